Source: an optimization exercise on an open RTL-to-GDS flow (aim: small area, a short achievable clock period and few clock cycles per item). Production flows keep margins and buffers that such runs may drop. Only simulation tests tie the RTL to the original design; equivalence was not proved. Runs are listed by start time; runs that overlapped did not see each other's results, and the first one shown may already differ from the original design. The series may have gaps, and a smaller design here may also do less where the tests do not look.

### flow/constraint.sdc
create_clock -name core_clock -period 13.0 [get_ports {clk}]
set_input_delay 2.6000 -clock core_clock [delete_from_list [all_inputs] [get_ports {clk}]]
set_output_delay 2.6000 -clock core_clock [all_outputs]
set_load 0.01 [all_outputs]
### flow/run.sh
#!/bin/bash
# synth_recipe.tcl (not shown) runs the flow's synth.tcl, then flattens the netlist and writes it again
# the make line also repeats each setting of config.mk as NAME=value (left out here)
make -C /OpenROAD-flow-scripts/flow DESIGN_CONFIG=/design/flow/config.mk WORK_HOME=/design/flow/orfs CLKGATE_MAP_FILE= SYNTH_SCRIPT=/design/flow/synth_recipe.tcl finish
### flow/design.v
module lzss_comp #(
    parameter SMAX = 64,    
    parameter LMAX = 16     
) (
    input             clk,
    input             rst,         
    input             start,
    input      [11:0] cfg_s,
    input      [11:0] cfg_l,
    input      [4:0]  cfg_w,
    input      [12:0] cfg_n,
    input             in_valid,
    input      [15:0] in_data,
    output            in_ready,
    output            out_valid,
    output     [7:0]  out_data,
    output            out_last,
    input             out_ready,
    output reg        done,
    output reg [1:0]  err,         
    output     [12:0] res_lit,
    output     [12:0] res_match,
    output     [16:0] res_bits,
    output     [13:0] res_bytes
);
    localparam HN = SMAX - 1;      
    localparam [2:0] ST_IDLE   = 3'd0,
                     ST_HDR    = 3'd1,
                     ST_FILL   = 3'd2,
                     ST_SEARCH = 3'd3,
                     ST_EMIT   = 3'd4,
                     ST_ADV    = 3'd5,
                     ST_FIN    = 3'd6,
                     ST_DONE   = 3'd7;
    reg [2:0]  state;
    reg [6:0]  s_r;
    reg [4:0]  l_r;
    reg [4:0]  w_r;
    reg [12:0] n_r;
    reg [2:0]  ob_r;               
    reg [2:0]  lb_r;               
    reg [15:0] wmask;
    reg [12:0] taken;              
    reg [12:0] pos;                
    reg [1:0]  hdr_idx;
    reg        final_put;          
    reg [16*HN-1:0]   hist;
    reg [16*LMAX-1:0] la;
    reg [4:0]         la_cnt;
    reg [16*LMAX-1:0] win;
    reg [5:0]         off;
    reg [4:0]         best_len;
    reg [5:0]         best_off;
    reg [4:0]         adv_cnt;
    reg [31:0] acc;
    reg [5:0]  acc_n;
    reg [12:0] cnt_lit;
    reg [12:0] cnt_match;
    reg [16:0] cnt_bits;
    reg [13:0] cnt_bytes;
    assign res_lit   = cnt_lit;
    assign res_match = cnt_match;
    assign res_bits  = cnt_bits;
    assign res_bytes = cnt_bytes;
    function [2:0] b2r7;
        input [6:0] v;
        begin
            if      (v[6]) b2r7 = 3'd7;
            else if (v[5]) b2r7 = 3'd6;
            else if (v[4]) b2r7 = 3'd5;
            else if (v[3]) b2r7 = 3'd4;
            else if (v[2]) b2r7 = 3'd3;
            else if (v[1]) b2r7 = 3'd2;
            else if (v[0]) b2r7 = 3'd1;
            else           b2r7 = 3'd0;
        end
    endfunction
    wire s_bad = (cfg_s == 12'd0) || (cfg_s > SMAX);
    wire l_bad = (cfg_l == 12'd0) || (cfg_l > LMAX);
    wire w_bad = (cfg_w == 5'd0) || (cfg_w > 5'd16);
    wire n_bad = (cfg_n > 13'd4096);
    wire [1:0] start_err = (s_bad || l_bad) ? 2'd1 :
                           w_bad            ? 2'd2 :
                           n_bad            ? 2'd1 : 2'd0;
    wire la_full = (la_cnt == l_r) || (taken == n_r);
    assign in_ready = (state == ST_FILL) && !la_full;
    wire in_fire = in_valid && in_ready;
    assign out_valid = (acc_n >= 6'd8) || (final_put && acc_n != 6'd0);
    assign out_last  = final_put && (acc_n <= 6'd8);
    assign out_data  = acc[31:24];
    wire out_fire = out_valid && out_ready;
    wire can_put  = (acc_n < 6'd8);    
    reg [4:0] cur_len;
    reg       alive;
    integer k;
    always @(*) begin
        cur_len = 5'd0;
        alive   = 1'b1;
        for (k = 0; k < LMAX; k = k + 1) begin
            alive = alive && (k < la_cnt) && (k < off) &&
                    (win[16*k +: 16] == la[16*k +: 16]);
            if (alive) cur_len = cur_len + 5'd1;
        end
    end
    wire [16*SMAX-1:0] hist_ext = {16'd0, hist};
    wire [15:0] hist_next = hist_ext[16*off +: 16];
    wire [8:0] lit_cost   = (w_r + 5'd1) * best_len;
    wire [4:0] match_cost = 5'd1 + ob_r + lb_r;
    wire       is_match   = (best_len != 5'd0) && ({4'd0, match_cost} <= lit_cost);
    wire [4:0] tok_n      = is_match ? match_cost : (w_r + 5'd1);
    wire [4:0] fld_n      = {2'd0, ob_r} + {2'd0, lb_r};
    wire [31:0] tok_v     = is_match ? ((32'd1 << fld_n) | ({26'd0, best_off} << lb_r) | {27'd0, best_len})
                                     : {16'd0, la[15:0]};
    wire [4:0] tok_adv    = is_match ? best_len : 5'd1;
    reg [11:0] hdr_v;
    always @(*) begin
        case (hdr_idx)
            2'd0: hdr_v = {5'd0, s_r};
            2'd1: hdr_v = {7'd0, l_r};
            2'd2: hdr_v = {7'd0, w_r};
            default: hdr_v = n_r[11:0] - 12'd1;
        endcase
    end
    always @(posedge clk) begin
        done <= 1'b0;
        if (rst) begin
            state     <= ST_IDLE;
            err       <= 2'd0;
            acc_n     <= 6'd0;
            final_put <= 1'b0;
            cnt_lit   <= 13'd0;
            cnt_match <= 13'd0;
            cnt_bits  <= 17'd0;
            cnt_bytes <= 14'd0;
        end else begin
            if (out_fire) begin
                acc       <= acc << 8;
                acc_n     <= (acc_n > 6'd8) ? acc_n - 6'd8 : 6'd0;
                cnt_bytes <= cnt_bytes + 14'd1;
            end
            case (state)
            ST_IDLE: begin
                if (start) begin
                    s_r       <= cfg_s[6:0];
                    l_r       <= cfg_l[4:0];
                    w_r       <= cfg_w;
                    n_r       <= cfg_n;
                    ob_r      <= b2r7(cfg_s[6:0]);
                    lb_r      <= b2r7({2'd0, cfg_l[4:0]});
                    wmask     <= ~(16'hFFFF << cfg_w);
                    err       <= start_err;
                    taken     <= 13'd0;
                    pos       <= 13'd0;
                    hdr_idx   <= 2'd0;
                    final_put <= 1'b0;
                    hist      <= {16*HN{1'b0}};
                    la_cnt    <= 5'd0;
                    acc       <= 32'd0;
                    acc_n     <= 6'd0;
                    cnt_lit   <= 13'd0;
                    cnt_match <= 13'd0;
                    cnt_bits  <= 17'd0;
                    cnt_bytes <= 14'd0;
                    state     <= (start_err != 2'd0) ? ST_DONE : ST_HDR;
                end
            end
            ST_HDR: begin
                if (can_put) begin
                    acc     <= acc | ({20'd0, hdr_v} << (6'd20 - acc_n));
                    acc_n   <= acc_n + 6'd12;
                    hdr_idx <= hdr_idx + 2'd1;
                    if (hdr_idx == 2'd3) begin
                        if (n_r == 13'd0) begin
                            final_put <= 1'b1;
                            state     <= ST_FIN;
                        end else begin
                            state     <= ST_FILL;
                        end
                    end
                end
            end
            ST_FILL: begin
                if (la_full) begin
                    best_len <= 5'd0;
                    best_off <= 6'd0;
                    off      <= 6'd1;
                    win[15:0] <= hist[15:0];
                    state    <= (s_r == 7'd1) ? ST_EMIT : ST_SEARCH;
                end else if (in_fire) begin
                    la[16*la_cnt +: 16] <= in_data & wmask;
                    la_cnt <= la_cnt + 5'd1;
                    taken  <= taken + 13'd1;
                end
            end
            ST_SEARCH: begin
                if (cur_len > best_len) begin
                    best_len <= cur_len;
                    best_off <= off;
                end
                if ({1'b0, off} == s_r - 7'd1) begin
                    state <= ST_EMIT;
                end else begin
                    off <= off + 6'd1;
                    win <= {win[16*LMAX-17:0], hist_next};
                end
            end
            ST_EMIT: begin
                if (can_put) begin
                    acc      <= acc | (tok_v << (6'd32 - acc_n - {1'b0, tok_n}));
                    acc_n    <= acc_n + {1'b0, tok_n};
                    cnt_bits <= cnt_bits + {12'd0, tok_n};
                    if (is_match) cnt_match <= cnt_match + 13'd1;
                    else          cnt_lit   <= cnt_lit + 13'd1;
                    adv_cnt  <= tok_adv;
                    if (pos + {8'd0, tok_adv} == n_r) final_put <= 1'b1;
                    state    <= ST_ADV;
                end
            end
            ST_ADV: begin
                hist    <= {hist[16*HN-17:0], la[15:0]};
                la      <= {16'd0, la[16*LMAX-1:16]};
                la_cnt  <= la_cnt - 5'd1;
                pos     <= pos + 13'd1;
                adv_cnt <= adv_cnt - 5'd1;
                if (adv_cnt == 5'd1)
                    state <= final_put ? ST_FIN : ST_FILL;
            end
            ST_FIN: begin
                if (acc_n == 6'd0 || (out_fire && acc_n <= 6'd8))
                    state <= ST_DONE;
            end
            ST_DONE: begin
                done      <= 1'b1;
                final_put <= 1'b0;
                state     <= ST_IDLE;
            end
            default: state <= ST_IDLE;
            endcase
        end
    end
endmodule
### flow/config.mk
export PLATFORM = sky130hd
export DESIGN_NAME = lzss_comp
export DESIGN_NICKNAME = lzss_comp
export VERILOG_FILES = /design/flow/design.v
export SDC_FILE = /design/flow/constraint.sdc
export NUM_CORES = 4
export LEC_CHECK = 0
export CAP_MARGIN = 20
export CORE_MARGIN = 2
export CORE_UTILIZATION = 40
export SLEW_MARGIN = 20
==> results_dict.tcl, run 1 <==
set metrics [dict create \
    synth_top_area_cell "edfxtp_1" \
    synth_async_sr_flop_share_pct 0 \
    setup_ws_ns 0.8033 \
    num_io_pins 134 \
    slowest_delay_ns 0.48 \
    ys_types 93 \
    period_share_pct 93.82 \
    grt_start_max_net_pins 303 \
    overflow 0 \
    worst-setup-path-type "flip-flop to flip-flop" \
    drc 0 \
    synth_nets 7001 \
    synthTopCellsByArea "edfxtp_1, mux4_2, and2_1, nand2_1, xor2_1" \
    max-cap-violations 0 \
    cp.required_ns 13.54 \
    cts_hold_buffers 0 \
    numCtsBuffers 183 \
    dp_hpwl_mm 135.3 \
    port_buffers 133 \
    drt_iter0_markers 5508 \
    numClockSinks 1728 \
    hold_viol 0 \
    worstMarginPinSlew_ns 1.129 \
    cts_tree "built" \
    cts_max_level 4 \
    avgSynthCellArea_um2 12.65 \
    min_period_ns 12.20 \
    hold_path.class "flip-flop to flip-flop" \
    fp.dieW_um 468.6 \
    vias_per_cell 5.513 \
    fill_cells 19230 \
    clockRootBuffer "clkbuf_16" \
    die_h_um 468.6 \
    drtAntennaViolNets 0 \
    area_growth_pct 12.03 \
    fin_skew_ns 0.03782 \
    synth-seq-cells 1728 \
    grt_first_pass_wirelength_mm 329.6 \
    clk_path_buf_depth 3 \
    arrival_ns 12.73 \
    grt_pass1_vias 53410 \
    worstSetupEndpointType "flip-flop" \
    synth_edf_count 1658 \
    synth.top_cell.area_share_pct 57.65 \
    wirelength_mm 213.4 \
    place_congestion 0.8954 \
    path_clk_slew_ns 0.06 \
    grt_usage_pct 19.18 \
    drv_slew 0 \
    synthCells 6825 \
    fmaxAchievable_ghz 0.08199 \
    num_rows 170 \
    netlist_area_um2 86360 \
    yosysSeqAreaShare_pct 59.28 \
    coreArea_um2 214600 \
    startpoint_type "flip-flop" \
    max_slew_margin_pct 24.74 \
    yosysWarnings 1 \
    wire_per_inst_um 21.74 \
    path_max_fanout 6 \
    vias 54110 \
    synthFlopType "edfxtp_1" \
    status "timing/DRC/antenna clean" \
    path_common_cell "ha_1" \
    die_area_um2 219600 \
    yosys-top-cells-count "edfxtp_1, and2_1, nand2_1, nor2_1, o21ai_0" \
    firstDrtPassIters 8 \
    cpMaxStageDelayCell "edfxtp_1" \
    antenna_found_initial 7 \
    clkLatencyLatePin_ns 0.85 \
    post-synth-top-count-cell "edfxtp_1" \
    fin_nets 7007 \
    drive_gt1_share_pct 11.45 \
    initial_core_util_pct 40.24 \
    setup_viol 0 \
    pre_cts_slack_ns 0.1925 \
]
critical path: cells and delay by family, from the launching register on:
family                     cells  cell delay [ns]
adders and majority gates     15             4.22
and+or+nand+nor               16             2.71
muxes                          9             2.03
AOI/OAI and AO/OA             12             1.46
xor gates and xnor gates       3             0.61
DFF                            1             0.48
buffers and inverters          3             0.37
cell usage in the layout (no fill, tap or decap), types with 107 or more instances in the layout:
cell / netlist / routed
and2_1: 1056 / 1055
a21oi_1: 353 / 352
clkbuf_16: 0 / 186
mux4_2: 297 / 297
xor2_1: 220 / 220
inv_1: 107 / 107
clkdlybuf4s50_1: 0 / 132
edfxtp_1: 1658 / 1658
xnor2_1: 210 / 209
nand2_1: 569 / 559
nor2_1: 479 / 474
mux2i_1: 167 / 164
o21ai_0: 376 / 374
sequential cells by signal, indices dropped and copies added (netlist names), 7 cells and up:
signal / cells
cnt_lit: 13
taken: 13
hist: 1008
acc: 32
win: 256
cnt_bytes: 14
cnt_match: 13
cnt_bits: 17
s_r: 7
la: 256
pos: 13
wmask: 16
n_r: 13
cell families (layout without fill, tap and decap cells):
kind of cell	after synthesis	in the layout	synth area share (%)
and+or+nand+nor	2525	2525	15.24
DFF	1728	1728	59.28
AOI/OAI and AO/OA	971	971	6.401
buffers and inverters	535	687	2.389
muxes	517	517	10.39
xor gates and xnor gates	436	436	4.507
adders and majority gates	113	113	1.794
other	0	1	0
through the flow:
stage	std cells	setup TNS, ns	utilization [%]	cell area, µm²	hold WS, ns
floorplan	6825	-7481.36	-	86410	0.4473
global placement	9478	0	42.22	90610	0.4543
detailed placement	9478	0	42.22	90610	0.4554
CTS	9809	0	44.97	96520	0.4554
global route	9816	-0.007025	45.08	96750	0.4709
finish	9816	0	45.08	96750	0.4598
final timing paths:
kind | slack (ns) | start | end | cells past startpoint
min | 0.46 | win[160]$_DFFE_PP_ | win[176]$_DFFE_PP_ | 0
max | 0.80 | la[3]$_DFFE_PP_ | best_off[4]$_SDFFCE_PN0P_ | 58
max reg2reg | 0.80 | la[3]$_DFFE_PP_ | best_off[4]$_SDFFCE_PN0P_ | 58
min reg2reg | 0.46 | win[160]$_DFFE_PP_ | win[176]$_DFFE_PP_ | 0
layer usage:
| metal | vias to the layer above | GRT usage (%) | part of all wire [%] |
|---|---|---|---|
| met5 | - | 0 | 0.0098 |
| met4 | 4 | 5.247 | 2.5 |
| met3 | 337 | 2.804 | 5.3 |
| met2 | 1452 | 29.71 | 46 |
| met1 | 27450 | 28.12 | 46 |
| li1 | 24870 | - | - |
what timing repair did:
action | in CTS | in global routing
setup endpoints to repair | 0 | 12
setup buffers | 0 | 3
gates resized for setup | 0 | 29
layout make-up:
| class | instances | area (µm²) | share of cell area (%) |
|---|---|---|---|
| clock inverters | 103 | 1076 | 1.112 |
| well taps | 2838 | 3551 | 3.670 |
| inverters | 111 | 416.7 | 0.4307 |
| repair buffers | 245 | 2327 | 2.405 |
| flip-flops and latches | 1728 | 51190 | 52.91 |
| clock buffers | 228 | 4832 | 4.995 |
| multi-input cells | 4562 | 33350 | 34.47 |
| diodes | 1 | 2.502 | 0.002587 |
Testbench counts, summed over its fixed seeds: cycles 605,713, units 42,556.
Power of run 1 is not shown: the default activity estimate is doubtful for this run.
==> inputs of run 2 (changes only) <==
==> flow/design.v (replaced) <==
module lzss_comp #(
    parameter SMAX = 64,    
    parameter LMAX = 16     
) (
    input             clk,
    input             rst,         
    input             start,
    input      [11:0] cfg_s,
    input      [11:0] cfg_l,
    input      [4:0]  cfg_w,
    input      [12:0] cfg_n,
    input             in_valid,
    input      [15:0] in_data,
    output            in_ready,
    output            out_valid,
    output     [7:0]  out_data,
    output            out_last,
    input             out_ready,
    output reg        done,
    output reg [1:0]  err,         
    output     [12:0] res_lit,
    output     [12:0] res_match,
    output     [16:0] res_bits,
    output     [13:0] res_bytes
);
    localparam HN = SMAX - 1;      
    function [2:0] b2r7;
        input [6:0] v;
        begin
            if      (v[6]) b2r7 = 3'd7;
            else if (v[5]) b2r7 = 3'd6;
            else if (v[4]) b2r7 = 3'd5;
            else if (v[3]) b2r7 = 3'd4;
            else if (v[2]) b2r7 = 3'd3;
            else if (v[1]) b2r7 = 3'd2;
            else if (v[0]) b2r7 = 3'd1;
            else           b2r7 = 3'd0;
        end
    endfunction
    function [63:0] therm6;
        input [5:0] v;
        reg [7:0] oh, ol, gh, gl;
        integer i;
        begin
            for (i = 0; i < 8; i = i + 1) begin
                oh[i] = (v[5:3] == i);
                ol[i] = (v[2:0] == i);
            end
            gh[7] = 1'b0;
            gl[7] = ol[7];
            for (i = 6; i >= 0; i = i - 1) begin
                gh[i] = gh[i+1] | oh[i+1];     
                gl[i] = gl[i+1] | ol[i];       
            end
            for (i = 0; i < 64; i = i + 1)
                therm6[i] = gh[i/8] | (oh[i/8] & gl[i%8]);
        end
    endfunction
    function [2:0] inc6;
        input [2:0] v;
        begin
            case (v)
                3'd0:    inc6 = 3'd1;
                3'd1:    inc6 = 3'd2;
                3'd2:    inc6 = 3'd3;
                3'd3:    inc6 = 3'd4;
                3'd4:    inc6 = 3'd5;
                default: inc6 = 3'd6;
            endcase
        end
    endfunction
    function [7:1] tge_of;
        input [4:0] w;
        input [3:0] cost;
        integer i;
        begin
            for (i = 1; i <= 7; i = i + 1)
                tge_of[i] = 1'b1;
            case (cost)
                4'd3:  if (w < 2)  tge_of[1] = 1'b0;
                4'd4:  if (w < 3)  tge_of[1] = 1'b0;
                4'd5:  begin if (w < 4)  tge_of[1] = 1'b0; if (w < 2) tge_of[2] = 1'b0; end
                4'd6:  begin if (w < 5)  tge_of[1] = 1'b0; if (w < 2) tge_of[2] = 1'b0; end
                4'd7:  begin if (w < 6)  tge_of[1] = 1'b0; if (w < 3) tge_of[2] = 1'b0;
                             if (w < 2)  tge_of[3] = 1'b0; end
                4'd8:  begin if (w < 7)  tge_of[1] = 1'b0; if (w < 3) tge_of[2] = 1'b0;
                             if (w < 2)  tge_of[3] = 1'b0; end
                4'd9:  begin if (w < 8)  tge_of[1] = 1'b0; if (w < 4) tge_of[2] = 1'b0;
                             if (w < 2)  tge_of[3] = 1'b0; if (w < 2) tge_of[4] = 1'b0; end
                4'd10: begin if (w < 9)  tge_of[1] = 1'b0; if (w < 4) tge_of[2] = 1'b0;
                             if (w < 3)  tge_of[3] = 1'b0; if (w < 2) tge_of[4] = 1'b0; end
                4'd11: begin if (w < 10) tge_of[1] = 1'b0; if (w < 5) tge_of[2] = 1'b0;
                             if (w < 3)  tge_of[3] = 1'b0; if (w < 2) tge_of[4] = 1'b0;
                             if (w < 2)  tge_of[5] = 1'b0; end
                4'd12: begin if (w < 11) tge_of[1] = 1'b0; if (w < 5) tge_of[2] = 1'b0;
                             if (w < 3)  tge_of[3] = 1'b0; if (w < 2) tge_of[4] = 1'b0;
                             if (w < 2)  tge_of[5] = 1'b0; end
                4'd13: begin if (w < 12) tge_of[1] = 1'b0; if (w < 6) tge_of[2] = 1'b0;
                             if (w < 4)  tge_of[3] = 1'b0; if (w < 3) tge_of[4] = 1'b0;
                             if (w < 2)  tge_of[5] = 1'b0; if (w < 2) tge_of[6] = 1'b0; end
                default: ;
            endcase
        end
    endfunction
    reg        run;                
    reg        bad;                
    reg        su;                 
    reg        t_ok;               
    reg [6:0]  s_r;
    reg [4:0]  l_r;
    reg [4:0]  w_r;
    reg [12:0] n_r;
    reg [11:0] nm1_r;              
    reg [5:0]  sm1;                
    reg [15:0] wmask;              
    reg [2:0]  ob_r;               
    reg [3:0]  cost_r;             
    reg [3:0]  sh_off;             
    reg [3:0]  sh_len;             
    reg [3:0]  sh_lit;             
    reg [7:1]  tge;                
    reg        ir;                 
    reg [12:0] ntake;              
    reg        nt0;                
    reg        xv, yv;
    reg [15:0] x, y;
    reg [5:0]  vcnt;               
    reg [4:0]  k;                  
    reg [5:0]  bestd;              
    reg        ev_alive_r;         
    reg [15:0] h [1:HN];           
    reg [2:0]  c [1:HN];           
    reg [HN:1] a;                  
    reg        tv;
    reg        tm;
    reg [16:0] tl;
    reg [4:0]  tn;
    reg [39:0] acc;
    reg [5:0]  acc_n;
    reg [2:0]  hidx;               
    reg        hdr;                
    reg        ov;
    reg        ol;
    reg [7:0]  od;
    reg [12:0] cnt_lit;
    reg [12:0] cnt_match;
    reg [16:0] cnt_bits;
    reg [13:0] cnt_bytes;
    assign in_ready  = ir;
    assign out_valid = ov;
    assign out_last  = ol;
    assign out_data  = od;
    assign res_lit   = cnt_lit;
    assign res_match = cnt_match;
    assign res_bits  = cnt_bits;
    assign res_bytes = cnt_bytes;
    wire s_bad = (cfg_s == 12'd0) || (cfg_s > SMAX);
    wire l_bad = (cfg_l == 12'd0) || (cfg_l > LMAX);
    wire w_bad = (cfg_w == 5'd0) || (cfg_w > 5'd16);
    wire n_bad = (cfg_n > 13'd4096);
    wire [1:0] start_err = (s_bad || l_bad) ? 2'd1 :
                           w_bad            ? 2'd2 :
                           n_bad            ? 2'd1 : 2'd0;
    wire [5:0] n_fl    = acc_n + (tv ? {1'b0, tn} : 6'd0);
    wire       ce      = !(n_fl[5] || (n_fl[4] && n_fl[3]));   
    wire       kz      = (k == 5'd0);
    wire       all_abs = nt0 && !xv;
    wire       t1      = tge[1];
    wire       absorb  = run && xv && ce && (kz || (t_ok && (!t1 || ev_alive_r)));
    wire       in_fire = in_valid && ir;
    wire [15:0] xin    = in_data & wmask;
    wire [63:0] vld = therm6(vcnt);    
    wire [63:0] smk = therm6(sm1);     
    wire xz = (x == 16'd0);
    reg [HN:1] e;
    integer d;
    always @(*) begin
        for (d = 1; d <= HN; d = d + 1)
            e[d] = smk[d] && (vld[d] ? (x == h[d]) : xz);
    end
    reg [16:0] koh;                    
    reg [17:0] kle;                    
    always @(*) begin
        for (d = 0; d <= 16; d = d + 1)
            koh[d] = (k == d);
        kle[0] = koh[0];
        for (d = 1; d <= 16; d = d + 1)
            kle[d] = kle[d-1] | koh[d];
        kle[17] = 1'b1;
    end
    wire k_small = kle[7];
    wire k_le8   = kle[8];
    wire alive   = |a;
    reg [5:0] pe;                      
    always @(*) begin
        pe = 6'd0;
        for (d = HN; d >= 1; d = d - 1)
            if (a[d]) pe = d;
    end
    wire ev      = run && !kz && ce && t_ok;
    wire cap_hit = (k == l_r) || all_abs;
    wire ge_t    = !k_small || (|(koh[7:1] & tge[7:1]));    
    wire gt_t    = !k_le8   || (|(koh[8:2] & tge[7:1]));    
    wire cont    = ev && alive && !cap_hit;
    wire mcap    = ev && alive && cap_hit && ge_t;
    wire mdie    = ev && !alive && gt_t;
    wire is_m    = mcap || mdie;
    wire emit    = ev && !cont;
    wire keep    = !ev || cont;        
    wire [4:0] k_p1 = k + 5'd1;
    wire [4:0] k_m1 = k - 5'd1;
    wire [4:0] k_nx = absorb ? (keep ? k_p1 : is_m ? (mcap ? 5'd1 : 5'd2) : k)
                             : (keep ? k    : is_m ? (mcap ? 5'd0 : 5'd1) : k_m1);
    wire [7:0] kle1 = kle[8:1];        
    reg [HN:1] g1, gk, dk, dk1, dkp;
    always @(*) begin
        for (d = 1; d <= HN; d = d + 1) begin
            g1[d]  = (c[d] != 3'd0);                       
            gk[d]  = kle1[c[d]];                           
            dk[d]  = (d >= 8)  || kle[d];                  
            dk1[d] = (d >= 8)  || kle[d+1];                
            dkp[d] = (d >= 16) || kle[d-1];                
        end
    end
    reg [HN:1] a_nx;
    always @(*) begin
        for (d = 1; d <= HN; d = d + 1) begin
            if (absorb)
                a_nx[d] = e[d] && (kz ? 1'b1 :
                                   keep ? (a[d] && dkp[d]) :
                                   !is_m ? (gk[d] && dk[d]) :
                                   mdie ? (g1[d] && (d >= 2)) : 1'b1);
            else
                a_nx[d] = keep ? a[d] :
                          !is_m ? (gk[d] && dk1[d]) : g1[d];
        end
    end
    wire [15:0] lit_r  = h[k[2:0] == 3'd0 ? 1 : k[2:0]];
    wire [15:0] lit_l  = lit_r << sh_lit;
    wire [5:0]  m_off  = alive ? pe : bestd;
    wire [4:0]  m_len  = alive ? k : k_m1;
    wire [15:0] m_fld  = ({10'd0, m_off} << sh_off) | ({11'd0, m_len} << sh_len);
    wire fin      = all_abs && kz && !tv;
    wire src_v    = hdr || (acc_n >= 6'd8) || (fin && acc_n != 6'd0);
    wire src_last = hdr ? (hidx == 3'd5 && fin && acc_n == 6'd0) : (fin && acc_n <= 6'd8);
    reg [7:0] hdr_byte;
    always @(*) begin
        case (hidx)
            3'd0:    hdr_byte = {5'd0, s_r[6:4]};
            3'd1:    hdr_byte = {s_r[3:0], 4'd0};
            3'd2:    hdr_byte = {3'd0, l_r};
            3'd3:    hdr_byte = {7'd0, w_r[4]};
            3'd4:    hdr_byte = {w_r[3:0], nm1_r[11:8]};
            default: hdr_byte = nm1_r[7:0];
        endcase
    end
    wire ob_take = !ov || out_ready;           
    wire ld      = run && ob_take && src_v;
    wire acc_pop = ld && !hdr;
    wire [39:0] acc_ins = acc | (tv ? ({tl, 23'd0} >> acc_n[4:0]) : 40'd0);
    wire [5:0]  n_dec   = (n_fl > 6'd8) ? n_fl - 6'd8 : 6'd0;
    wire [17:0] bytes_c = {1'b0, cnt_bits} + 18'd55;
    always @(posedge clk) begin
        done <= 1'b0;
        if (rst) begin
            run        <= 1'b0;
            bad        <= 1'b0;
            err        <= 2'd0;
            ir         <= 1'b0;
            ov         <= 1'b0;
            ol         <= 1'b0;
            acc        <= 40'd0;
            acc_n      <= 6'd0;
            tv         <= 1'b0;
            hdr        <= 1'b0;
            xv         <= 1'b0;
            yv         <= 1'b0;
            k          <= 5'd0;
            vcnt       <= 6'd0;
            t_ok       <= 1'b0;
            ev_alive_r <= 1'b0;
            cnt_lit    <= 13'd0;
            cnt_match  <= 13'd0;
            cnt_bits   <= 17'd0;
            cnt_bytes  <= 14'd0;
        end else if (!run) begin
            if (start) begin
                s_r        <= cfg_s[6:0];
                l_r        <= cfg_l[4:0];
                w_r        <= cfg_w;
                n_r        <= cfg_n;
                wmask      <= ~(16'hFFFF << cfg_w);
                err        <= start_err;
                bad        <= (start_err != 2'd0);
                ntake      <= cfg_n;
                nt0        <= (cfg_n == 13'd0);
                ir         <= (start_err == 2'd0) && (cfg_n != 13'd0);
                xv         <= 1'b0;
                yv         <= 1'b0;
                k          <= 5'd0;
                vcnt       <= 6'd0;
                hidx       <= 3'd0;
                hdr        <= 1'b1;
                su         <= 1'b0;
                t_ok       <= 1'b0;
                tv         <= 1'b0;
                ev_alive_r <= 1'b0;
                cnt_lit    <= 13'd0;
                cnt_match  <= 13'd0;
                cnt_bits   <= 17'd0;
                cnt_bytes  <= 14'd0;
                if (start_err != 2'd0) done <= 1'b1;
                else                   run  <= 1'b1;
            end
        end else begin
            if (!t_ok) begin
                su <= 1'b1;
                if (!su) begin
                    ob_r   <= b2r7(s_r);
                    cost_r <= 4'd1 + {1'b0, b2r7(s_r)} + {1'b0, b2r7({2'd0, l_r})};
                    sm1    <= s_r[5:0] - 6'd1;
                    nm1_r  <= n_r[11:0] - 12'd1;
                    sh_lit <= 4'd0 - w_r[3:0];
                end else begin
                    t_ok   <= 1'b1;
                    tge    <= tge_of(w_r, cost_r);
                    sh_off <= 4'd0 - {1'b0, ob_r};
                    sh_len <= 4'd1 - cost_r;
                end
            end
            if (in_fire) begin
                ntake <= ntake - 13'd1;
                nt0   <= (ntake == 13'd1);
            end
            if (absorb) begin
                if (yv) begin
                    x <= y;
                    if (in_fire) y <= xin;
                    else         yv <= 1'b0;
                end else if (in_fire) begin
                    x <= xin;
                end else begin
                    xv <= 1'b0;
                end
            end else if (in_fire) begin
                if (!xv) begin x <= xin; xv <= 1'b1; end
                else     begin y <= xin; yv <= 1'b1; end
            end
            ir <= !(in_fire ? (xv && !absorb) || yv : yv && !absorb) &&
                  !(in_fire ? (ntake == 13'd1) : nt0);
            if (absorb && vcnt != 6'd63) vcnt <= vcnt + 6'd1;
            k <= k_nx;
            a <= a_nx;
            if (ev && alive) bestd <= pe;
            ev_alive_r <= cont && !absorb;
            tv <= emit;
            if (emit) begin
                tm <= is_m;
                tl <= is_m ? {1'b1, m_fld} : {1'b0, lit_l};
                tn <= is_m ? {1'b0, cost_r} : (w_r + 5'd1);
            end
            if (tv) begin
                cnt_bits <= cnt_bits + {12'd0, tn};
                if (tm) cnt_match <= cnt_match + 13'd1;
                else    cnt_lit   <= cnt_lit + 13'd1;
            end
            cnt_bytes <= bytes_c[16:3];
            if (ob_take) begin
                ov <= src_v;
                ol <= src_last;
                od <= hdr ? hdr_byte : acc[39:32];
            end
            if (ld && hdr) begin
                hidx <= hidx + 3'd1;
                if (hidx == 3'd5) hdr <= 1'b0;
            end
            if (acc_pop) begin
                acc   <= acc_ins << 8;
                acc_n <= n_dec;
            end else begin
                acc   <= acc_ins;
                acc_n <= n_fl;
            end
            if (ov && ol && out_ready) begin
                done <= 1'b1;
                run  <= 1'b0;
                ov   <= 1'b0;
                ir   <= 1'b0;
            end
        end
    end
    genvar g;
    generate
        for (g = 1; g <= HN; g = g + 1) begin : gh
            if (g == 1) begin : gh1
                always @(posedge clk) if (absorb) h[g] <= x;
            end else begin : ghn
                always @(posedge clk) if (absorb) h[g] <= h[g-1];
            end
            always @(posedge clk) begin
                if (!run)
                    c[g] <= 3'd0;
                else if (absorb)
                    c[g] <= e[g] ? inc6(c[g]) : 3'd0;
            end
        end
    endgenerate
endmodule
==> run 2 against run 1 <==
Still clean on timing, DRC and antenna. Worst setup slack improved by 5.2 ns. Wire length up 3.0%. Non-clock buffer count is 14 lower. Final cell count fell by 4.3%. Critical path type unchanged.
==> results_dict.tcl, run 2 <==
set metrics [dict create \
    synthCells 6875 \
    seq_area_um2 43690 \
    cts_setup_buffers 0 \
    reg2reg_from "tv$_SDFFE_PP0N_" \
    slowest_delay_ns 0.86 \
    numClockSinks 1560 \
    synth.top_cell.area_share_pct 48.57 \
    crit_path_start "tv$_SDFFE_PP0N_" \
    whs_endpoint "h[61][15]$_DFFE_PP_" \
    max_slew_margin_pct 10.21 \
    synthFlopType "edfxtp_1" \
    fmaxAchievable_ghz 0.1437 \
    min_period_ns 6.958 \
    synthTopCellsByArea "edfxtp_1, dfxtp_1, xnor2_1, xor2_1, a21oi_1" \
    port_buffers 133 \
    synth_async_sr_flop_share_pct 0 \
    area_growth_pct 11.85 \
    ctsResizeCount 0 \
    clk_path_buf_depth 3 \
    largest_reg_flops 1008 \
    arrival_ns 7.37 \
    firstDrtPassIters 8 \
    num_rows 160 \
    worstSetupEndpointType "flip-flop" \
    vias_per_cell 5.858 \
    path_max_fanout 200 \
    final_cell_mix "edfxtp_1, xnor2_1, a21oi_1" \
    crit_cells 15 \
    synth_top_area_cell "edfxtp_1" \
    synth_nets 6983 \
    fin_skew_ns 0.04454 \
    cpMaxStageDelayCell "a2111oi_2" \
    yosysWarnings 157 \
    path_buf_inv 5 \
    worst-setup-path-type "flip-flop to flip-flop" \
    num_io_pins 134 \
    yosysSeqAreaShare_pct 56.79 \
    cp.required_ns 13.41 \
    hold_viol 0 \
    regToRegSetupSlack_ns 6.04 \
    drtAntennaViolNets 0 \
    r2r_cells 15 \
    netlist_area_um2 76910 \
    grt_usage_pct 21.65 \
    r2r-end "h[59][8]$_DFFE_PP_" \
    place_congestion 0.9510 \
    drv_slew 0 \
    path_delay_family "buffers and inverters" \
    holdPathStages 0 \
    yosys-top-cells-count "edfxtp_1, xnor2_1, a21oi_1, nor2_1, xor2_1" \
    fin_nets 6846 \
    regMostFlops "h" \
    die_h_um 442.5 \
    numCtsBuffers 169 \
    multi_input_area_um2 31080 \
    vias 55020 \
    largestRegisters "h: 1008 flops, c: 189 flops, a: 63 flops" \
    hold_path.class "flip-flop to flip-flop" \
    fill_cells 17290 \
    cts_tree "built" \
    wirelength_mm 219.8 \
    cts_hold_buffers 0 \
    min_from "h[60][15]$_DFFE_PP_" \
    path_clk_slew_ns 0.06 \
    ys_types 89 \
    dp_hpwl_mm 140.2 \
    post-synth-top-count-cell "edfxtp_1" \
    path_cells "and2_1, ha_1, inv_1, fa_1, inv_1, a21o_1, a21oi_1, xnor2_1, ha_1, nand2b_1, a2111oi_2, nand2_4, inv_8, buf_12, buf_12" \
    cts_max_level 4 \
    status "timing/DRC/antenna clean" \
    rsz0062_at_grt "no" \
    worstMarginPinSlew_ns 1.347 \
    period_share_pct 53.52 \
    drc 0 \
    grt_pass1_vias 52960 \
    clockRootBuffer "clkbuf_16" \
    antenna_found_initial 2 \
    synth-seq-cells 1560 \
    drt_iter0_markers 5919 \
    drive_gt1_share_pct 7.137 \
    die_area_um2 195800 \
    avgSynthCellArea_um2 11.19 \
    wire_per_inst_um 23.40 \
    overflow 0 \
    max-cap-violations 0 \
    setup_tns_ns 0 \
    setup_viol 0 \
    clkLatencyLatePin_ns 0.82 \
    initial_core_util_pct 40.36 \
    layout_commonest_cell "edfxtp_1" \
    grt_first_pass_wirelength_mm 327.9 \
    fp.dieW_um 442.5 \
    synth_edf_count 1244 \
    grt_start_max_net_pins 201 \
    startpoint_type "flip-flop" \
    coreArea_um2 190600 \
]
-- run 2: cell count changes in the layout (fill, tap and decap cells not counted), sizes merged, moves of 122 or more --
cell    delta
a211oi   +122
a21oi    +215
and2    -1016
dfxtp    +246
edfxtp   -414
mux4     -272
nand2    -133
nor4     +134
xnor2    +371
xor2     +290
-- run 2: cell families after synthesis --
kind of cell               share of synthesized area (%)
xor gates and xnor gates                           12.48
adders and majority gates                         0.7613
buffers and inverters                              3.057
and+or+nand+nor                                    11.18
muxes                                              2.235
DFF                                                56.79
AOI/OAI and AO/OA                                  13.49
-- run 2: through the flow --
| step | std cells | utilization (%) | hold WS (ns) | setup WS, ns | cell area (µm²) |
|---|---|---|---|---|---|
| after floorplan | 6875 | - | 0.4064 | 2.026 | 76920 |
| after global placement | 9077 | 42.20 | 0.4413 | 6.507 | 80420 |
| after detailed placement | 9077 | 42.21 | 0.4388 | 6.413 | 80450 |
| after CTS | 9390 | 45.12 | 0.4433 | 6.339 | 85990 |
| after global routing | 9392 | 45.14 | 0.4600 | 5.849 | 86030 |
| final | 9392 | 45.14 | 0.4453 | 6.042 | 86030 |
-- run 2: routing by layer --
layer	vias up	global-route usage (%)	routed length (µm)
li1	25170	-	-
met1	27150	29.20	92840
met2	2299	35.00	102500
met3	401	3.694	16840
met4	2	7.937	7566
met5	-	0	14
-- run 2: worst max-delay path by stage --
| stage | endpoint | slack (ns) |
|---|---|---|
| final | h[59][8]$_DFFE_PP_ | 6.04 |
| after CTS | h[52][15]$_DFFE_PP_ | 6.34 |
| after global routing | h[58][4]$_DFFE_PP_ | 5.85 |
| after floorplan | a[5]$_DFFE_PP_ | 2.03 |
| after detailed placement | h[51][9]$_DFFE_PP_ | 6.41 |
| after global placement | h[51][5]$_DFFE_PP_ | 6.51 |
-- run 2: final cells by class --
| type | count | share of cell area [%] |
|---|---|---|
| Antenna cell | 1 | 0.002909 |
| Clock buffer | 222 | 5.300 |
| Clock inverter | 91 | 1.139 |
| Inverter | 74 | 0.3345 |
| Multi-Input combinational cell | 4702 | 36.13 |
| Sequential cell | 1560 | 50.79 |
| Tap cell | 2511 | 3.652 |
| Timing Repair Buffer | 231 | 2.659 |
Testbench counts for the RTL of run 2, summed over its fixed seeds: cycles 43,486, units 42,556.
Power of run 2 is not shown: the default activity estimate is doubtful for this run.
==> inputs of run 3 (changes only) <==
--- a/flow/design.v
+++ b/flow/design.v
@@ -109,16 +109,14 @@
     reg [6:0]  s_r;
     reg [4:0]  l_r;
     reg [4:0]  w_r;
-    reg [12:0] n_r;
     reg [11:0] nm1_r;              
-    reg [5:0]  sm1;                
-    reg [15:0] wmask;              
     reg [2:0]  ob_r;               
     reg [3:0]  cost_r;             
     reg [3:0]  sh_off;             
     reg [3:0]  sh_len;             
     reg [3:0]  sh_lit;             
     reg [7:1]  tge;                
+    reg        ce;                 
     reg        ir;                 
     reg [12:0] ntake;              
     reg        nt0;                
@@ -162,15 +160,16 @@
                            w_bad            ? 2'd2 :
                            n_bad            ? 2'd1 : 2'd0;
     wire [5:0] n_fl    = acc_n + (tv ? {1'b0, tn} : 6'd0);
-    wire       ce      = !(n_fl[5] || (n_fl[4] && n_fl[3]));   
     wire       kz      = (k == 5'd0);
     wire       all_abs = nt0 && !xv;
     wire       t1      = tge[1];
     wire       absorb  = run && xv && ce && (kz || (t_ok && (!t1 || ev_alive_r)));
     wire       in_fire = in_valid && ir;
+    wire [15:0] wmask  = ~(16'hFFFF << w_r);
     wire [15:0] xin    = in_data & wmask;
     wire [63:0] vld = therm6(vcnt);    
-    wire [63:0] smk = therm6(sm1);     
+    wire [63:0] st6 = therm6(s_r[5:0]);
+    wire [63:0] smk = {s_r[6], s_r[6] ? 63'h7fffffffffffffff : st6[63:1]};    
     wire xz = (x == 16'd0);
     reg [HN:1] e;
     integer d;
@@ -260,6 +259,10 @@
     wire [39:0] acc_ins = acc | (tv ? ({tl, 23'd0} >> acc_n[4:0]) : 40'd0);
     wire [5:0]  n_dec   = (n_fl > 6'd8) ? n_fl - 6'd8 : 6'd0;
     wire [17:0] bytes_c = {1'b0, cnt_bits} + 18'd55;
+    wire [6:0]  nf_m    = {1'b0, n_fl} + {3'd0, cost_r};
+    wire [6:0]  nf_l    = {1'b0, n_fl} + {2'd0, w_r} + 7'd1;
+    wire [6:0]  nf_x    = !emit ? {1'b0, n_fl} : is_m ? nf_m : nf_l;
+    wire        ce_nx   = acc_pop ? (nf_x < 7'd32) : (nf_x < 7'd24);
     always @(posedge clk) begin
         done <= 1'b0;
         if (rst) begin
@@ -271,6 +274,7 @@
             ol         <= 1'b0;
             acc        <= 40'd0;
             acc_n      <= 6'd0;
+            ce         <= 1'b1;
             tv         <= 1'b0;
             hdr        <= 1'b0;
             xv         <= 1'b0;
@@ -288,8 +292,8 @@
                 s_r        <= cfg_s[6:0];
                 l_r        <= cfg_l[4:0];
                 w_r        <= cfg_w;
-                n_r        <= cfg_n;
-                wmask      <= ~(16'hFFFF << cfg_w);
+                nm1_r      <= cfg_n[11:0] - 12'd1;
+                ce         <= 1'b1;
                 err        <= start_err;
                 bad        <= (start_err != 2'd0);
                 ntake      <= cfg_n;
@@ -318,8 +322,6 @@
                 if (!su) begin
                     ob_r   <= b2r7(s_r);
                     cost_r <= 4'd1 + {1'b0, b2r7(s_r)} + {1'b0, b2r7({2'd0, l_r})};
-                    sm1    <= s_r[5:0] - 6'd1;
-                    nm1_r  <= n_r[11:0] - 12'd1;
                     sh_lit <= 4'd0 - w_r[3:0];
                 end else begin
                     t_ok   <= 1'b1;
@@ -374,6 +376,7 @@
                 hidx <= hidx + 3'd1;
                 if (hidx == 3'd5) hdr <= 1'b0;
             end
+            ce <= ce_nx;
             if (acc_pop) begin
                 acc   <= acc_ins << 8;
                 acc_n <= n_dec;
==> flow/flow/run.sh (new file) <==
#!/bin/bash
set -euo pipefail
export SETUP_SLACK_MARGIN=8.5
bash standard.sh > standard.log 2>&1
==> flow/standard.sh (new file) <==
#!/bin/bash
# synth_recipe.tcl (not shown) runs the flow's synth.tcl, then flattens the netlist and writes it again
# the make line also repeats each setting of config.mk as NAME=value (left out here)
make -C /OpenROAD-flow-scripts/flow DESIGN_CONFIG=/design/flow/config.mk WORK_HOME=/design/flow/orfs CLKGATE_MAP_FILE= SYNTH_SCRIPT=/design/flow/synth_recipe.tcl "${@:-finish}"
removed: flow/run.sh
==> run 3 against run 2 <==
Global-route usage rose by 0.75 points. Clock skew rose by 0.0088 ns. Non-clock buffer count rose by 3. Fmax rose by 56%. Flip-flop and latch count fell by 32.
==> results_dict.tcl, run 3 <==
set metrics [dict create \
    status "timing/DRC/antenna clean" \
    path_clk_slew_ns 0.06 \
    path_delay_family "simple AND/OR/NAND/NOR gates" \
    worst-setup-path-type "flip-flop to flip-flop" \
    antenna_found_initial 2 \
    grt_pass1_vias 53020 \
    worstMarginPinSlew_ns 1.183 \
    netlist_area_um2 76060 \
    largestRegisters "h: 1008 flops, c: 189 flops, a: 63 flops" \
    yosys-top-cells-count "edfxtp_1, xor2_1, a21oi_1, nor2_1, xnor2_1" \
    period_share_pct 34.36 \
    place_congestion 0.9134 \
    min_period_ns 4.467 \
    hold_path.class "flip-flop to flip-flop" \
    vias_per_cell 5.826 \
    path_common_cell "buf_4" \
    cp.required_ns 13.76 \
    drt_iter0_markers 5643 \
    clkLatencyLatePin_ns 0.83 \
    dp_hpwl_mm 142.9 \
    clk_path_buf_depth 3 \
    die_area_um2 193600 \
    drc 0 \
    drtAntennaViolNets 0 \
    max_slew_margin_pct 19.09 \
    synth-seq-cells 1528 \
    fin_nets 6882 \
    grt_start_max_net_pins 194 \
    yosysSeqAreaShare_pct 56.16 \
    firstDrtPassIters 6 \
    hold_viol 0 \
    startpoint_type "flip-flop" \
    cts_max_level 4 \
    synth_async_sr_flop_share_pct 0 \
    path_cells "buf_4, buf_4, xnor2_1, nand4_1, nor4_1, nor2_1, a211oi_2, and2_1, o21ai_0, a21oi_1" \
    synth.top_cell.area_share_pct 47.81 \
    worstSetupEndpointType "flip-flop" \
    coreArea_um2 189600 \
    avgSynthCellArea_um2 11.06 \
    largest_reg_flops 1008 \
    arrival_ns 5.23 \
    layout_commonest_cell "edfxtp_1" \
    max-cap-violations 0 \
    cts_tree "built" \
    cts_hold_buffers 0 \
    initial_core_util_pct 40.12 \
    final_cell_mix "edfxtp_1, xor2_1, a21oi_1" \
    setup_tns_ns 0 \
    clockRootBuffer "clkbuf_16" \
    wire_per_inst_um 23.68 \
    synth_top_area_cell "edfxtp_1" \
    path_buf_inv 2 \
    rsz0062_at_grt "yes" \
    synthFlopType "edfxtp_1" \
    numCtsBuffers 167 \
    synthCells 6876 \
    fill_cells 17160 \
    die_h_um 440.1 \
    synth_edf_count 1211 \
    setup_viol 0 \
    regMostFlops "h" \
    fin_skew_ns 0.05334 \
    numClockSinks 1528 \
    num_rows 160 \
    overflow 0 \
    grt_usage_pct 22.41 \
    post-synth-top-count-cell "edfxtp_1" \
    num_io_pins 134 \
    wirelength_mm 222.9 \
    grt_first_pass_wirelength_mm 331.4 \
    area_growth_pct 12.30 \
    cpMaxStageDelayCell "edfxtp_1" \
    fmaxAchievable_ghz 0.2239 \
    drive_gt1_share_pct 7.968 \
    yosysWarnings 157 \
    vias 54850 \
    port_buffers 133 \
    synth_nets 6991 \
    drv_slew 0 \
    fp.dieW_um 440.1 \
    ys_types 86 \
    path_max_fanout 28 \
    slowest_delay_ns 0.83 \
    synthTopCellsByArea "edfxtp_1, dfxtp_1, xor2_1, xnor2_1, a21oi_1" \
]
==> run 3: layer usage <==
layer / vias to the layer above / track usage, % / part of all wire, %
li1: 25130 / - / -
met1: 26980 / 29.30 / 41
met2: 2283 / 36.83 / 47
met3: 456 / 4.007 / 7.8
met4: 0 / 8.843 / 4.0
met5: - / 0 / 0
==> run 3: what timing repair did <==
item | CTS | global route
gates cloned | 0 | 1
setup buffers | 0 | 0
gates resized for setup | 45 | 27
setup endpoints to repair | 936 | 501
pin swaps | 0 | 2
hold endpoints to repair | 0 | 0
==> run 3: through the flow <==
step / instance area [µm²] / utilization [%] / std cells / worst slack, ns / hold slack (ns)
5_1_grt: 85410 / 45.05 / 9415 / 8.477 / 0.4544
3_3_place_gp: 79590 / 41.98 / 9106 / 7.137 / 0.4386
6_report: 85410 / 45.05 / 9415 / 8.533 / 0.4297
3_5_place_dp: 79610 / 41.99 / 9108 / 7.035 / 0.4424
2_1_floorplan: 76240 / - / 6876 / 7.990 / 0.4064
4_1_cts: 85260 / 44.97 / 9413 / 8.504 / 0.4376
==> run 3: cell type report <==
class                      count  area, µm²  area share (%)
timing repair buffer         234       2354           2.756
clock buffer                 227       4518           5.290
multi-input combinational   4740      31290           36.63
clock inverter                78      973.4           1.140
antenna                        1      2.502        0.002930
inverter                      96      400.4          0.4688
sequential                  1528      42730           50.03
tap                         2511       3142           3.678
==> run 3: worst paths after layout <==
| kind | startpoint | endpoint | slack (ns) | cells past startpoint |
|---|---|---|---|---|
| max reg2reg | x[0]$_DFFE_PP_ | c[27][1]$_SDFFE_PN0P_ | 8.53 | 10 |
| min | h[21][2]$_DFFE_PP_ | h[22][2]$_DFFE_PP_ | 0.43 | 0 |
| min reg2reg | h[21][2]$_DFFE_PP_ | h[22][2]$_DFFE_PP_ | 0.43 | 0 |
| max | x[0]$_DFFE_PP_ | c[27][1]$_SDFFE_PN0P_ | 8.53 | 10 |
==> run 3: logic make-up (layout without fill, tap and decap cells) <==
| family | Yosys count | count (layout) | share of synthesized area [%] |
|---|---|---|---|
| AOI/OAI and AO/OA | 1656 | 1656 | 13.63 |
| xor gates and xnor gates | 1096 | 1096 | 12.62 |
| adders and majority gates | 54 | 54 | 0.9114 |
| buffers and inverters | 609 | 635 | 3.121 |
| DFF | 1528 | 1528 | 56.16 |
| muxes | 114 | 114 | 1.800 |
| other | 0 | 1 | 0 |
| and+or+nand+nor | 1819 | 1820 | 11.76 |
Testbench counts for the RTL of run 3, summed over its fixed seeds: cycles 43,486, units 42,556.
Power of run 3 is not shown: the default activity estimate is doubtful for this run.
==> inputs of run 4 (changes only) <==
--- a/flow/design.v
+++ b/flow/design.v
@@ -112,9 +112,6 @@
     reg [11:0] nm1_r;              
     reg [2:0]  ob_r;               
     reg [3:0]  cost_r;             
-    reg [3:0]  sh_off;             
-    reg [3:0]  sh_len;             
-    reg [3:0]  sh_lit;             
     reg [7:1]  tge;                
     reg        ce;                 
     reg        ir;                 
@@ -124,6 +121,8 @@
     reg [15:0] x, y;
     reg [5:0]  vcnt;               
     reg [4:0]  k;                  
+    reg        kz;                 
+    reg        absorb;             
     reg [5:0]  bestd;              
     reg        ev_alive_r;         
     reg [15:0] h [1:HN];           
@@ -160,12 +159,13 @@
                            w_bad            ? 2'd2 :
                            n_bad            ? 2'd1 : 2'd0;
     wire [5:0] n_fl    = acc_n + (tv ? {1'b0, tn} : 6'd0);
-    wire       kz      = (k == 5'd0);
     wire       all_abs = nt0 && !xv;
     wire       t1      = tge[1];
-    wire       absorb  = run && xv && ce && (kz || (t_ok && (!t1 || ev_alive_r)));
     wire       in_fire = in_valid && ir;
     wire [15:0] wmask  = ~(16'hFFFF << w_r);
+    wire [3:0]  sh_off = 4'd0 - {1'b0, ob_r};         
+    wire [3:0]  sh_len = 4'd1 - cost_r;                
+    wire [3:0]  sh_lit = 4'd0 - w_r[3:0];              
     wire [15:0] xin    = in_data & wmask;
     wire [63:0] vld = therm6(vcnt);    
     wire [63:0] st6 = therm6(s_r[5:0]);
@@ -263,6 +263,12 @@
     wire [6:0]  nf_l    = {1'b0, n_fl} + {2'd0, w_r} + 7'd1;
     wire [6:0]  nf_x    = !emit ? {1'b0, n_fl} : is_m ? nf_m : nf_l;
     wire        ce_nx   = acc_pop ? (nf_x < 7'd32) : (nf_x < 7'd24);
+    wire       xv_nx   = absorb ? (yv || in_fire) : (xv || in_fire);
+    wire [7:1] tge_nx  = tge_of(w_r, cost_r);
+    wire       t1_nx   = t_ok ? t1 : tge_nx[1];
+    wire       eva_nx  = cont && !absorb;
+    wire       kz_nx   = (k_nx == 5'd0);
+    wire       ab_nx   = xv_nx && ce_nx && (kz_nx || ((t_ok || su) && (!t1_nx || eva_nx)));
     always @(posedge clk) begin
         done <= 1'b0;
         if (rst) begin
@@ -280,6 +286,8 @@
             xv         <= 1'b0;
             yv         <= 1'b0;
             k          <= 5'd0;
+            kz         <= 1'b1;
+            absorb     <= 1'b0;
             vcnt       <= 6'd0;
             t_ok       <= 1'b0;
             ev_alive_r <= 1'b0;
@@ -302,6 +310,8 @@
                 xv         <= 1'b0;
                 yv         <= 1'b0;
                 k          <= 5'd0;
+                kz         <= 1'b1;
+                absorb     <= 1'b0;
                 vcnt       <= 6'd0;
                 hidx       <= 3'd0;
                 hdr        <= 1'b1;
@@ -322,12 +332,9 @@
                 if (!su) begin
                     ob_r   <= b2r7(s_r);
                     cost_r <= 4'd1 + {1'b0, b2r7(s_r)} + {1'b0, b2r7({2'd0, l_r})};
-                    sh_lit <= 4'd0 - w_r[3:0];
                 end else begin
                     t_ok   <= 1'b1;
-                    tge    <= tge_of(w_r, cost_r);
-                    sh_off <= 4'd0 - {1'b0, ob_r};
-                    sh_len <= 4'd1 - cost_r;
+                    tge    <= tge_nx;
                 end
             end
             if (in_fire) begin
@@ -352,6 +359,8 @@
                   !(in_fire ? (ntake == 13'd1) : nt0);
             if (absorb && vcnt != 6'd63) vcnt <= vcnt + 6'd1;
             k <= k_nx;
+            kz <= kz_nx;
+            absorb <= ab_nx;
             a <= a_nx;
             if (ev && alive) bestd <= pe;
             ev_alive_r <= cont && !absorb;
==> flow/flow/run.sh (replaced) <==
#!/bin/bash
set -euo pipefail
export SETUP_SLACK_MARGIN=9.0
bash standard.sh > standard.log 2>&1
==> run 4 against run 3 <==
Global-route usage is essentially flat. Fmax grew 12%. Flip-flop and latch count shrank 11. Sequential share of layout area up 0.17 points. Non-clock buffer count rose by 45. Die area fell by 1.2%. Final cell count fell by 0.45%. Register-to-register slack better by 0.52 ns. Critical path depth down 5. Via count fell by 0.28%. Area after synthesis decreased by 1.2%. Design area decreased by 0.92%. Highest routed layer is now met5.
==> results_dict.tcl, run 4 <==
set metrics [dict create \
    wire_per_inst_um 23.62 \
    synth-xor-area-share_pct 12.84 \
    grt_usage_pct 22.39 \
    synthTopCellsByArea "edfxtp_1, dfxtp_1, xnor2_1, xor2_1, a21oi_1" \
    area_growth_pct 12.59 \
    cp.required_ns 13.44 \
    port_buffers 133 \
    synth.top_cell.area_share_pct 47.90 \
    avgSynthCellArea_um2 11.00 \
    fin_nets 6862 \
    wirelength_mm 221.4 \
    drv_slew 0 \
    path_max_fanout 64 \
    worstMarginPinSlew_ns 1.288 \
    status "timing/DRC/antenna clean" \
    clockRootBuffer "clkbuf_16" \
    vias_per_cell 5.836 \
    netlist_area_um2 75160 \
    initial_core_util_pct 40.15 \
    max-cap-violations 0 \
    yosysSeqAreaShare_pct 56.37 \
    synth_top_area_cell "edfxtp_1" \
    cts_max_level 4 \
    min_period_ns 4.002 \
    grt_start_max_net_pins 213 \
    drt_iter0_markers 5553 \
    die_h_um 437.5 \
    hold_path.class "flip-flop to flip-flop" \
    numClockSinks 1517 \
    synth-seq-cells 1517 \
    yosysWarnings 157 \
    dp_hpwl_mm 140.5 \
    vias 54700 \
    period_share_pct 30.79 \
    fmaxAchievable_ghz 0.2499 \
    layout_commonest_cell "edfxtp_1" \
    setup_viol 0 \
    cts_tree "built" \
    clk_path_buf_depth 3 \
    ys_types 87 \
    worstSetupEndpointType "flip-flop" \
    num_rows 159 \
    fill_cells 17110 \
    max_slew_margin_pct 14.12 \
    arrival_ns 4.44 \
    antenna_found_initial 6 \
    synthMuxAreaShare_pct 1.593 \
    synth_edf_count 1199 \
    drtAntennaViolNets 0 \
    setup_tns_ns 0 \
    largest_reg_flops 1008 \
    synthAdderAreaFrac_pct 0.9256 \
    regMostFlops "h" \
    num_io_pins 134 \
    seq_area_um2 42490 \
    coreArea_um2 187200 \
    firstDrtPassIters 6 \
    largestRegisters "h: 1008 flops, c: 189 flops, a: 63 flops" \
    synthFlopType "edfxtp_1" \
    synth_compound_area_share_pct 13.90 \
    clkLatencyLatePin_ns 0.82 \
    synthCells 6830 \
    die_area_um2 191400 \
    path_clk_slew_ns 0.06 \
    synth_nets 6946 \
    synth_comb_area_leader "compound AO/OA/AOI/OAI gates" \
    overflow 0 \
    worst-setup-path-type "primary input to flip-flop" \
    rsz0062_at_grt "yes" \
    synth_async_sr_flop_share_pct 0 \
    hold_viol 0 \
    synthSimpleGateAreaFrac_pct 11.33 \
    fin_skew_ns 0.02928 \
    drc 0 \
    fp.dieW_um 437.5 \
    final_cell_mix "edfxtp_1, xnor2_1, nand2_1" \
    post-synth-top-count-cell "edfxtp_1" \
    numCtsBuffers 164 \
    cts_hold_buffers 0 \
    multi_input_area_um2 31030 \
    grt_pass1_vias 52810 \
    yosys-top-cells-count "edfxtp_1, xnor2_1, nand2_1, a21oi_1, o21ai_0" \
    grt_first_pass_wirelength_mm 330.7 \
    place_congestion 0.8756 \
    startpoint_type "primary input" \
    drive_gt1_share_pct 9.510 \
]
run 4: cell families after synthesis:
| group | Yosys count |
|---|---|
| XOR/XNOR | 1102 |
| adder cells (fa/ha/maj) | 54 |
| buffers and inverters | 599 |
| multiplexers | 96 |
| AO/OA/AOI/OAI | 1699 |
| AND/OR/NAND/NOR | 1763 |
| flip-flops | 1517 |
run 4: final timing paths:
path	from	to	slack, ns	depth (start not counted)
worst max-delay path	rst	bestd[3]$_DFFE_PP_	9.00	5
worst min-delay path	h[40][3]$_DFFE_PP_	h[41][3]$_DFFE_PP_	0.44	0
worst max register to register	k[3]$_SDFFE_PP0N_	a[4]$_DFFE_PP_	9.05	10
worst min register to register	h[40][3]$_DFFE_PP_	h[41][3]$_DFFE_PP_	0.44	0
run 4: what timing repair did:
| item | in CTS | in global routing |
|---|---|---|
| pin swaps | 10 | 6 |
| setup buffers | 31 | 15 |
| gates resized for setup | 424 | 53 |
| hold endpoints to repair | 0 | 0 |
| setup endpoints to repair | 357 | 323 |
| gates cloned | 2 | 1 |
run 4: final cells by class:
type	count	share of cell area [%]
timing repair buffer	279	2.920
inverter	69	0.3238
antenna	1	0.002957
clock inverter	80	0.8975
sequential	1517	50.21
multi-input combinational	4715	36.67
tap	2495	3.689
clock buffer	217	5.290
run 4: stage by stage:
step | hold slack [ns] | cells | setup slack, ns | utilization (%) | cell area, µm²
2_1_floorplan | 0.4244 | 6830 | 3.822 | - | 75280
3_3_place_gp | 0.4280 | 9023 | 7.589 | 42.03 | 78670
3_5_place_dp | 0.4454 | 9025 | 7.514 | 42.04 | 78690
4_1_cts | 0.4378 | 9355 | 8.835 | 45.02 | 84270
5_1_grt | 0.4475 | 9373 | 8.856 | 45.20 | 84620
6_report | 0.4387 | 9373 | 8.998 | 45.20 | 84620
run 4: critical path, cell delays in order:
cell,delay [ns]
buf_2,0.10
buf_6,0.25
nand2b_1,0.23
buf_4,0.28
nor3_1,0.91
run 4: metal layers:
layer	part of all wire (%)	track usage, %	wire length (µm)	vias up
li1	-	-	-	25020
met1	41	29.34	91190	26950
met2	47	36.60	104400	2273
met3	7.2	3.518	15890	444
met4	4.5	9.939	9880	8
met5	0.026	0	57	-
Testbench counts for the RTL of run 4, summed over its fixed seeds: cycles 43,486, units 42,556.
Power of run 4 is not shown: the default activity estimate is doubtful for this run.
==> inputs of run 5 (changes only) <==
--- a/flow/design.v
+++ b/flow/design.v
@@ -129,7 +129,6 @@
     reg [2:0]  c [1:HN];           
     reg [HN:1] a;                  
     reg        tv;
-    reg        tm;
     reg [16:0] tl;
     reg [4:0]  tn;
     reg [39:0] acc;
@@ -366,13 +365,12 @@
             ev_alive_r <= cont && !absorb;
             tv <= emit;
             if (emit) begin
-                tm <= is_m;
                 tl <= is_m ? {1'b1, m_fld} : {1'b0, lit_l};
                 tn <= is_m ? {1'b0, cost_r} : (w_r + 5'd1);
             end
             if (tv) begin
                 cnt_bits <= cnt_bits + {12'd0, tn};
-                if (tm) cnt_match <= cnt_match + 13'd1;
+                if (tl[16]) cnt_match <= cnt_match + 13'd1;
                 else    cnt_lit   <= cnt_lit + 13'd1;
             end
             cnt_bytes <= bytes_c[16:3];
==> flow/flow/run.sh (replaced) <==
#!/bin/bash
set -euo pipefail
export SETUP_SLACK_MARGIN=9.0
export BUFFER_PORTS_ARGS="-buffer_cell sky130_fd_sc_hd__buf_2"
bash standard.sh > standard.log 2>&1
--- a/flow/config.mk
+++ b/flow/config.mk
@@ -7,5 +7,7 @@
 export LEC_CHECK = 0
 export CAP_MARGIN = 20
 export CORE_MARGIN = 2
-export CORE_UTILIZATION = 40
+export CORE_UTILIZATION = 55
+export CTS_CLUSTER_DIAMETER = 100
+export CTS_CLUSTER_SIZE = 20
 export SLEW_MARGIN = 20
==> run 5 against run 4 <==
Critical path type is now flip-flop to flip-flop. Critical endpoint is now tl[6]$_DFFE_PP_. Sequential share of layout area up 2.1 points. Wire length about the same. Worst hold slack better by 0.019 ns. Worst setup slack worse by 0.0087 ns. Largest cell class unchanged. Global-route usage is 8.3 points higher. Fmax shrank 0.22%.
==> results_dict.tcl, run 5 <==
set metrics [dict create \
    status "timing/DRC/antenna clean" \
    yosys-top-cells-count "edfxtp_1, xnor2_1, a21oi_1, nand2_1, nor2_1" \
    worst-setup-path-type "flip-flop to flip-flop" \
    use_met1_pct 44.36 \
    setup_ws_ns 8.989 \
    rsz0062_at_grt "yes" \
    port_buffers 133 \
    path_max_fanout 5 \
    min_period_ns 4.011 \
    dp_hpwl_mm 142.2 \
    antenna_found_initial 5 \
    area_growth_pct 6.789 \
    synth_nets 7037 \
    wire_per_inst_um 25.85 \
    r2r_cells 8 \
    synthFlopType "edfxtp_1" \
    coreArea_um2 137200 \
    holdPathStages 2 \
    yosysWarnings 157 \
    die_h_um 375.4 \
    worstSetupEndpointType "flip-flop" \
    fp.dieW_um 375.4 \
    pre_cts_slack_ns 7.763 \
    regToRegSetupSlack_ns 8.99 \
    regMostFlops "h" \
    period_share_pct 30.85 \
    ys_types 93 \
    cts_hold_buffers 0 \
    final_cell_mix "edfxtp_1, xnor2_1, a21oi_1" \
    slowest_delay_ns 0.93 \
    post-synth-top-count-cell "edfxtp_1" \
    numClockSinks 1517 \
    path_buf_inv 0 \
    path_cells "or4_4, or4_4, o31ai_1, nor2_1, a21o_1, a211o_1, a32oi_1, a21oi_1" \
    startpoint_type "flip-flop" \
    max-cap-violations 0 \
    largestRegisters "h: 1008 flops, c: 189 flops, a: 63 flops" \
    cp.required_ns 13.47 \
    firstDrtPassIters 7 \
    arrival_ns 4.49 \
    cts_tree "built" \
    met3_usage_pct 4.186 \
    worstMarginPinSlew_ns 1.176 \
    whs_endpoint "cnt_bytes[12]$_SDFFE_PP0N_" \
    grt_first_pass_wirelength_mm 329.3 \
    num_rows 136 \
    yosysSeqAreaShare_pct 55.85 \
    place_congestion 0.9221 \
    synthCells 6921 \
    drc 0 \
    clk_path_buf_depth 3 \
    reg2reg_from "a[42]$_DFFE_PP_" \
    path_clk_slew_ns 0.09 \
    min_from "cnt_bytes[12]$_SDFFE_PP0N_" \
    setup_tns_ns 0 \
    path_common_cell "or4_4" \
    avgSynthCellArea_um2 10.96 \
    met2_usage_pct 47.72 \
    netlist_area_um2 75860 \
    die_area_um2 140900 \
    initial_core_util_pct 55.31 \
    fill_cells 11290 \
    numCtsBuffers 86 \
    path_delay_family "compound AO/OA/AOI/OAI gates" \
    drive_gt1_share_pct 8.383 \
    hold_viol 0 \
    overflow 0 \
    vias 54590 \
    fin_nets 6861 \
    largest_reg_flops 1008 \
    r2r-end "tl[6]$_DFFE_PP_" \
    max_slew_margin_pct 21.42 \
    setup_viol 0 \
    fmaxAchievable_ghz 0.2493 \
    cts_max_level 3 \
    grt_start_max_net_pins 210 \
    clockRootBuffer "clkbuf_16" \
    num_io_pins 134 \
    synth_edf_count 1199 \
    busiest_layer "met2" \
    grt_pass1_vias 51510 \
    wirelength_mm 221.5 \
    drtAntennaViolNets 0 \
    synth_top_area_cell "edfxtp_1" \
    clkLatencyLatePin_ns 0.75 \
    fin_skew_ns 0.03301 \
    synthTopCellsByArea "edfxtp_1, dfxtp_1, xnor2_1, xor2_1, a21oi_1" \
    hold_path.class "flip-flop to flip-flop" \
    drt_iter0_markers 6216 \
    grt_usage_pct 30.67 \
    drv_slew 0 \
    vias_per_cell 6.369 \
    cpMaxStageDelayCell "o31ai_1" \
    synth.top_cell.area_share_pct 47.46 \
    synth_async_sr_flop_share_pct 0 \
    synth-seq-cells 1517 \
    layout_commonest_cell "edfxtp_1" \
]
-- run 5: changes by cell type in the layout (fill, tap and decap cells not counted), moves of 29 or more --
cell             change
dfxtp_1             +34
xnor2_1             -35
nand2_1             -49
a211o_1             +38
clkbuf_16           -77
clkdlybuf4s50_1     -55
nand4_1             -33
a221oi_1            +29
a22oi_1             -30
nand3_1             +37
nor2_1             +101
xor2_1              +31
buf_2               +70
-- run 5: per-stage QoR --
step	hold WS (ns)	cell area, µm²	utilization (%)	std cells
after floorplan	0.4244	75930	-	6921
after global placement	0.4356	77760	56.70	8419
after detailed placement	0.4413	77760	56.70	8419
after CTS	0.4608	80650	58.80	8551
after global routing	0.4773	81010	59.06	8570
final	0.4573	81010	59.07	8571
-- run 5: cells by family after synthesis --
group                      synth area share [%]
muxes                                     1.988
and+or+nand+nor                           11.29
adders and majority gates                0.9039
AOI/OAI and AO/OA                         14.13
buffers and inverters                     3.165
xor gates and xnor gates                  12.67
DFF                                       55.85
-- run 5: area by class of cell --
| cell class | instances | area, µm² | area share, % |
|---|---|---|---|
| antenna | 1 | 2.502 | 0.003089 |
| clock buffer | 110 | 2285 | 2.820 |
| clock inverter | 9 | 160.2 | 0.1977 |
| inverter | 83 | 342.8 | 0.4232 |
| multi-input combinational | 4789 | 31530 | 38.92 |
| sequential | 1517 | 42400 | 52.34 |
| tap | 1794 | 2245 | 2.771 |
| timing repair buffer | 267 | 2043 | 2.522 |
| timing repair inverter | 1 | 5.005 | 0.006178 |
-- run 5: worst register-to-register path: stages, from the launching register on --
cell      delay, ns
edfxtp_1       0.52
or4_4          0.59
or4_4          0.60
o31ai_1        0.93
nor2_1         0.09
a21o_1         0.25
a211o_1        0.34
a32oi_1        0.30
a21oi_1        0.16
-- run 5: metal layers --
layer | up-vias | wire length [µm]
li1 | 25040 | -
met1 | 27010 | 97150
met2 | 2183 | 100300
met3 | 350 | 16010
met4 | 4 | 8070
met5 | - | 26
-- run 5: how the worst max path moves through the flow --
stage / slack, ns / end / startpoint / cells past startpoint
floorplan: 3.84 / a[10]$_DFFE_PP_ / absorb$_SDFFE_PP0N_ / 4
global placement: 7.76 / a[55]$_DFFE_PP_ / rst / 6
detailed placement: 7.76 / a[56]$_DFFE_PP_ / rst / 6
CTS: 9.00 / acc[33]$_SDFFE_PP0P_ / out_ready / 9
global route: 8.95 / ir$_SDFFE_PP0N_ / cfg_n[9] / 9
finish: 8.99 / tl[6]$_DFFE_PP_ / a[42]$_DFFE_PP_ / 8
-- run 5: timing repair --
| action | 4_1_cts | 5_1_grt |
|---|---|---|
| endpoints found under the setup margin | 366 | 212 |
| pin swaps | 4 | 6 |
| cloned | 5 | 3 |
| resized for setup | 72 | 51 |
| setup buffers | 8 | 16 |
Testbench counts for the RTL of run 5, summed over its fixed seeds: cycles 43,486, units 42,556.
Power of run 5 is not shown: the default activity estimate is doubtful for this run.
==> inputs of run 6 (changes only) <==
--- a/flow/design.v
+++ b/flow/design.v
@@ -109,7 +109,6 @@
     reg [6:0]  s_r;
     reg [4:0]  l_r;
     reg [4:0]  w_r;
-    reg [11:0] nm1_r;              
     reg [2:0]  ob_r;               
     reg [3:0]  cost_r;             
     reg [7:1]  tge;                
@@ -131,13 +130,10 @@
     reg        tv;
     reg [16:0] tl;
     reg [4:0]  tn;
-    reg [39:0] acc;
+    reg [47:0] acc;
     reg [5:0]  acc_n;
-    reg [2:0]  hidx;               
-    reg        hdr;                
-    reg        ov;
-    reg        ol;
-    reg [7:0]  od;
+    reg        ov;                 
+    reg        ol;                 
     reg [12:0] cnt_lit;
     reg [12:0] cnt_match;
     reg [16:0] cnt_bits;
@@ -145,7 +141,7 @@
     assign in_ready  = ir;
     assign out_valid = ov;
     assign out_last  = ol;
-    assign out_data  = od;
+    assign out_data  = acc[47:40];
     assign res_lit   = cnt_lit;
     assign res_match = cnt_match;
     assign res_bits  = cnt_bits;
@@ -157,6 +153,17 @@
     wire [1:0] start_err = (s_bad || l_bad) ? 2'd1 :
                            w_bad            ? 2'd2 :
                            n_bad            ? 2'd1 : 2'd0;
+    reg [11:0] n_m1;
+    reg        n_lz;               
+    integer j;
+    always @(*) begin
+        n_lz = 1'b1;
+        for (j = 0; j < 12; j = j + 1) begin
+            n_m1[j] = cfg_n[j] ^ n_lz;
+            n_lz    = n_lz && !cfg_n[j];
+        end
+    end
+    wire [47:0] header = {cfg_s, cfg_l, 7'd0, cfg_w, n_m1};
     wire [5:0] n_fl    = acc_n + (tv ? {1'b0, tn} : 6'd0);
     wire       all_abs = nt0 && !xv;
     wire       t1      = tge[1];
@@ -238,36 +245,25 @@
     wire [5:0]  m_off  = alive ? pe : bestd;
     wire [4:0]  m_len  = alive ? k : k_m1;
     wire [15:0] m_fld  = ({10'd0, m_off} << sh_off) | ({11'd0, m_len} << sh_len);
-    wire fin      = all_abs && kz && !tv;
-    wire src_v    = hdr || (acc_n >= 6'd8) || (fin && acc_n != 6'd0);
-    wire src_last = hdr ? (hidx == 3'd5 && fin && acc_n == 6'd0) : (fin && acc_n <= 6'd8);
-    reg [7:0] hdr_byte;
-    always @(*) begin
-        case (hidx)
-            3'd0:    hdr_byte = {5'd0, s_r[6:4]};
-            3'd1:    hdr_byte = {s_r[3:0], 4'd0};
-            3'd2:    hdr_byte = {3'd0, l_r};
-            3'd3:    hdr_byte = {7'd0, w_r[4]};
-            3'd4:    hdr_byte = {w_r[3:0], nm1_r[11:8]};
-            default: hdr_byte = nm1_r[7:0];
-        endcase
-    end
-    wire ob_take = !ov || out_ready;           
-    wire ld      = run && ob_take && src_v;
-    wire acc_pop = ld && !hdr;
-    wire [39:0] acc_ins = acc | (tv ? ({tl, 23'd0} >> acc_n[4:0]) : 40'd0);
+    wire        pop     = ov && out_ready;
+    wire [47:0] acc_ins = acc | (tv ? ({tl, 31'd0} >> acc_n[4:0]) : 48'd0);
     wire [5:0]  n_dec   = (n_fl > 6'd8) ? n_fl - 6'd8 : 6'd0;
+    wire [5:0]  n_nx    = pop ? n_dec : n_fl;
+    wire        fin_nx  = nt0_nx && !xv_nx && kz_nx && !emit;    
+    wire        ov_nx   = (n_nx >= 6'd8) || (fin_nx && n_nx != 6'd0);
+    wire        ol_nx   = fin_nx && (n_nx <= 6'd8);
     wire [17:0] bytes_c = {1'b0, cnt_bits} + 18'd55;
     wire [6:0]  nf_m    = {1'b0, n_fl} + {3'd0, cost_r};
     wire [6:0]  nf_l    = {1'b0, n_fl} + {2'd0, w_r} + 7'd1;
     wire [6:0]  nf_x    = !emit ? {1'b0, n_fl} : is_m ? nf_m : nf_l;
-    wire        ce_nx   = acc_pop ? (nf_x < 7'd32) : (nf_x < 7'd24);
+    wire        ce_nx   = pop ? (nf_x < 7'd40) : (nf_x < 7'd32);
     wire       xv_nx   = absorb ? (yv || in_fire) : (xv || in_fire);
     wire [7:1] tge_nx  = tge_of(w_r, cost_r);
     wire       t1_nx   = t_ok ? t1 : tge_nx[1];
     wire       eva_nx  = cont && !absorb;
     wire       kz_nx   = (k_nx == 5'd0);
-    wire       ab_nx   = xv_nx && ce_nx && (kz_nx || ((t_ok || su) && (!t1_nx || eva_nx)));
+    wire       nt0_nx  = in_fire ? (ntake == 13'd1) : nt0;
+    wire       ab_nx   = xv_nx && (kz_nx || (ce_nx && (t_ok || su) && (!t1_nx || eva_nx)));
     always @(posedge clk) begin
         done <= 1'b0;
         if (rst) begin
@@ -277,11 +273,10 @@
             ir         <= 1'b0;
             ov         <= 1'b0;
             ol         <= 1'b0;
-            acc        <= 40'd0;
+            acc        <= 48'd0;
             acc_n      <= 6'd0;
             ce         <= 1'b1;
             tv         <= 1'b0;
-            hdr        <= 1'b0;
             xv         <= 1'b0;
             yv         <= 1'b0;
             k          <= 5'd0;
@@ -295,25 +290,33 @@
             cnt_bits   <= 17'd0;
             cnt_bytes  <= 14'd0;
         end else if (!run) begin
+            err <= 2'd0;
+            ir  <= 1'b0;
+            ov  <= 1'b0;
+            ol  <= 1'b0;
+            acc <= 48'd0;
+            acc_n <= 6'd0;
             if (start) begin
                 s_r        <= cfg_s[6:0];
                 l_r        <= cfg_l[4:0];
                 w_r        <= cfg_w;
-                nm1_r      <= cfg_n[11:0] - 12'd1;
-                ce         <= 1'b1;
+                ce         <= 1'b0;
                 err        <= start_err;
                 bad        <= (start_err != 2'd0);
                 ntake      <= cfg_n;
                 nt0        <= (cfg_n == 13'd0);
                 ir         <= (start_err == 2'd0) && (cfg_n != 13'd0);
+                if (start_err == 2'd0) begin
+                    acc   <= header;
+                    acc_n <= 6'd48;
+                    ov    <= 1'b1;
+                end
                 xv         <= 1'b0;
                 yv         <= 1'b0;
                 k          <= 5'd0;
                 kz         <= 1'b1;
                 absorb     <= 1'b0;
                 vcnt       <= 6'd0;
-                hidx       <= 3'd0;
-                hdr        <= 1'b1;
                 su         <= 1'b0;
                 t_ok       <= 1'b0;
                 tv         <= 1'b0;
@@ -326,6 +329,7 @@
                 else                   run  <= 1'b1;
             end
         end else begin
+            err <= 2'd0;
             if (!t_ok) begin
                 su <= 1'b1;
                 if (!su) begin
@@ -374,24 +378,12 @@
                 else    cnt_lit   <= cnt_lit + 13'd1;
             end
             cnt_bytes <= bytes_c[16:3];
-            if (ob_take) begin
-                ov <= src_v;
-                ol <= src_last;
-                od <= hdr ? hdr_byte : acc[39:32];
-            end
-            if (ld && hdr) begin
-                hidx <= hidx + 3'd1;
-                if (hidx == 3'd5) hdr <= 1'b0;
-            end
-            ce <= ce_nx;
-            if (acc_pop) begin
-                acc   <= acc_ins << 8;
-                acc_n <= n_dec;
-            end else begin
-                acc   <= acc_ins;
-                acc_n <= n_fl;
-            end
-            if (ov && ol && out_ready) begin
+            ce    <= ce_nx;
+            acc   <= pop ? acc_ins << 8 : acc_ins;
+            acc_n <= n_nx;
+            ov    <= ov_nx;
+            ol    <= ol_nx;
+            if (pop && ol) begin
                 done <= 1'b1;
                 run  <= 1'b0;
                 ov   <= 1'b0;
==> flow/flow/run.sh (replaced) <==
#!/bin/bash
set -euo pipefail
export SETUP_SLACK_MARGIN=9.2
export BUFFER_PORTS_ARGS="-buffer_cell sky130_fd_sc_hd__buf_2"
bash standard.sh > standard.log 2>&1
==> run 6 against run 5 <==
Design area up 1.2%. Final cell count down 0.68%. First-iteration DRC count shrank 1.6%. Non-clock buffer count grew 105. Critical path depth is 3 higher. Via count fell by 0.64%. Synthesized cell count decreased by 2.8%. Fmax is 2.2% higher.
==> results_dict.tcl, run 6 <==
set metrics [dict create \
    wl_met2_mm 100.8 \
    met1_length_mm 95.91 \
    final_cell_count_no_fill 8513 \
    synth.top_cell.area_share_pct 47.49 \
    startpoint_type "flip-flop" \
    stdcell_area_um2 81940 \
    multi_input_area_um2 31490 \
    met3_length_mm 16.47 \
    area_growth_pct 10.21 \
    fill_cells 10790 \
    cts_max_level 3 \
    hold_path.class "flip-flop to flip-flop" \
    arrival_ns 4.51 \
    status "timing/DRC/antenna clean" \
    die_h_um 371.7 \
    fin_skew_ns 0.04978 \
    antenna_found_initial 1 \
    max_slew_margin_pct 17.86 \
    overflow 0 \
    drt_iter0_markers 6115 \
    wirelength_mm 222.4 \
    highest_layer "met4" \
    clkLatencyLatePin_ns 0.74 \
    path_clk_slew_ns 0.09 \
    fp.dieW_um 371.7 \
    synth-seq-cells 1501 \
    hold_viol 0 \
    die_area_um2 138100 \
    firstDrtPassIters 8 \
    synthTopCellsByArea "edfxtp_1, xnor2_1, dfxtp_1, xor2_1, a21oi_1" \
    numCtsBuffers 85 \
    vias_per_cell 6.371 \
    dpl_cell_area_um2 76490 \
    synth_top_area_cell "edfxtp_1" \
    pre_cts_slack_ns 7.679 \
    cts_tree "built" \
    min_period_ns 3.923 \
    synthFlopType "edfxtp_1" \
    dp_hpwl_mm 143.6 \
    fin_nets 6832 \
    wire_per_inst_um 26.12 \
    synthCells 6724 \
    yosysSeqAreaShare_pct 56.24 \
    post-synth-top-count-cell "edfxtp_1" \
    ys_types 93 \
    holdPathStages 2 \
    avgSynthCellArea_um2 11.06 \
    r2r_cells 11 \
    worstSetupEndpointType "flip-flop" \
    worst-setup-path-type "flip-flop to flip-flop" \
    drv_slew 0 \
    place_congestion 0.9641 \
    drtAntennaViolNets 0 \
    clk_path_buf_depth 3 \
    cts_hold_buffers 0 \
    path_common_cell "or4_4" \
    fmaxAchievable_ghz 0.2549 \
    cpMaxStageDelayCell "or4b_4" \
    max-cap-violations 0 \
    layout_commonest_cell "edfxtp_1" \
    seq_area_um2 41980 \
    num_rows 134 \
    setup_viol 0 \
    netlist_area_um2 74350 \
    drc 0 \
    dp_cells 8269 \
    grt_first_pass_wirelength_mm 326.3 \
    num_io_pins 134 \
    rsz0062_at_grt "yes" \
    grt_start_max_net_pins 90 \
    cp.required_ns 13.58 \
    largest_reg_flops 1008 \
    path_max_fanout 5 \
    regMostFlops "h" \
    port_buffers 133 \
    yosysWarnings 157 \
    numClockSinks 1501 \
    synth_async_sr_flop_share_pct 0 \
    slowest_delay_ns 0.62 \
    drive_gt1_share_pct 11.68 \
    largestRegisters "h: 1008 flops, c: 189 flops, a: 63 flops" \
    yosys-top-cells-count "edfxtp_1, xnor2_1, nand2_1, a21oi_1, nor2_1" \
    grt_pass1_vias 50930 \
    grt_usage_pct 31.31 \
    coreArea_um2 133800 \
    vias 54240 \
    final_cell_mix "edfxtp_1, xnor2_1, nand2_1" \
    path_cells "or4_4, or4b_4, or4_4, buf_4, buf_6, or3_4, a21oi_4, a2111oi_2, a221o_1, o31ai_2, a21o_1" \
    initial_core_util_pct 55.57 \
    synth_nets 6844 \
    clockRootBuffer "clkbuf_16" \
    setup_ws_ns 9.077 \
    setup_tns_ns 0 \
    synth_edf_count 1176 \
    worstMarginPinSlew_ns 1.219 \
    period_share_pct 30.18 \
]
## run 6: cell count changes after synthesis, moves of 23 or more
cell,delta
edfxtp_1,-23
a32oi_1,-24
xnor2_1,+111
a21oi_1,-92
a211o_1,-33
nand2_1,+36
nor2_1,-52
xor2_1,-119
mux2i_1,+51
clkbuf_1,-56
## run 6: through the flow
stage / hold slack [ns] / util (%)
3_3_place_gp: 0.4229 / 57.17
5_1_grt: 0.4692 / 61.25
2_1_floorplan: 0.4064 / -
4_1_cts: 0.4534 / 60.45
3_5_place_dp: 0.4339 / 57.17
6_report: 0.4459 / 61.25
## run 6: logic make-up (layout without fill, tap and decap cells)
| kind of cell | Yosys count | after routing | synth area share, % |
|---|---|---|---|
| AND/OR/NAND/NOR | 1791 | 1795 | 11.44 |
| AO/OA/AOI/OAI | 1574 | 1574 | 13.11 |
| flip-flops | 1501 | 1501 | 56.24 |
| XOR/XNOR | 1090 | 1090 | 12.86 |
| buffers and inverters | 554 | 570 | 2.903 |
| multiplexers | 156 | 156 | 2.442 |
| adder cells (fa/ha/maj) | 58 | 58 | 1.005 |
| other | 0 | 1 | 0 |
## run 6: final cells by class
class | count | share of cell area, %
timing repair buffer | 372 | 4.291
inverter | 78 | 0.3894
timing repair inverter | 1 | 0.01374
sequential | 1501 | 51.24
antenna | 1 | 0.003054
clock buffer | 111 | 2.741
multi-input combinational | 4673 | 38.43
clock inverter | 8 | 0.1939
tap | 1768 | 2.700
## run 6: timing repair
item,CTS,global route
setup buffers,73,33
resized for setup,308,137
gates cloned,6,10
setup endpoints to repair,739,566
pin swaps,24,60
## run 6: worst max-delay path: cells and delay by family (launching register included)
kind,cells,cell delay (ns)
AND/OR/NAND/NOR,4,2.14
AO/OA/AOI/OAI,5,0.93
flip-flops,1,0.40
buffers and inverters,2,0.30
## run 6: path summary, 6_finish.rpt
kind / endpoint / from / slack [ns]
hold reg to reg: cnt_bytes[2]$_SDFFE_PP0N_ / cnt_bytes[2]$_SDFFE_PP0N_ / 0.45
setup reg to reg: tl[4]$_DFFE_PP_ / a[53]$_DFFE_PP_ / 9.08
setup / recovery: tl[4]$_DFFE_PP_ / a[53]$_DFFE_PP_ / 9.08
hold / removal: cnt_bytes[2]$_SDFFE_PP0N_ / cnt_bytes[2]$_SDFFE_PP0N_ / 0.45
## run 6: metal layers
metal | global-route usage [%] | up-vias
met5 | 0 | -
met4 | 11.38 | 0
met3 | 4.719 | 401
met2 | 48.87 | 2290
met1 | 44.49 | 26940
li1 | - | 24610
Testbench counts for the RTL of run 6, summed over its fixed seeds: cycles 43,104, units 42,556.
Power of run 6 is not shown: the default activity estimate is doubtful for this run.
==> inputs of run 7 (changes only) <==
--- a/flow/design.v
+++ b/flow/design.v
@@ -103,6 +103,8 @@
         end
     endfunction
     reg        run;                
+    reg        pend;               
+    reg [1:0]  err_r;              
     reg        bad;                
     reg        su;                 
     reg        t_ok;               
@@ -159,11 +161,11 @@
     always @(*) begin
         n_lz = 1'b1;
         for (j = 0; j < 12; j = j + 1) begin
-            n_m1[j] = cfg_n[j] ^ n_lz;
-            n_lz    = n_lz && !cfg_n[j];
+            n_m1[j] = ntake[j] ^ n_lz;
+            n_lz    = n_lz && !ntake[j];
         end
     end
-    wire [47:0] header = {cfg_s, cfg_l, 7'd0, cfg_w, n_m1};
+    wire [47:0] header = {5'd0, s_r, 7'd0, l_r, 7'd0, w_r, n_m1};
     wire [5:0] n_fl    = acc_n + (tv ? {1'b0, tn} : 6'd0);
     wire       all_abs = nt0 && !xv;
     wire       t1      = tge[1];
@@ -242,32 +244,54 @@
     end
     wire [15:0] lit_r  = h[k[2:0] == 3'd0 ? 1 : k[2:0]];
     wire [15:0] lit_l  = lit_r << sh_lit;
-    wire [5:0]  m_off  = alive ? pe : bestd;
-    wire [4:0]  m_len  = alive ? k : k_m1;
-    wire [15:0] m_fld  = ({10'd0, m_off} << sh_off) | ({11'd0, m_len} << sh_len);
+    wire [15:0] fld_a  = ({10'd0, pe} << sh_off) | ({11'd0, k} << sh_len);
+    wire [15:0] fld_d  = ({10'd0, bestd} << sh_off) | ({11'd0, k_m1} << sh_len);
+    wire [16:0] tl_a   = ge_t ? {1'b1, fld_a} : {1'b0, lit_l};
+    wire [16:0] tl_d   = gt_t ? {1'b1, fld_d} : {1'b0, lit_l};
+    wire [4:0]  wp1    = w_r + 5'd1;
+    wire [4:0]  tn_a   = ge_t ? {1'b0, cost_r} : wp1;
+    wire [4:0]  tn_d   = gt_t ? {1'b0, cost_r} : wp1;
     wire        pop     = ov && out_ready;
     wire [47:0] acc_ins = acc | (tv ? ({tl, 31'd0} >> acc_n[4:0]) : 48'd0);
     wire [5:0]  n_dec   = (n_fl > 6'd8) ? n_fl - 6'd8 : 6'd0;
     wire [5:0]  n_nx    = pop ? n_dec : n_fl;
     wire        fin_nx  = nt0_nx && !xv_nx && kz_nx && !emit;    
+    wire        k1      = koh[1];
     wire        ov_nx   = (n_nx >= 6'd8) || (fin_nx && n_nx != 6'd0);
     wire        ol_nx   = fin_nx && (n_nx <= 6'd8);
     wire [17:0] bytes_c = {1'b0, cnt_bits} + 18'd55;
     wire [6:0]  nf_m    = {1'b0, n_fl} + {3'd0, cost_r};
     wire [6:0]  nf_l    = {1'b0, n_fl} + {2'd0, w_r} + 7'd1;
-    wire [6:0]  nf_x    = !emit ? {1'b0, n_fl} : is_m ? nf_m : nf_l;
-    wire        ce_nx   = pop ? (nf_x < 7'd40) : (nf_x < 7'd32);
+    wire        c0_32   = ({1'b0, n_fl} < 7'd32);
+    wire        c0_40   = ({1'b0, n_fl} < 7'd40);
+    wire        cm_32   = (nf_m < 7'd32);
+    wire        cm_40   = (nf_m < 7'd40);
+    wire        cl_32   = (nf_l < 7'd32);
+    wire        cl_40   = (nf_l < 7'd40);
+    wire        c0_p    = pop ? c0_40 : c0_32;
+    wire        cm_p    = pop ? cm_40 : cm_32;
+    wire        cl_p    = pop ? cl_40 : cl_32;
+    wire        ce_a    = !(ev && cap_hit) ? c0_p : ge_t ? cm_p : cl_p;
+    wire        ce_d    = !ev ? c0_p : gt_t ? cm_p : cl_p;
+    wire        ce_nx   = alive ? ce_a : ce_d;
     wire       xv_nx   = absorb ? (yv || in_fire) : (xv || in_fire);
     wire [7:1] tge_nx  = tge_of(w_r, cost_r);
     wire       t1_nx   = t_ok ? t1 : tge_nx[1];
-    wire       eva_nx  = cont && !absorb;
-    wire       kz_nx   = (k_nx == 5'd0);
+    wire       kz_a    = !(ev && cap_hit) ? kz : ge_t ? 1'b1 : k1;
+    wire       kz_d    = !ev ? kz : gt_t ? 1'b0 : k1;
+    wire       kz_nx   = !absorb && (alive ? kz_a : kz_d);
     wire       nt0_nx  = in_fire ? (ntake == 13'd1) : nt0;
-    wire       ab_nx   = xv_nx && (kz_nx || (ce_nx && (t_ok || su) && (!t1_nx || eva_nx)));
+    wire       tok     = t_ok || su;
+    wire       ab_a    = (!absorb && (!(ev && cap_hit) ? kz : ge_t ? 1'b1 : k1)) ||
+                         (ce_a && tok && (!t1_nx || (ev && !cap_hit && !absorb)));
+    wire       ab_d    = (!absorb && (!ev ? kz : gt_t ? 1'b0 : k1)) ||
+                         (ce_d && tok && !t1_nx);
+    wire       ab_nx   = xv_nx && (alive ? ab_a : ab_d);
     always @(posedge clk) begin
         done <= 1'b0;
         if (rst) begin
             run        <= 1'b0;
+            pend       <= 1'b0;
             bad        <= 1'b0;
             err        <= 2'd0;
             ir         <= 1'b0;
@@ -296,21 +320,27 @@
             ol  <= 1'b0;
             acc <= 48'd0;
             acc_n <= 6'd0;
-            if (start) begin
+            pend <= 1'b0;
+            if (pend) begin
+                if (err_r != 2'd0) begin
+                    done  <= 1'b1;
+                    err   <= err_r;
+                end else begin
+                    run   <= 1'b1;
+                    ir    <= 1'b1;
+                    acc   <= header;
+                    acc_n <= 6'd48;
+                    ov    <= 1'b1;
+                end
+            end else if (start) begin
+                pend       <= 1'b1;
+                err_r      <= start_err;
                 s_r        <= cfg_s[6:0];
                 l_r        <= cfg_l[4:0];
                 w_r        <= cfg_w;
                 ce         <= 1'b0;
-                err        <= start_err;
-                bad        <= (start_err != 2'd0);
                 ntake      <= cfg_n;
                 nt0        <= (cfg_n == 13'd0);
-                ir         <= (start_err == 2'd0) && (cfg_n != 13'd0);
-                if (start_err == 2'd0) begin
-                    acc   <= header;
-                    acc_n <= 6'd48;
-                    ov    <= 1'b1;
-                end
                 xv         <= 1'b0;
                 yv         <= 1'b0;
                 k          <= 5'd0;
@@ -325,8 +355,6 @@
                 cnt_match  <= 13'd0;
                 cnt_bits   <= 17'd0;
                 cnt_bytes  <= 14'd0;
-                if (start_err != 2'd0) done <= 1'b1;
-                else                   run  <= 1'b1;
             end
         end else begin
             err <= 2'd0;
@@ -368,10 +396,8 @@
             if (ev && alive) bestd <= pe;
             ev_alive_r <= cont && !absorb;
             tv <= emit;
-            if (emit) begin
-                tl <= is_m ? {1'b1, m_fld} : {1'b0, lit_l};
-                tn <= is_m ? {1'b0, cost_r} : (w_r + 5'd1);
-            end
+            tl <= alive ? tl_a : tl_d;
+            tn <= alive ? tn_a : tn_d;
             if (tv) begin
                 cnt_bits <= cnt_bits + {12'd0, tn};
                 if (tl[16]) cnt_match <= cnt_match + 13'd1;
==> flow/flow/run.sh (replaced) <==
#!/bin/bash
set -euo pipefail
export SETUP_SLACK_MARGIN=9.3
export BUFFER_PORTS_ARGS="-buffer_cell sky130_fd_sc_hd__buf_2"
bash standard.sh > standard.log 2>&1
==> run 7 against run 6 <==
Still clean on timing, DRC and antenna. Worst hold slack gained 0.017 ns. Final cell count up 3.6%. Worst setup slack better by 0.073 ns. Synthesized cell count grew 3.4%. Wire length grew 9.4%. Core utilization rose by 0.34 points. Via count up 6.1%. Clock skew shrank 0.0052 ns. Area after synthesis up 2.2%. Sequential share of layout area shrank 1.5 points. Critical path type is now flip-flop to output port.
==> results_dict.tcl, run 7 <==
set metrics [dict create \
    synth_nets 7074 \
    antenna_found_initial 6 \
    drtAntennaViolNets 0 \
    netlist_area_um2 75990 \
    worst-setup-path-type "flip-flop to output port" \
    synth_top_area_cell "edfxtp_1" \
    status "timing/DRC/antenna clean" \
    port_buffers 133 \
    avgSynthCellArea_um2 10.93 \
    fp.dieW_um 375.7 \
    synthCells 6954 \
    cts_max_level 3 \
    max-cap-violations 0 \
    clkLatencyLatePin_ns 0.76 \
    path_max_fanout 2 \
    fin_util_pct 61.58 \
    setup_tns_ns 0 \
    clockRootBuffer "clkbuf_16" \
    path_delay_family "flip-flops" \
    drv_slew 0 \
    cts_tree "built" \
    layout_commonest_cell "edfxtp_1" \
    area_growth_pct 11.29 \
    numCtsBuffers 86 \
    cp.required_ns 10.40 \
    synth_compound_area_share_pct 14.61 \
    synthMuxAreaShare_pct 2.142 \
    fill_cells 10920 \
    num_io_pins 134 \
    multi_input_area_um2 32920 \
    synthTopCellsByArea "edfxtp_1, dfxtp_1, xnor2_1, xor2_1, a21oi_1" \
    synth_comb_area_leader "compound AO/OA/AOI/OAI gates" \
    fmaxAchievable_ghz 0.2597 \
    die_h_um 375.7 \
    dp_hpwl_mm 155.6 \
    slowest_delay_ns 0.40 \
    grt_start_max_net_pins 179 \
    overflow 0 \
    min_period_ns 3.851 \
    wirelength_mm 243.2 \
    drive_gt1_share_pct 12.91 \
    hold_viol 0 \
    yosysSeqAreaShare_pct 55.14 \
    final_cell_count_no_fill 8821 \
    worstMarginPinSlew_ns 1.132 \
    die_area_um2 141200 \
    final_cell_mix "edfxtp_1, xnor2_1, nand2_1" \
    dp_cells 8474 \
    worstSetupEndpointType "output port" \
    max_slew_margin_pct 24.37 \
    vias 57550 \
    arrival_ns 1.25 \
    path_cells "buf_6" \
    yosys-top-cells-count "edfxtp_1, xnor2_1, nand2_1, a21oi_1, xor2_1" \
    seq_area_um2 42060 \
    synthSimpleGateAreaFrac_pct 11.52 \
    grt_usage_pct 33.41 \
    fin_skew_ns 0.04457 \
    synthFlopType "edfxtp_1" \
    fin_nets 7084 \
    vias_per_cell 6.524 \
    post-synth-top-count-cell "edfxtp_1" \
    synth_async_sr_flop_share_pct 0 \
    largestRegisters "h: 1008 flops, c: 189 flops, a: 63 flops" \
    largest_reg_flops 1008 \
    rsz0062_at_grt "yes" \
    synth.top_cell.area_share_pct 46.55 \
    ys_types 92 \
    grt_first_pass_wirelength_mm 354.9 \
    cpMaxStageDelayCell "dfxtp_4" \
    synthAdderAreaFrac_pct 0.9813 \
    clk_path_buf_depth 3 \
    setup_viol 0 \
    synth-xor-area-share_pct 12.49 \
    drc 0 \
    drt_iter0_markers 6709 \
    firstDrtPassIters 8 \
    synth_edf_count 1178 \
    hold_path.class "flip-flop to flip-flop" \
    regMostFlops "h" \
    yosysWarnings 157 \
    synth-seq-cells 1504 \
    path_clk_slew_ns 0.09 \
    numClockSinks 1504 \
    coreArea_um2 137300 \
    path_buf_inv 1 \
    initial_core_util_pct 55.34 \
    period_share_pct 29.62 \
    num_rows 136 \
    wire_per_inst_um 27.58 \
    grt_pass1_vias 54310 \
    place_congestion 0.9826 \
    startpoint_type "flip-flop" \
]
==> run 7: cell count changes in the layout (fill, tap and decap cells not counted), moves of 33 or more <==
cell and delta:
nor4_1 +33, buf_4 +54, a21oi_1 +81, nor2_1 -41, xor2_1 +161, xnor2_1 -165
mux2i_1 -47
==> run 7: cell type report <==
cell class                 count  area share, %
inverter                      78         0.3699
clock buffer                 137          2.808
sequential                  1504          49.73
multi-input combinational   4846          38.93
clock inverter                13         0.2486
tap                         1794          2.654
antenna                        1       0.002959
timing repair buffer         448          5.252
==> run 7: per-layer routing <==
| layer | track usage (%) | wire length (µm) | share of wire, % |
|---|---|---|---|
| met5 | 0 | 52 | 0.021 |
| met4 | 12.96 | 11230 | 4.6 |
| met3 | 6.171 | 21500 | 8.8 |
| met2 | 52.96 | 111000 | 46 |
| met1 | 45.63 | 99470 | 41 |
==> run 7: path summary, 6_finish.rpt <==
path / startpoint / to / slack [ns] / cells past startpoint
max: ov$_SDFF_PP0_ / out_valid / 9.15 / 1
min: h[37][11]$_DFFE_PP_ / h[38][11]$_DFFE_PP_ / 0.46 / 0
max reg2reg: a[50]$_DFFE_PP_ / a[28]$_DFFE_PP_ / 9.21 / 14
min reg2reg: h[37][11]$_DFFE_PP_ / h[38][11]$_DFFE_PP_ / 0.46 / 0
==> run 7: logic make-up (layout without fill, tap and decap cells) <==
family / Yosys count / in the layout
other cells: 0 / 1
simple gates: 1812 / 1820
fa+ha+maj: 58 / 58
compound gates: 1755 / 1755
flops: 1504 / 1504
mux: 129 / 129
xor+xnor: 1084 / 1084
buf+inv: 612 / 676
==> run 7: repair_timing <==
action / in CTS / in global routing
resized for setup: 334 / 126
setup buffers: 132 / 44
pin swaps: 24 / 26
hold buffers: 0 / 0
setup endpoints to repair: 1038 / 678
gates cloned: 13 / 7
==> run 7: per-stage QoR <==
step,hold slack (ns),worst slack (ns),instance area (µm²)
floorplan,0.4064,4.024,76160
global placement,0.4501,7.706,78190
detailed placement,0.4538,7.573,78210
CTS,0.4466,9.117,83520
global route,0.4594,9.119,84560
finish,0.4628,9.149,84570
Testbench counts for the RTL of run 7, summed over its fixed seeds: cycles 43,168, units 42,556.
Power of run 7 is not shown: the default activity estimate is doubtful for this run.
==> inputs of run 8 (changes only) <==
--- a/flow/design.v
+++ b/flow/design.v
@@ -392,12 +392,9 @@
             k <= k_nx;
             kz <= kz_nx;
             absorb <= ab_nx;
-            a <= a_nx;
             if (ev && alive) bestd <= pe;
             ev_alive_r <= cont && !absorb;
             tv <= emit;
-            tl <= alive ? tl_a : tl_d;
-            tn <= alive ? tn_a : tn_d;
             if (tv) begin
                 cnt_bits <= cnt_bits + {12'd0, tn};
                 if (tl[16]) cnt_match <= cnt_match + 13'd1;
@@ -417,6 +414,11 @@
             end
         end
     end
+    always @(posedge clk) begin
+        a  <= a_nx;
+        tl <= alive ? tl_a : tl_d;
+        tn <= alive ? tn_a : tn_d;
+    end
     genvar g;
     generate
         for (g = 1; g <= HN; g = g + 1) begin : gh
==> run 8 against run 7 <==
Still clean on timing, DRC and antenna. Worst hold slack worse by 0.0093 ns. Largest cell class unchanged. Synthesized cell count is 0.78% higher. Final cell count is 0.58% lower. Fmax is 0.47% lower. Register-to-register slack better by 0.12 ns. Design area is 2.0% lower. Worst setup slack worse by 0.018 ns. Core utilization is 1.1 points lower. Clock-buffer cell count is 29 lower. Via count is 1.8% lower. Critical path depth stayed put. First-iteration DRC count is 0.67% higher.
==> results_dict.tcl, run 8 <==
set metrics [dict create \
    worstSetupEndpointType "output port" \
    path_delay_family "flip-flops" \
    fmaxAchievable_ghz 0.2585 \
    drv_slew 0 \
    synth_nets 7127 \
    wirelength_mm 236.6 \
    synthFlopType "edfxtp_1" \
    yosys-top-cells-count "edfxtp_1, xnor2_1, a21oi_1, nand2_1, nor2_1" \
    max_slew_margin_pct 15.38 \
    num_rows 136 \
    synthTopCellsByArea "edfxtp_1, dfxtp_1, xnor2_1, xor2_1, a21oi_1" \
    path_buf_inv 1 \
    num_io_pins 134 \
    path_cells "buf_6" \
    place_congestion 0.9352 \
    avgSynthCellArea_um2 10.81 \
    clockRootBuffer "clkbuf_16" \
    regMostFlops "h" \
    hold_path.class "flip-flop to flip-flop" \
    synth-seq-cells 1504 \
    slowest_delay_ns 0.40 \
    min_period_ns 3.869 \
    setup_tns_ns 0 \
    path_max_fanout 2 \
    coreArea_um2 137200 \
    hold_viol 0 \
    numCtsBuffers 86 \
    vias_per_cell 6.445 \
    fin_nets 7062 \
    dp_hpwl_mm 151.8 \
    clkLatencyLatePin_ns 0.76 \
    ys_types 99 \
    final_cell_mix "edfxtp_1, xnor2_1, a21oi_1" \
    setup_viol 0 \
    largestRegisters "h: 1008 flops, c: 189 flops, a: 63 flops" \
    synth_top_area_cell "edfxtp_1" \
    area_growth_pct 9.426 \
    synthCells 7008 \
    grt_start_max_net_pins 173 \
    grt_usage_pct 32.77 \
    period_share_pct 29.76 \
    worst-setup-path-type "flip-flop to output port" \
    startpoint_type "flip-flop" \
    drc 0 \
    regToRegSetupSlack_ns 9.33 \
    largest_reg_flops 1008 \
    layout_commonest_cell "edfxtp_1" \
    antenna_found_initial 5 \
    arrival_ns 1.27 \
    firstDrtPassIters 6 \
    synth.top_cell.area_share_pct 45.83 \
    yosysSeqAreaShare_pct 55.02 \
    drive_gt1_share_pct 11.01 \
    clk_path_buf_depth 3 \
    vias 56520 \
    yosysWarnings 157 \
    fin_skew_ns 0.04008 \
    port_buffers 133 \
    max-cap-violations 0 \
    rsz0062_at_grt "yes" \
    worstMarginPinSlew_ns 1.250 \
    netlist_area_um2 75750 \
    initial_core_util_pct 55.23 \
    wire_per_inst_um 26.98 \
    grt_first_pass_wirelength_mm 348.9 \
    drt_iter0_markers 6754 \
    cpMaxStageDelayCell "dfxtp_4" \
    grt_pass1_vias 53950 \
    die_h_um 375.1 \
    drtAntennaViolNets 0 \
    post-synth-top-count-cell "edfxtp_1" \
    fill_cells 11240 \
    cts_tree "built" \
    path_clk_slew_ns 0.10 \
    synth_async_sr_flop_share_pct 0 \
    overflow 0 \
    numClockSinks 1504 \
    die_area_um2 140700 \
    synth_edf_count 1156 \
    cts_max_level 3 \
    cp.required_ns 10.40 \
    fp.dieW_um 375.1 \
    status "timing/DRC/antenna clean" \
]
-- run 8: cell types whose count changed in the layout (fill, tap and decap cells not counted), moves of 20 or more --
| cell | before | now |
|---|---|---|
| edfxtp_1 | 1178 | 1156 |
| xor2_1 | 481 | 417 |
| o21ai_0 | 387 | 449 |
| dfxtp_1 | 249 | 271 |
| o21ai_1 | 10 | 48 |
| clkbuf_1 | 49 | 20 |
| nor2_1 | 396 | 469 |
| a31oi_1 | 95 | 50 |
| a211oi_1 | 168 | 113 |
| buf_4 | 218 | 166 |
| xnor2_1 | 599 | 664 |
| nand4_1 | 193 | 215 |
| a21oi_1 | 529 | 599 |
| o2111ai_1 | 7 | 27 |
-- run 8: path summary, 6_finish.rpt --
kind / startpoint / end / cells past startpoint
min: h[43][7]$_DFFE_PP_ / h[44][7]$_DFFE_PP_ / 0
max reg2reg: x[13]$_DFFE_PP_ / c[49][1]$_SDFFE_PN0P_ / 10
max: acc[42]$_SDFF_PP0_ / out_data[2] / 1
min reg2reg: h[43][7]$_DFFE_PP_ / h[44][7]$_DFFE_PP_ / 0
-- run 8: logic make-up after synthesis --
group,after synthesis,share of synthesized area (%)
multiplexers,124,2.139
XOR/XNOR,1083,12.52
AO/OA/AOI/OAI,1746,14.16
AND/OR/NAND/NOR,1896,12.17
buffers and inverters,598,3.026
flip-flops,1504,55.02
adder cells (fa/ha/maj),57,0.9679
-- run 8: routing by layer --
metal  global-route usage (%)  wire length [µm]  up-vias
met2                    52.58            109900     2432
met3                    4.448             17600      442
met1                    45.71             99180    28060
li1                         -                 -    25580
met5                        0                21        -
met4                    11.78              9905        4
-- run 8: final cells by class --
cell class	count	area, µm²	share of cell area, %
Multi-Input combinational cell	4909	32500	39.20
Inverter	77	306.5	0.3698
Timing Repair Buffer	365	3541	4.272
Clock buffer	108	2277	2.747
Tap cell	1794	2245	2.708
Clock inverter	11	166.4	0.2008
Sequential cell	1504	41850	50.49
Antenna cell	2	5.005	0.006038
-- run 8: what timing repair did --
action / in CTS / in global routing
cloned: 8 / 3
setup buffers: 84 / 24
endpoints found under the setup margin: 862 / 281
endpoints found under the hold margin: 0 / 0
hold buffers: 0 / 0
pin swaps: 20 / 10
resized for setup: 275 / 72
-- run 8: per-stage QoR --
step / setup slack (ns) / cell area, µm² / util, % / cells / hold slack, ns
after floorplan: 3.765 / 75800 / - / 7008 / 0.4064
after detailed placement: 7.120 / 77910 / 56.81 / 8529 / 0.4538
after global routing: 9.092 / 82890 / 60.43 / 8768 / 0.4758
after CTS: 9.102 / 82320 / 60.02 / 8740 / 0.4507
final: 9.131 / 82890 / 60.44 / 8770 / 0.4535
after global placement: 7.309 / 77880 / 56.78 / 8527 / 0.4498
Testbench counts for the RTL of run 8, summed over its fixed seeds: cycles 43,168, units 42,556.
Power of run 8 is not shown: the default activity estimate is doubtful for this run.
==> inputs of run 9 (changes only) <==
--- a/flow/config.mk
+++ b/flow/config.mk
@@ -7,7 +7,7 @@
 export LEC_CHECK = 0
 export CAP_MARGIN = 20
 export CORE_MARGIN = 2
-export CORE_UTILIZATION = 55
+export CORE_UTILIZATION = 65
 export CTS_CLUSTER_DIAMETER = 100
 export CTS_CLUSTER_SIZE = 20
 export SLEW_MARGIN = 20
==> run 9 against run 8 <==
Still clean. Global-route usage increased by 4.6 points. Core utilization increased by 10 points. Wire length decreased by 3.4%. Die area decreased by 15%. Largest cell class unchanged. Sequential share of layout area increased by 0.42 points. Clock-buffer cell count increased by 3. Critical path type unchanged. Area after synthesis unchanged. Clock skew increased by 0.015 ns. Critical path depth unchanged. Design area decreased by 0.87%. Final cell count decreased by 3.3%. Flip-flop and latch count unchanged.
==> results_dict.tcl, run 9 <==
set metrics [dict create \
    die_h_um 345.4 \
    vias_per_cell 6.781 \
    vias 57490 \
    yosys-top-cells-count "edfxtp_1, xnor2_1, a21oi_1, nand2_1, nor2_1" \
    fp.dieW_um 345.4 \
    firstDrtPassIters 9 \
    fill_cells 8238 \
    avgSynthCellArea_um2 10.81 \
    drtAntennaViolNets 0 \
    cts_hold_buffers 0 \
    max-cap-violations 0 \
    grt_first_pass_wirelength_mm 341.2 \
    largest_reg_flops 1008 \
    worstSetupEndpointType "output port" \
    fin_hold_ws_ns 0.4572 \
    min_from "h[46][11]$_DFFE_PP_" \
    max_slew_margin_pct 16.75 \
    synth-seq-cells 1504 \
    slowest_delay_ns 0.40 \
    wirelength_mm 228.5 \
    ys_types 99 \
    fin_nets 7041 \
    holdPathStages 0 \
    synth.top_cell.area_share_pct 45.83 \
    clk_path_buf_depth 3 \
    synthTopCellsByArea "edfxtp_1, dfxtp_1, xnor2_1, xor2_1, a21oi_1" \
    r2r-end "c[51][1]$_SDFFE_PN0P_" \
    fin_skew_ns 0.05467 \
    synth_nets 7127 \
    num_io_pins 134 \
    overflow 0 \
    netlist_area_um2 75750 \
    drt_iter0_markers 7456 \
    arrival_ns 1.24 \
    multi_input_area_um2 32470 \
    setup_viol 0 \
    yosysWarnings 157 \
    area_growth_pct 8.470 \
    path_max_fanout 2 \
    place_congestion 0.9591 \
    layout_commonest_cell "edfxtp_1" \
    drc 0 \
    dp_hpwl_mm 147.0 \
    min_period_ns 3.839 \
    whs_endpoint "h[47][11]$_DFFE_PP_" \
    regMostFlops "h" \
    regToRegSetupSlack_ns 9.30 \
    antenna_found_initial 4 \
    num_rows 125 \
    path_cells "buf_6" \
    rsz0062_at_grt "yes" \
    wire_per_inst_um 26.95 \
    setup_tns_ns 0 \
    clockRootBuffer "clkbuf_16" \
    fmaxAchievable_ghz 0.2605 \
    path_clk_slew_ns 0.09 \
    worstMarginPinSlew_ns 1.236 \
    synthFlopType "edfxtp_1" \
    path_delay_family "flip-flops" \
    synthCells 7008 \
    synth_async_sr_flop_share_pct 0 \
    hold_viol 0 \
    hold_path.class "flip-flop to flip-flop" \
    synth_top_area_cell "edfxtp_1" \
    die_area_um2 119300 \
    period_share_pct 29.53 \
    numClockSinks 1504 \
    grt_start_max_net_pins 202 \
    seq_area_um2 41840 \
    cp.required_ns 10.40 \
    r2r_cells 10 \
    clkLatencyLatePin_ns 0.74 \
    startpoint_type "flip-flop" \
    initial_core_util_pct 65.36 \
    grt_usage_pct 37.34 \
    numCtsBuffers 86 \
    worst-setup-path-type "flip-flop to output port" \
    cpMaxStageDelayCell "dfxtp_4" \
    port_buffers 133 \
    final_cell_mix "edfxtp_1, xnor2_1, a21oi_1" \
    drv_slew 0 \
    cts_tree "built" \
    cts_max_level 3 \
    fin_util_pct 70.90 \
    grt_pass1_vias 55060 \
    synth_edf_count 1156 \
    yosysSeqAreaShare_pct 55.02 \
    status "timing/DRC/antenna clean" \
    post-synth-top-count-cell "edfxtp_1" \
    path_buf_inv 1 \
    drive_gt1_share_pct 10.70 \
    largestRegisters "h: 1008 flops, c: 189 flops, a: 63 flops" \
    reg2reg_from "x[1]$_DFFE_PP_" \
    coreArea_um2 115900 \
]
run 9: cell counts after synthesis:
Identical to the previous run, type by type.
run 9: layout make-up:
cell class | instances | share of cell area, %
diodes | 1 | 0.003046
inverters | 77 | 0.3792
clock buffers | 111 | 2.771
clock inverters | 9 | 0.1995
well taps | 1524 | 2.321
multi-input cells | 4909 | 39.52
repair buffers | 344 | 3.889
flip-flops and latches | 1504 | 50.92
run 9: kinds of logic after synthesis:
kind of cell | share of synthesized area, %
xor gates and xnor gates | 12.52
buffers and inverters | 3.026
adders and majority gates | 0.9679
DFF | 55.02
muxes | 2.139
and+or+nand+nor | 12.17
AOI/OAI and AO/OA | 14.16
run 9: routing by layer:
metal | global-route usage (%) | routed length [µm] | vias to the layer above
li1 | - | - | 25540
met1 | 51.35 | 89600 | 28100
met2 | 58.74 | 104500 | 3259
met3 | 5.927 | 21990 | 587
met4 | 17.13 | 12400 | 2
met5 | 0 | 8 | -
run 9: stage by stage:
stage,std cells,worst slack [ns],area [µm²]
final,8479,9.161,82170
after global routing,8478,9.134,82160
after CTS,8452,9.130,81620
after detailed placement,8253,7.687,77430
after global placement,8253,7.788,77420
after floorplan,7008,3.765,75800
run 9: worst register-to-register path: stages, from the launching register on:
cell and delay (ns):
edfxtp_1 0.65, buf_12 0.36, buf_6 0.41, xor2_1 0.19, nor4_1 0.33, nand4_1 0.39
mux2i_1 0.27, o211ai_1 0.36, nor2_1 0.33, o21ai_0 0.15, a21oi_1 0.19
run 9: worst max path at each step:
stage / cells after the start / endpoint / start / slack [ns]
6_report: 1 / out_valid / ov$_SDFF_PP0_ / 9.16
5_1_grt: 1 / out_valid / ov$_SDFF_PP0_ / 9.13
4_1_cts: 1 / out_valid / ov$_SDFF_PP0_ / 9.13
3_5_place_dp: 5 / h[45][13]$_DFFE_PP_ / absorb$_SDFFE_PP0P_ / 7.69
3_3_place_gp: 5 / h[45][4]$_DFFE_PP_ / absorb$_SDFFE_PP0P_ / 7.79
2_1_floorplan: 5 / a[15]$_DFFE_PP_ / absorb$_SDFFE_PP0P_ / 3.77
run 9: repair_timing:
action | CTS | global route
setup buffers | 73 | 25
gates cloned | 6 | 0
resized for setup | 263 | 85
endpoints found under the setup margin | 598 | 376
pin swaps | 22 | 7
Power of run 9 is not shown: the default activity estimate is doubtful for this run.

-- separate check: timing with driven ports --
Ports are ideal in the flow. The routed layouts listed here were re-timed in OpenROAD. Step 1 assumes that a clkbuf_16 drives the clock port and a buf_2 every other input. Step 2 also shifts input and output timing later by t, the mid clock arrival at the registers, as if the neighbouring blocks saw the same clock. Slacks: no drivers / after step 1 / after step 2; pairs: no drivers / after step 1.
run | t, ns | slack for setup (ns) | slew at the worst register clock pin (ns)
run 1 | 0.909 | 0.803 / 0.803 / 0.803 | 0.07 / 0.07
run 2 | 0.894 | 6.042 / 6.042 / 6.042 | 0.07 / 0.07
run 3 | 0.903 | 8.533 / 8.479 / 7.814 | 0.07 / 0.07
run 4 | 0.899 | 8.998 / 8.922 / 8.173 | 0.07 / 0.07
run 5 | 0.817 | 8.989 / 8.966 / 8.255 | 0.10 / 0.10
run 6 | 0.805 | 9.077 / 9.072 / 8.329 | 0.10 / 0.10
run 7 | 0.814 | 9.149 / 9.070 / 8.554 | 0.10 / 0.10
run 8 | 0.827 | 9.131 / 9.043 / 8.480 | 0.10 / 0.10
run 9 | 0.795 | 9.161 / 9.074 / 8.558 | 0.10 / 0.10
After both steps every run listed still meets setup and hold. The setup slack of run 4, which loses most, moves by -0.076 ns with the drivers and by -0.825 ns with both steps.
